This is an optimization exercise on Yosys and OpenROAD, whose aim is small area, a short achievable clock period and few clock cycles, not a production implementation.
The RTL was checked by simulation tests, not by an equivalence proof against the original design.
Runs are listed by start time; runs that overlapped did not see each other's results, and the first one shown may already differ from the original design.
Some runs may be left out. An edit can pass the tests and still lose a function that they never use.
Power figures rest on the tool's default switching activity, not on a simulated workload.

==> flow/design.v <==
module bie_rows (
    input  wire        clk,
    input  wire        rst_n,        
    input  wire        bus_valid,
    input  wire        bus_write,
    input  wire [1:0]  bus_size,     
    input  wire [15:0] bus_addr,
    input  wire [31:0] bus_wdata,
    output reg         bus_rvalid,
    output reg  [31:0] bus_rdata,
    output reg         bus_err,
    output wire        irq
);
    localparam NROWS     = 8;
    localparam ROW_BYTES = 16;
    localparam ROW_BITS  = 8 * ROW_BYTES;
    localparam BUF_BYTES = 32;
    localparam A_ID       = 16'h0000;
    localparam A_CFG_NR   = 16'h0004;
    localparam A_CFG_RB   = 16'h0008;
    localparam A_CFG_BB   = 16'h000C;
    localparam A_CTRL     = 16'h0010;
    localparam A_STATUS   = 16'h0014;
    localparam A_CMD      = 16'h0018;
    localparam A_ARG0     = 16'h0020;
    localparam A_ARG1     = 16'h0024;
    localparam A_ARG2     = 16'h0028;
    localparam A_ARG3     = 16'h002C;
    localparam A_ARG4     = 16'h0030;
    localparam A_RESULT0  = 16'h0040;
    localparam A_RESULT1  = 16'h0044;
    localparam A_NUMROWS  = 16'h0048;
    localparam A_LEN      = 16'h0100;
    localparam A_SYNC     = 16'h0200;
    localparam A_BUF      = 16'h1000;
    localparam A_ROW      = 16'h8000;
    localparam E_ILLEGAL  = 8'h01;
    localparam E_BADROW   = 8'h02;
    localparam E_BADLEN   = 8'h03;
    localparam E_BITRANGE = 8'h04;
    localparam E_BUFRANGE = 8'h05;
    localparam S_IDLE  = 4'd0;
    localparam S_CHECK = 4'd1;
    localparam S_SRCH  = 4'd2;
    localparam S_EXTR  = 4'd3;
    localparam S_FI    = 4'd4;
    localparam S_FJ    = 4'd5;
    localparam S_INV   = 4'd6;
    localparam S_CREP  = 4'd7;
    localparam S_UART  = 4'd8;
    reg        ctrl_ie;
    reg        st_done, st_err, st_sent, st_werr;
    reg [7:0]  st_errcode;
    reg [31:0] cmd_r;
    reg [31:0] arg0, arg1, arg2, arg3, arg4;
    reg [31:0] result0, result1;
    reg [3:0]  num_rows;
    reg [7:0]  row_len [0:NROWS-1];
    reg [15:0] row_sync [0:NROWS-1];
    reg [7:0]  rmem [0:NROWS*ROW_BYTES-1];   
    reg [7:0]  bmem [0:BUF_BYTES-1];         
    reg [3:0]  state;
    wire       busy = (state != S_IDLE);
    assign irq = st_done & ctrl_ie;
    wire acc_ok  = bus_valid && (bus_size == 2'd2) && (bus_addr[1:0] == 2'b00);
    wire is_len  = (bus_addr >= A_LEN)  && (bus_addr < A_LEN  + 4 * NROWS);
    wire is_sync = (bus_addr >= A_SYNC) && (bus_addr < A_SYNC + 4 * NROWS);
    wire is_buf  = (bus_addr >= A_BUF)  && (bus_addr < A_BUF  + BUF_BYTES);
    wire is_row  = (bus_addr >= A_ROW)  && (bus_addr < A_ROW  + NROWS * ROW_BYTES);
    wire [2:0] ridx   = bus_addr[4:2];       
    wire [4:0] bbase  = {bus_addr[4:2], 2'b00};
    wire [6:0] rbase  = {bus_addr[6:2], 2'b00};
    reg mapped;
    always @(*) begin
        case (bus_addr)
            A_ID, A_CFG_NR, A_CFG_RB, A_CFG_BB, A_CTRL, A_STATUS, A_CMD,
            A_ARG0, A_ARG1, A_ARG2, A_ARG3, A_ARG4, A_RESULT0, A_RESULT1,
            A_NUMROWS: mapped = 1'b1;
            default:   mapped = is_len || is_sync || is_buf || is_row;
        endcase
    end
    wire acc_good = acc_ok && mapped;
    wire wr       = acc_good && bus_write;
    wire rd       = acc_good && !bus_write;
    wire [31:0] status_word = {16'h0, st_errcode, 2'b00, irq, st_werr, st_sent, st_err, st_done, busy};
    reg [31:0] rdata_mux;
    always @(*) begin
        case (bus_addr)
            A_ID:      rdata_mux = 32'h42490100;
            A_CFG_NR:  rdata_mux = NROWS;
            A_CFG_RB:  rdata_mux = ROW_BYTES;
            A_CFG_BB:  rdata_mux = BUF_BYTES;
            A_CTRL:    rdata_mux = {30'h0, ctrl_ie, 1'b0};
            A_STATUS:  rdata_mux = status_word;
            A_CMD:     rdata_mux = cmd_r;
            A_ARG0:    rdata_mux = arg0;
            A_ARG1:    rdata_mux = arg1;
            A_ARG2:    rdata_mux = arg2;
            A_ARG3:    rdata_mux = arg3;
            A_ARG4:    rdata_mux = arg4;
            A_RESULT0: rdata_mux = result0;
            A_RESULT1: rdata_mux = result1;
            A_NUMROWS: rdata_mux = {28'h0, num_rows};
            default: begin
                if (is_len)
                    rdata_mux = {24'h0, row_len[ridx]};
                else if (is_sync)
                    rdata_mux = {16'h0, row_sync[ridx]};
                else if (is_buf)
                    rdata_mux = {bmem[bbase + 5'd3], bmem[bbase + 5'd2], bmem[bbase + 5'd1], bmem[bbase]};
                else if (is_row)
                    rdata_mux = {rmem[rbase + 7'd3], rmem[rbase + 7'd2], rmem[rbase + 7'd1], rmem[rbase]};
                else
                    rdata_mux = 32'h0;
            end
        endcase
    end
    always @(posedge clk) begin
        if (!rst_n) begin
            bus_rvalid <= 1'b0;
            bus_rdata  <= 32'h0;
            bus_err    <= 1'b0;
        end else begin
            bus_rvalid <= bus_valid;
            bus_err    <= bus_valid && !acc_good;
            bus_rdata  <= rd ? rdata_mux : 32'h0;
        end
    end
    wire wr_cmd    = wr && (bus_addr == A_CMD);
    wire wr_arg    = wr && (bus_addr >= A_ARG0) && (bus_addr <= A_ARG4);
    wire wr_nrows  = wr && (bus_addr == A_NUMROWS);
    wire wr_len    = wr && is_len;
    wire wr_sync   = wr && is_sync;
    wire wr_buf    = wr && is_buf;
    wire wr_row    = wr && is_row;
    wire wr_ctrl   = wr && (bus_addr == A_CTRL);
    wire wr_status = wr && (bus_addr == A_STATUS);
    wire soft_rst  = wr_ctrl && bus_wdata[0];
    wire dropped   = busy && (wr_cmd || wr_arg || wr_nrows || wr_len || wr_sync || wr_buf || wr_row);
    wire refused   = !busy && ((wr_nrows && bus_wdata > NROWS) || (wr_len && bus_wdata > ROW_BITS));
    wire issue     = !busy && wr_cmd;
    wire [7:0] opc      = cmd_r[7:0];
    wire       legal    = (cmd_r[31:8] == 24'h0) && (opc <= 8'h07);
    wire       is_pfx   = (opc == 8'h04);
    wire       row_bad  = (arg0 >= {28'h0, num_rows});
    wire [2:0] r_op     = arg0[2:0];
    wire [7:0] len_r    = row_len[r_op];
    wire [32:0] ceil8_a3 = ({1'b0, arg3} + 33'd7) >> 3;
    wire [32:0] s_plus_n = {1'b0, arg1} + {1'b0, arg3};
    wire [7:0]  nframes  = arg3[7:0] / 8'd10;    
    reg [2:0]  er;           
    reg [3:0]  ei;           
    reg [3:0]  ej;           
    reg [8:0]  ep;           
    reg [8:0]  eq;           
    reg [8:0]  elen;         
    reg [8:0]  epn;          
    reg [4:0]  eda;          
    reg [3:0]  ecnt;         
    reg [4:0]  ebytes;       
    reg [3:0]  efb;          
    reg [7:0]  ev;           
    reg [3:0]  eframes;      
    function rowbit(input [2:0] r, input [6:0] p);
        reg [7:0] b;
        begin
            b = rmem[{r, p[6:3]}];
            rowbit = b[~p[2:0]];
        end
    endfunction
    function bufbit(input [4:0] a, input [7:0] q);
        reg [7:0] b;
        begin
            b = bmem[a + q[7:3]];
            bufbit = b[~q[2:0]];
        end
    endfunction
    function lencond(input [7:0] len, input [8:0] l, input pfx);
        lencond = pfx ? ({1'b0, len} >= l) : ({1'b0, len} == l);
    endfunction
    wire [6:0] sr_pos   = ep[6:0] + eq[6:0];
    wire       sr_rbit  = rowbit(er, sr_pos);
    wire       sr_bbit  = bufbit(eda, eq[7:0]);
    wire       ex_bit   = (eq < epn) ? rowbit(er, ep[6:0] + eq[6:0]) : 1'b0;
    wire [7:0] ei_len   = row_len[ei[2:0]];
    wire [7:0] ej_len   = row_len[ej[2:0]];
    wire       fj_eq    = rowbit(ei[2:0], eq[6:0]) == rowbit(ej[2:0], eq[6:0]);
    wire       cr_eq    = rowbit(ej[2:0], eq[6:0]) == rowbit(er, eq[6:0]);
    wire       ua_bit   = rowbit(er, ep[6:0]);
    wire [7:0] inv_rem  = ei_len - {ebytes, 3'b000};
    wire [7:0] inv_mask = (inv_rem >= 8'd8) ? 8'hFF : ~(8'hFF >> inv_rem[2:0]);
    wire [6:0] inv_addr = {ei[2:0], ebytes[3:0]};
    always @(posedge clk) begin
        if (!busy) begin
            if (wr_buf) begin
                bmem[bbase]        <= bus_wdata[7:0];
                bmem[bbase + 5'd1] <= bus_wdata[15:8];
                bmem[bbase + 5'd2] <= bus_wdata[23:16];
                bmem[bbase + 5'd3] <= bus_wdata[31:24];
            end
            if (wr_row) begin
                rmem[rbase]        <= bus_wdata[7:0];
                rmem[rbase + 7'd1] <= bus_wdata[15:8];
                rmem[rbase + 7'd2] <= bus_wdata[23:16];
                rmem[rbase + 7'd3] <= bus_wdata[31:24];
            end
        end else begin
            if (state == S_EXTR && eq[2:0] == 3'd7)
                bmem[eda + eq[7:3]] <= {ev[6:0], ex_bit};
            if (state == S_UART && efb == 4'd9 && ua_bit)
                bmem[eda + {1'b0, ecnt}] <= ev;
            if (state == S_INV && ei != num_rows && {ebytes, 3'b000} < ei_len)
                rmem[inv_addr] <= rmem[inv_addr] ^ inv_mask;
        end
    end
    integer x;
    task finish(input [31:0] r0, input [31:0] r1, input sent);
        begin
            result0 <= r0;
            result1 <= r1;
            st_sent <= sent;
            st_done <= 1'b1;
            state   <= S_IDLE;
        end
    endtask
    task fail_cmd(input [7:0] code);
        begin
            st_err     <= 1'b1;
            st_errcode <= code;
            st_done    <= 1'b1;
            state      <= S_IDLE;
        end
    endtask
    always @(posedge clk) begin
        if (!rst_n || soft_rst) begin
            state      <= S_IDLE;
            ctrl_ie    <= 1'b0;
            st_done    <= 1'b0;
            st_err     <= 1'b0;
            st_sent    <= 1'b0;
            st_errcode <= 8'h00;
            st_werr    <= 1'b0;
            cmd_r      <= 32'h0;
            arg0       <= 32'h0;
            arg1       <= 32'h0;
            arg2       <= 32'h0;
            arg3       <= 32'h0;
            arg4       <= 32'h0;
            result0    <= 32'h0;
            result1    <= 32'h0;
            num_rows   <= 4'd0;
            for (x = 0; x < NROWS; x = x + 1) begin
                row_len[x]  <= 8'd0;
                row_sync[x] <= 16'd0;
            end
            er <= 3'd0; ei <= 4'd0; ej <= 4'd0; ep <= 9'd0; eq <= 9'd0;
            elen <= 9'd0; epn <= 9'd0; eda <= 5'd0; ecnt <= 4'd0; ebytes <= 5'd0;
            efb <= 4'd0; ev <= 8'd0; eframes <= 4'd0;
        end else begin
            if (wr_ctrl)
                ctrl_ie <= bus_wdata[1];
            if (wr_status) begin
                if (bus_wdata[1]) st_done <= 1'b0;
                if (bus_wdata[2]) begin
                    st_err     <= 1'b0;
                    st_errcode <= 8'h00;
                end
                if (bus_wdata[4]) st_werr <= 1'b0;
            end
            if (dropped || refused)
                st_werr <= 1'b1;
            if (!busy) begin
                if (wr_arg) begin
                    case (bus_addr)
                        A_ARG0: arg0 <= bus_wdata;
                        A_ARG1: arg1 <= bus_wdata;
                        A_ARG2: arg2 <= bus_wdata;
                        A_ARG3: arg3 <= bus_wdata;
                        default: arg4 <= bus_wdata;
                    endcase
                end
                if (wr_nrows && bus_wdata <= NROWS)
                    num_rows <= bus_wdata[3:0];
                if (wr_len && bus_wdata <= ROW_BITS)
                    row_len[ridx] <= bus_wdata[7:0];
                if (wr_sync)
                    row_sync[ridx] <= bus_wdata[15:0];
            end
            if (issue) begin
                cmd_r      <= bus_wdata;
                st_done    <= 1'b0;
                st_err     <= 1'b0;
                st_errcode <= 8'h00;
                st_sent    <= 1'b0;
                state      <= S_CHECK;
            end
            case (state)
                S_CHECK: begin
                    er     <= r_op;
                    ep     <= {1'b0, arg1[7:0]};
                    eq     <= 9'd0;
                    eda    <= arg2[4:0];
                    epn    <= arg3[8:0];
                    elen   <= {1'b0, len_r};
                    ecnt   <= 4'd0;
                    ebytes <= 5'd0;
                    efb    <= 4'd0;
                    ev     <= 8'd0;
                    ei     <= 4'd0;
                    ej     <= 4'd0;
                    if (!legal) begin
                        fail_cmd(E_ILLEGAL);
                    end else begin
                        case (opc)
                            8'h00: begin                                    
                                st_done <= 1'b1;
                                state   <= S_IDLE;
                            end
                            8'h01: begin                                    
                                if (row_bad)                                         fail_cmd(E_BADROW);
                                else if (arg3 == 32'd0)                              fail_cmd(E_BADLEN);
                                else if (arg1 > {24'h0, len_r})                      fail_cmd(E_BITRANGE);
                                else if ({1'b0, arg2} + ceil8_a3 > BUF_BYTES)        fail_cmd(E_BUFRANGE);
                                else state <= S_SRCH;
                            end
                            8'h02: begin                                    
                                if (row_bad)                                         fail_cmd(E_BADROW);
                                else if (s_plus_n > {25'h0, len_r})                  fail_cmd(E_BITRANGE);
                                else if ({1'b0, arg2} + ceil8_a3 > BUF_BYTES)        fail_cmd(E_BUFRANGE);
                                else if (arg3 == 32'd0)                              finish(32'd0, 32'd0, 1'b0);
                                else state <= S_EXTR;
                            end
                            8'h03, 8'h04: begin                             
                                elen <= arg1[8:0];
                                if (arg1 > ROW_BITS) finish(32'hFFFFFFFF, 32'd0, 1'b1);
                                else state <= S_FI;
                            end
                            8'h05: begin                                    
                                state <= S_INV;
                            end
                            8'h06: begin                                    
                                ej   <= {1'b0, r_op} + 4'd1;
                                ecnt <= 4'd1;
                                eq   <= {1'b0, arg1[7:0]};
                                if (row_bad)                                         fail_cmd(E_BADROW);
                                else if (arg1 > {24'h0, len_r})                      fail_cmd(E_BITRANGE);
                                else state <= S_CREP;
                            end
                            default: begin                                  
                                eframes <= nframes[3:0];
                                if (row_bad)                                         fail_cmd(E_BADROW);
                                else if (s_plus_n > {25'h0, len_r})                  fail_cmd(E_BITRANGE);
                                else if ({1'b0, arg2} + {25'h0, nframes} > BUF_BYTES)         fail_cmd(E_BUFRANGE);
                                else if (nframes == 8'd0)                           finish(32'd0, 32'd0, 1'b0);
                                else state <= S_UART;
                            end
                        endcase
                    end
                end
                S_SRCH: begin
                    if ({1'b0, ep} + {1'b0, epn} > {1'b0, elen})
                        finish({23'h0, elen}, 32'd0, 1'b1);
                    else if (eq == epn)
                        finish({23'h0, ep}, 32'd0, 1'b0);
                    else if (sr_rbit == sr_bbit)
                        eq <= eq + 9'd1;
                    else begin
                        ep <= ep + 9'd1;
                        eq <= 9'd0;
                    end
                end
                S_EXTR: begin
                    ev <= {ev[6:0], ex_bit};
                    eq <= eq + 9'd1;
                    if (eq[2:0] == 3'd7 && eq[8:3] + 6'd1 == ceil8_a3[5:0])
                        finish({26'h0, ceil8_a3[5:0]}, 32'd0, 1'b0);
                end
                S_FI: begin
                    if (ei == num_rows)
                        finish(32'hFFFFFFFF, 32'd0, 1'b1);
                    else if (!lencond(ei_len, elen, is_pfx))
                        ei <= ei + 4'd1;
                    else begin
                        ej    <= 4'd0;
                        eq    <= 9'd0;
                        ecnt  <= 4'd0;
                        state <= S_FJ;
                    end
                end
                S_FJ: begin
                    if (ej == num_rows) begin
                        if ({28'h0, ecnt} >= arg0)
                            finish({28'h0, ei}, {28'h0, ecnt}, 1'b0);
                        else begin
                            ei    <= ei + 4'd1;
                            state <= S_FI;
                        end
                    end else if (!lencond(ej_len, elen, is_pfx)) begin
                        ej <= ej + 4'd1;
                        eq <= 9'd0;
                    end else if (eq == elen) begin
                        ecnt <= ecnt + 4'd1;
                        ej   <= ej + 4'd1;
                        eq   <= 9'd0;
                    end else if (fj_eq) begin
                        eq <= eq + 9'd1;
                    end else begin
                        ej <= ej + 4'd1;
                        eq <= 9'd0;
                    end
                end
                S_INV: begin
                    if (ei == num_rows)
                        finish(32'd0, 32'd0, 1'b0);
                    else if ({ebytes, 3'b000} >= ei_len) begin
                        ei     <= ei + 4'd1;
                        ebytes <= 5'd0;
                    end else
                        ebytes <= ebytes + 5'd1;
                end
                S_CREP: begin
                    if (ej == num_rows || ej_len != elen[7:0])
                        finish({28'h0, ecnt}, 32'd0, 1'b0);
                    else if (eq == elen) begin
                        ecnt <= ecnt + 4'd1;
                        ej   <= ej + 4'd1;
                        eq   <= {1'b0, arg1[7:0]};
                    end else if (cr_eq)
                        eq <= eq + 9'd1;
                    else
                        finish({28'h0, ecnt}, 32'd0, 1'b0);
                end
                S_UART: begin
                    ep  <= ep + 9'd1;
                    efb <= efb + 4'd1;
                    if (efb == 4'd0) begin
                        if (ua_bit)
                            finish(32'hFFFFFFFF, {28'h0, ecnt}, 1'b1);
                    end else if (efb == 4'd9) begin
                        efb <= 4'd0;
                        if (!ua_bit)
                            finish(32'hFFFFFFFF, {28'h0, ecnt}, 1'b1);
                        else begin
                            ecnt <= ecnt + 4'd1;
                            if (ecnt + 4'd1 == eframes)
                                finish({28'h0, eframes}, {28'h0, eframes}, 1'b0);
                        end
                    end else
                        ev <= {ua_bit, ev[7:1]};
                end
                default: ;
            endcase
        end
    end
endmodule
==> flow/run.sh <==
#!/bin/bash
# synth_recipe.tcl (not shown) runs the flow's synth.tcl, then flattens the netlist and writes it again
# the make line also repeats each setting of config.mk as NAME=value (left out here)
make -C /OpenROAD-flow-scripts/flow DESIGN_CONFIG=/design/flow/config.mk WORK_HOME=/design/flow/orfs CLKGATE_MAP_FILE= SYNTH_SCRIPT=/design/flow/synth_recipe.tcl finish
==> flow/config.mk <==
export PLATFORM = sky130hd
export DESIGN_NAME = bie_rows
export DESIGN_NICKNAME = bie_rows
export VERILOG_FILES = /design/flow/design.v
export SDC_FILE = /design/flow/constraint.sdc
export NUM_CORES = 8
export LEC_CHECK = 0
export CAP_MARGIN = 40
export CORE_MARGIN = 2
export CORE_UTILIZATION = 40
export SLEW_MARGIN = 40
==> flow/constraint.sdc <==
create_clock -name core_clock -period 10.0 [get_ports {clk}]
set_input_delay 2.0000 -clock core_clock [delete_from_list [all_inputs] [get_ports {clk}]]
set_output_delay 2.0000 -clock core_clock [all_outputs]
set_load 0.01 [all_outputs]
==> results of run 1 <==
-- worst max-delay path, delay by kind of cell (launching register included) --
family                   cells  cell delay (ns)
adder cells (fa/ha/maj)      1             0.49
AND/OR/NAND/NOR             20             5.77
AO/OA/AOI/OAI                5             1.43
XOR/XNOR                     1             0.09
buffers and inverters        1             0.13
flip-flops                   1             0.65
-- placed cells by master (no fill, tap or decap), types with 58 or more instances in the layout --
| cell type | n |
|---|---|
| xor2_1 | 64 |
| a31oi_1 | 132 |
| and2_1 | 212 |
| buf_4 | 662 |
| diode_2 | 95 |
| edfxtp_1 | 1472 |
| clkdlybuf4s50_1 | 58 |
| nor2_1 | 544 |
| a21o_1 | 616 |
| and3_1 | 165 |
| inv_1 | 122 |
| nand2b_1 | 91 |
| nor4_1 | 88 |
| mux2i_1 | 266 |
| o21a_1 | 163 |
| a22oi_1 | 249 |
| ha_1 | 163 |
| nand2_1 | 1778 |
| xnor2_1 | 70 |
| o22ai_1 | 65 |
| o21ai_1 | 64 |
| nor3_1 | 112 |
| clkbuf_16 | 213 |
| o21ai_0 | 388 |
| a211oi_1 | 203 |
| dfxtp_1 | 329 |
| a21oi_1 | 540 |
| nor2_2 | 60 |
| a221oi_1 | 73 |
| mux4_2 | 1432 |
| nand3_1 | 218 |
| nand4_1 | 68 |
-- final timing paths --
kind | start | endpoint | slack [ns] | cells after the start
hold / removal | arg4[10] | arg4[10] | 0.46 | 2
setup / recovery | arg3[2] | result1[2] | 1.29 | 28
setup reg to reg | arg3[2] | result1[2] | 1.29 | 28
hold reg to reg | arg4[10] | arg4[10] | 0.46 | 2
-- kinds of logic after synthesis --
logic type	synth area share
muxes	0.268
adders and majority gates	0.0167
xor gates and xnor gates	0.00946
and+or+nand+nor	0.123
AOI/OAI and AO/OA	0.158
buffers and inverters	0.0431
DFF	0.382
-- where the power goes --
group	total, mW	switching, mW	internal, mW
clock	8.48	3.73	4.75
sequential	8.21	0.0194	8.19
combinational	2.21	1.64	0.564
-- routing by layer --
metal | vias to the layer above | wire length (um) | track usage
met2 | 13900 | 329000 | 0.639
met3 | 3297 | 159000 | 0.290
li1 | 47000 | - | -
met5 | - | 1970 | 0.0330
met1 | 65900 | 300000 | 0.607
met4 | 124 | 76000 | 0.342
-- metrics by stage --
step                instances  setup slack [ns]
floorplan               12000              3.51
global placement        15900              1.44
detailed placement      16000              1.56
CTS                     16400              1.55
global route            16400             0.922
finish                  16500              1.29
-- final cells by class --
| type | instances | area share |
|---|---|---|
| Antenna cell | 95 | 0.00158 |
| Clock buffer | 243 | 0.0367 |
| Clock inverter | 142 | 0.0115 |
| Inverter | 132 | 0.00340 |
| Multi-Input combinational cell | 8831 | 0.523 |
| Sequential cell | 1819 | 0.340 |
| Tap cell | 4387 | 0.0364 |
| Timing Repair Buffer | 818 | 0.0476 |
-- registers in the layout, summed over array words and instances, names as in the netlist, 64 cells and up, named ones only --
register	count
bmem	256
row_sync	128
row_len	64
rmem	1024
==> flow_summary.yaml, run 1 <==
grt:
  grt.total_usage: 0.495
  grt_pass1_wl_um: 1130000
  antenna_found_initial: 144
  grt-ovfl-total: 0
  grt_pass1_vias: 117000
  grt_max_degree: 107
clock_network:
  cts_buffer_depth: 4
  htreeDepth: 4
  root_buffer: "clkbuf_16"
  cts.sinks: 1819
  cts_hold_buf: 0
  cts_tree: "done"
  clkTransAtPathRegs_ns: 0.07
  ctsResizeCount: 0
  post_cts_buffers: 0
  clk-insertion-delay-late_ns: 1.01
  cts-buffers-inserted: 210
pwr:
  max-vdd-ir-drop_v: 0.000174
  pwr_density_cell_nw_per_um2: 125
  p_leak_nw: 51.2
  power_mw: 18.9
floorplanning:
  rows: 212
  core_area_sq_um: 333000
  die_area_sq_um: 340000
  start_util: 0.402
  ios: 89
  die_w_um: 583
  die_h_um: 583
drt:
  detail_route.vias_per_cell: 7.91
  num_vias: 130000
  dr.pass1.iters: 15
  antenna_left: 0
  drt_iter0_drc: 28000
  wirelength_um: 865000
  drt-wirelength-per-cell_um: 52.6
  drc: 0
synthesis:
  ys_warn_count: 1
  synth_cells: 12000
  synth_most_common_cell: "nand2_1"
  avgSynthCellArea_sq_um: 11.2
  async_flop_share: 0
  yosysSeqAreaShare: 0.382
  ys_ff_latch: 1819
  yosysTopAreaCellShare: 0.330
  yosys.area.top_type: "edfxtp_1"
  synth_area_leaders: "edfxtp_1, mux4_2, dfxtp_1, nand2_1, a21o_1"
  synth_edf_count: 1472
  synth_area_sq_um: 134000
  netlist_top_cells_count: "nand2_1, edfxtp_1, mux4_2, clkbuf_1, nor2_1"
  mappedNetlistNets: 12200
  synth.distinct_cells: 122
  synth_ff_type: "edfxtp_1"
placement:
  place.port_buffers: 88
  routabilityCongestion: 1.15
  hpwl_um: 626000
  dpl_cell_area_sq_um: 143000
worst_setup_path:
  crit_path_frequent_cell: "nand4_1"
  critPathSlowestCell: "dfxtp_1"
  critical-path-max-stage-delay_ns: 0.65
  path_max_fanout: 19
  crit_path_start_kind: "flip-flop"
  cp_data_required_time_ns: 10.86
  crit_type: "reg2reg"
  crit_arrival_ns: 9.57
  end_kind: "flip-flop"
sta:
  setup_violations: 0
  finalCritPeriodShare: 0.871
  period_needed_ns: 8.71
  clock.fmax_ghz: 0.115
  whs_ns: 0.459
  worstMarginPinSlew_ns: 1.04
  slew_headroom: 0.285
  drv_slew: 0
  setup_tns_ns: 0
  finalHoldViolations: 0
  fin_worst_skew_ns: 0.0790
  rsz0062_at_grt: "false"
min_path:
  hold_path_class: "reg2reg"
flow_run:
  maxCapViolations: 0
finish:
  syn_to_final_growth_pct: 12.4
  drive_above_1_share: 0.248
  nets: 12000
  fill_cells: 30200
  fin_area_sq_um: 151000
  ff_latch_area_sq_um: 51200
  post-route-util: 0.452
  multi_input_area_sq_um: 78900
status:
  status: "no timing/DRC/antenna violations"
Testbench counts, summed over its fixed seeds: cycles 32,930.
==> run 2: changes to the inputs <==
==> flow/design.v (replaced) <==
module bie_rows (
    input  wire        clk,
    input  wire        rst_n,        
    input  wire        bus_valid,
    input  wire        bus_write,
    input  wire [1:0]  bus_size,     
    input  wire [15:0] bus_addr,
    input  wire [31:0] bus_wdata,
    output reg         bus_rvalid,
    output reg  [31:0] bus_rdata,
    output reg         bus_err,
    output wire        irq
);
    localparam K  = 8;             
    localparam WW = 32 + K - 1;    
    localparam E_ILLEGAL  = 3'd1;
    localparam E_BADROW   = 3'd2;
    localparam E_BADLEN   = 3'd3;
    localparam E_BITRANGE = 3'd4;
    localparam E_BUFRANGE = 3'd5;
    function [31:0] brev32(input [31:0] x);
        integer j, b;
        begin
            for (j = 0; j < 4; j = j + 1)
                for (b = 0; b < 8; b = b + 1)
                    brev32[8*j + b] = x[8*j + 7 - b];
        end
    endfunction
    function [2:0] first8(input [7:0] v);
        integer n;
        begin
            first8 = 3'd0;
            for (n = 7; n >= 0; n = n - 1)
                if (v[n]) first8 = n[2:0];
        end
    endfunction
    function [127:0] therm128(input [7:0] v);
        integer p;
        begin
            for (p = 0; p < 128; p = p + 1)
                therm128[p] = (p < v);
        end
    endfunction
    reg        ctrl_ie;
    reg        st_done, st_err, st_sent, st_werr;
    reg [2:0]  st_code;
    reg [31:0] cmd_r;
    reg [31:0] arg0, arg1, arg2, arg3, arg4;
    reg        res0_ones;            
    reg [7:0]  res0_v;
    reg [3:0]  res1_v;
    reg [3:0]  num_rows;
    reg [63:0] lenv;                 
    reg [127:0] syncv;               
    reg [1023:0] rmem;               
    reg [255:0]  bmem;               
    reg        busy;
    wire acc_ok  = bus_valid && (bus_size == 2'd2) && (bus_addr[1:0] == 2'b00);
    wire lo_page = (bus_addr[15:7] == 9'h000);
    wire [4:0] wi = bus_addr[6:2];
    wire is_reg  = lo_page && ((wi <= 5'd6) || (wi >= 5'd8 && wi <= 5'd12) || (wi >= 5'd16 && wi <= 5'd18));
    wire is_len  = (bus_addr[15:5] == 11'h008);
    wire is_sync = (bus_addr[15:5] == 11'h010);
    wire is_buf  = (bus_addr[15:5] == 11'h080);
    wire is_row  = (bus_addr[15:7] == 9'h100);
    wire mapped  = is_reg || is_len || is_sync || is_buf || is_row;
    wire acc_good = acc_ok && mapped;
    wire wr       = acc_good && bus_write;
    wire rd       = acc_good && !bus_write;
    wire wr_ctrl   = wr && lo_page && (wi == 5'd4);
    wire wr_status = wr && lo_page && (wi == 5'd5);
    wire wr_cmd    = wr && lo_page && (wi == 5'd6);
    wire wr_arg    = wr && lo_page && (wi >= 5'd8) && (wi <= 5'd12);
    wire wr_nrows  = wr && lo_page && (wi == 5'd18);
    wire wr_len    = wr && is_len;
    wire wr_sync   = wr && is_sync;
    wire wr_buf    = wr && is_buf;
    wire wr_row    = wr && is_row;
    wire soft_rst  = wr_ctrl && bus_wdata[0];
    wire dropped   = busy && (wr_cmd || wr_arg || wr_nrows || wr_len || wr_sync || wr_buf || wr_row);
    wire big_wd    = |bus_wdata[31:8];
    wire refused   = !busy && ((wr_nrows && (big_wd || bus_wdata[7:0] > 8'd8)) ||
                               (wr_len && (big_wd || bus_wdata[7:0] > 8'd128)));
    wire issue     = !busy && wr_cmd;
    reg        e_first;              
    reg [2:0]  e_ra, e_rb;           
    reg        e_jv;                 
    reg [7:0]  e_lo, e_hi;           
    reg [7:0]  e_U;                  
    reg [3:0]  e_cnt;
    reg [7:0]  e_p;                  
    reg [7:0]  e_rem;                
    reg        e_slow;               
    reg [1:0]  e_c, e_nclast;        
    reg [1:0]  e_nxc;                
    reg [7:0]  e_nxp;                
    reg        e_mis;                
    reg [7:0]  e_cl;                 
    reg [7:0]  e_pn;                 
    reg [7:0]  e_fx;                 
    reg [4:0]  e_fpa;                
    reg [4:0]  e_eb;                 
    reg [3:0]  e_nf;                 
    reg [4:0]  e_nb;                 
    reg [WW-1:0] win;                
    reg [31:0] pat;                  
    wire [2:0] opc = cmd_r[2:0];
    wire [2:0] pa_sel = busy ? e_ra : bus_addr[6:4];
    wire [2:0] pb_sel = busy ? e_rb : arg0[2:0];
    reg [127:0] port_a, port_b;
    integer ri;
    always @(*) begin
        port_a = 128'd0;
        port_b = 128'd0;
        for (ri = 0; ri < 8; ri = ri + 1) begin
            port_a = port_a | (rmem[128*ri +: 128] & {128{pa_sel == ri[2:0]}});
            port_b = port_b | (rmem[128*ri +: 128] & {128{pb_sel == ri[2:0]}});
        end
    end
    wire [7:0] len_a0  = lenv[8*arg0[2:0] +: 8];    
    wire [7:0] len_ea  = lenv[8*e_ra +: 8];
    wire [7:0] fsel = busy ? e_fx : {1'b0, arg1[6:0]};
    wire [101:0] f1;
    wire [69:0]  f2;
    wire [53:0]  f3;
    wire [45:0]  f4;
    wire [41:0]  f5;
    wire [39:0]  f6;
    wire [38:0]  f7;
    genvar gi;
    generate
        for (gi = 0; gi < 102; gi = gi + 1) begin : g_f1
            if (gi + 64 < 128) assign f1[gi] = fsel[6] ? port_b[gi + 64] : port_b[gi];
            else               assign f1[gi] = fsel[6] ? 1'b0 : port_b[gi];
        end
        for (gi = 0; gi < 70; gi = gi + 1) begin : g_f2
            assign f2[gi] = fsel[5] ? f1[gi + 32] : f1[gi];
        end
        for (gi = 0; gi < 54; gi = gi + 1) begin : g_f3
            assign f3[gi] = fsel[4] ? f2[gi + 16] : f2[gi];
        end
        for (gi = 0; gi < 46; gi = gi + 1) begin : g_f4
            assign f4[gi] = fsel[3] ? f3[gi + 8] : f3[gi];
        end
        for (gi = 0; gi < 42; gi = gi + 1) begin : g_f5
            assign f5[gi] = fsel[2] ? f4[gi + 4] : f4[gi];
        end
        for (gi = 0; gi < 40; gi = gi + 1) begin : g_f6
            assign f6[gi] = fsel[1] ? f5[gi + 2] : f5[gi];
        end
        for (gi = 0; gi < 39; gi = gi + 1) begin : g_f7
            assign f7[gi] = fsel[0] ? f6[gi + 1] : f6[gi];
        end
    endgenerate
    wire [WW-1:0] win_n = fsel[7] ? {WW{1'b0}} : f7;
    wire [4:0] pfa    = busy ? e_fpa : arg2[4:0];
    wire [2:0] bw_sel = (!busy && bus_valid && !bus_write) ? bus_addr[4:2] : pfa[4:2];
    wire [2:0] bw1    = pfa[4:2] + 3'd1;
    reg [31:0] bword0, bword1;
    integer bi;
    always @(*) begin
        bword0 = 32'd0;
        bword1 = 32'd0;
        for (bi = 0; bi < 8; bi = bi + 1) begin
            bword0 = bword0 | (bmem[32*bi +: 32] & {32{bw_sel == bi[2:0]}});
            if (bi > 0)
                bword1 = bword1 | (bmem[32*bi +: 32] & {32{bw1 == bi[2:0]}});
        end
    end
    wire [63:0] bpair = {bword1, bword0};
    wire [31:0] pat_n = bpair >> {pfa[1:0], 3'b000};
    wire [127:0] cmask  = therm128(e_hi) & ~therm128(e_lo);
    wire         row_eq = ~|((port_a ^ port_b) & cmask);
    wire [127:0] inv_data = port_a ^ cmask;
    reg [31:0] pmask;
    integer pi;
    always @(*) begin
        for (pi = 0; pi < 32; pi = pi + 1)
            pmask[pi] = (e_cl > pi);
    end
    reg [K-1:0] wmatch;
    integer ki;
    always @(*) begin
        for (ki = 0; ki < K; ki = ki + 1)
            wmatch[ki] = ~|((win[ki +: 32] ^ pat) & pmask);
    end
    reg [K-1:0] whit;
    always @(*) begin
        for (ki = 0; ki < K; ki = ki + 1)
            whit[ki] = wmatch[ki] && (e_rem >= ki);
    end
    reg [2:0] kf;
    always @(*) begin
        kf = 3'd0;
        for (ki = K - 1; ki >= 0; ki = ki - 1)
            if (whit[ki]) kf = ki[2:0];
    end
    wire s_found = |whit;
    wire        row_bad   = (|arg0[31:4]) || (arg0[3:0] >= num_rows);
    wire        a1_big    = |arg1[31:8];
    wire        a3_big    = |arg3[31:8];
    wire        s_gt_len  = a1_big || (arg1[7:0] > len_a0);
    wire [8:0]  sn_sum    = {1'b0, arg1[7:0]} + {1'b0, arg3[7:0]};
    wire        sn_gt_len = a1_big || a3_big || (sn_sum > {1'b0, len_a0});
    wire [5:0]  c8_a3     = (arg3[8:0] + 9'd7) >> 3;                    
    wire        a3_gt256  = (|arg3[31:9]) || (arg3[8] && |arg3[7:0]);
    wire        bufr_c8   = (|arg2[31:6]) || a3_gt256 || ({1'b0, arg2[5:0]} + {1'b0, c8_a3} > 7'd32);
    wire [3:0]  nframes   = arg3[7:0] / 8'd10;                            
    wire        bufr_uart = (|arg2[31:6]) || ({1'b0, arg2[5:0]} + {3'b0, nframes} > 7'd32);
    wire        l_big     = a1_big || (arg1[7:0] > 8'd128);
    reg  [7:0]  q_eq, q_ge;
    integer qi;
    always @(*) begin
        for (qi = 0; qi < 8; qi = qi + 1) begin
            q_eq[qi] = (qi < num_rows) && !l_big && (lenv[8*qi +: 8] == arg1[7:0]);
            q_ge[qi] = (qi < num_rows) && !l_big && (lenv[8*qi +: 8] >= arg1[7:0]);
        end
    end
    reg  [7:0]  q_rep;               
    always @(*) begin
        for (qi = 0; qi < 8; qi = qi + 1)
            q_rep[qi] = (qi < num_rows) && (lenv[8*qi +: 8] == len_a0);
    end
    wire legal = (cmd_r[31:3] == 29'd0);
    reg        fin, f_err, f_wres, f_ones, f_sent;
    reg [2:0]  f_code;
    reg [7:0]  f_r0;
    reg [3:0]  f_r1;
    reg        row_we;               
    reg        buf_we;               
    reg [7:0]  buf_wd;               
    wire [7:0] oh_j    = 8'd1 << e_rb;
    reg  [7:0] above_j;
    always @(*) begin
        for (qi = 0; qi < 8; qi = qi + 1)
            above_j[qi] = (qi > e_rb);
    end
    wire       fr_m    = e_jv && row_eq;
    wire [3:0] fr_cnt1 = e_cnt + {3'd0, fr_m};
    wire [7:0] fr_U1   = fr_m ? (e_U & ~oh_j) : e_U;
    wire [7:0] fr_later = e_U & above_j;
    wire       fr_more = e_jv && (|fr_later);
    wire [2:0] fr_nj   = first8(fr_later);
    wire [2:0] fr_ni   = first8(fr_U1);
    wire [7:0] fr_U2   = fr_U1 & ~(8'd1 << fr_ni);
    wire [2:0] fr_nj2  = first8(fr_U2);
    wire       cr_m    = e_jv && e_U[e_rb] && row_eq;
    wire [2:0] e_rb1   = e_rb + 3'd1;
    wire [2:0] e_ra1   = e_ra + 3'd1;
    wire       cr_qn   = (e_rb != 3'd7) && e_U[e_rb1];
    wire       ua_ok   = !win[0] && win[9];
    always @(*) begin
        fin = 1'b0; f_err = 1'b0; f_code = 3'd0; f_wres = 1'b0; f_ones = 1'b0; f_sent = 1'b0;
        f_r0 = 8'd0; f_r1 = 4'd0;
        row_we = 1'b0; buf_we = 1'b0; buf_wd = 8'd0;
        if (busy) begin
            if (e_first && !legal) begin
                fin = 1'b1; f_err = 1'b1; f_code = E_ILLEGAL;
            end else if (e_first && opc == 3'd0) begin
                fin = 1'b1;
            end else if (e_first && row_bad && (opc == 3'd1 || opc == 3'd2 || opc == 3'd6 || opc == 3'd7)) begin
                fin = 1'b1; f_err = 1'b1; f_code = E_BADROW;
            end else begin
                case (opc)
                    3'd1: begin                                          
                        if (e_first && arg3 == 32'd0) begin
                            fin = 1'b1; f_err = 1'b1; f_code = E_BADLEN;
                        end else if (e_first && s_gt_len) begin
                            fin = 1'b1; f_err = 1'b1; f_code = E_BITRANGE;
                        end else if (e_first && bufr_c8) begin
                            fin = 1'b1; f_err = 1'b1; f_code = E_BUFRANGE;
                        end else if (e_first && sn_gt_len) begin
                            fin = 1'b1; f_wres = 1'b1; f_r0 = len_a0; f_sent = 1'b1;
                        end else if (!e_slow) begin
                            if (s_found) begin
                                fin = 1'b1; f_wres = 1'b1; f_r0 = e_p + {5'd0, kf};
                            end else if (e_rem < 8'd8) begin
                                fin = 1'b1; f_wres = 1'b1; f_r0 = len_a0; f_sent = 1'b1;
                            end
                        end else begin
                            if (e_c == e_nclast) begin
                                if (!e_mis && wmatch[0]) begin
                                    fin = 1'b1; f_wres = 1'b1; f_r0 = e_p;
                                end else if (e_rem == 8'd0) begin
                                    fin = 1'b1; f_wres = 1'b1; f_r0 = len_a0; f_sent = 1'b1;
                                end
                            end
                        end
                    end
                    3'd2: begin                                          
                        if (e_first && sn_gt_len) begin
                            fin = 1'b1; f_err = 1'b1; f_code = E_BITRANGE;
                        end else if (e_first && bufr_c8) begin
                            fin = 1'b1; f_err = 1'b1; f_code = E_BUFRANGE;
                        end else if (e_first && arg3 == 32'd0) begin
                            fin = 1'b1; f_wres = 1'b1;
                        end else begin
                            buf_we = 1'b1;
                            buf_wd = win[7:0] & pmask[7:0];
                            f_r0 = {3'd0, e_nb};
                            f_wres = 1'b1;
                            fin = (e_cl <= 8'd8);
                        end
                    end
                    3'd3, 3'd4: begin                                    
                        if (e_first && e_cnt == 4'd0) begin
                            fin = 1'b1; f_wres = 1'b1; f_ones = 1'b1; f_sent = 1'b1;
                        end else if (!fr_more) begin
                            if (!(|arg0[31:4]) && (fr_cnt1 >= arg0[3:0])) begin
                                fin = 1'b1; f_wres = 1'b1; f_r0 = {5'd0, e_ra}; f_r1 = fr_cnt1;
                            end else if (fr_U1 == 8'd0) begin
                                fin = 1'b1; f_wres = 1'b1; f_ones = 1'b1; f_sent = 1'b1;
                            end
                        end
                    end
                    3'd5: begin                                          
                        if (e_first && num_rows == 4'd0) begin
                            fin = 1'b1; f_wres = 1'b1;
                        end else begin
                            row_we = 1'b1;
                            f_wres = 1'b1;
                            fin = ({1'b0, e_ra} == num_rows - 4'd1);
                        end
                    end
                    3'd6: begin                                          
                        if (e_first && s_gt_len) begin
                            fin = 1'b1; f_err = 1'b1; f_code = E_BITRANGE;
                        end else begin
                            f_wres = 1'b1;
                            f_r0 = {4'd0, e_cnt + {3'd0, cr_m}};
                            fin = !cr_m || !cr_qn;
                        end
                    end
                    default: begin                                       
                        if (e_first && sn_gt_len) begin
                            fin = 1'b1; f_err = 1'b1; f_code = E_BITRANGE;
                        end else if (e_first && bufr_uart) begin
                            fin = 1'b1; f_err = 1'b1; f_code = E_BUFRANGE;
                        end else if (e_first && nframes == 4'd0) begin
                            fin = 1'b1; f_wres = 1'b1;
                        end else begin
                            f_wres = 1'b1;
                            if (ua_ok) begin
                                buf_we = 1'b1;
                                buf_wd = {win[1], win[2], win[3], win[4], win[5], win[6], win[7], win[8]};
                                if (e_cnt + 4'd1 == e_nf) begin
                                    fin = 1'b1; f_r0 = {4'd0, e_nf}; f_r1 = e_nf;
                                end
                            end else begin
                                fin = 1'b1; f_ones = 1'b1; f_r1 = e_cnt; f_sent = 1'b1;
                            end
                        end
                    end
                endcase
            end
        end
    end
    wire fin_vis = fin && !ctrl_ie;
    wire vis_busy = busy && !fin_vis;
    wire vis_done = fin_vis ? 1'b1 : (st_done && !busy);
    wire vis_err  = fin_vis ? f_err : (st_err && !busy);
    wire vis_sent = fin_vis ? (f_sent && !f_err) : (st_sent && !busy);
    wire [2:0] vis_code = fin_vis ? f_code : (busy ? 3'd0 : st_code);
    assign irq = st_done & ctrl_ie;
    wire [31:0] status_word = {16'h0, 5'd0, vis_code, 2'b00, vis_done & ctrl_ie, st_werr, vis_sent,
                               vis_err, vis_done, vis_busy};
    reg [31:0] rdata_mux;
    wire [31:0] row_word = port_a[32*bus_addr[3:2] +: 32];
    always @(*) begin
        rdata_mux = 32'h0;
        if (lo_page) begin
            case (wi)
                5'd0:  rdata_mux = 32'h42490100;
                5'd1:  rdata_mux = 32'd8;
                5'd2:  rdata_mux = 32'd16;
                5'd3:  rdata_mux = 32'd32;
                5'd4:  rdata_mux = {30'h0, ctrl_ie, 1'b0};
                5'd5:  rdata_mux = status_word;
                5'd6:  rdata_mux = cmd_r;
                5'd8:  rdata_mux = arg0;
                5'd9:  rdata_mux = arg1;
                5'd10: rdata_mux = arg2;
                5'd11: rdata_mux = arg3;
                5'd12: rdata_mux = arg4;
                5'd16: rdata_mux = res0_ones ? 32'hFFFFFFFF : {24'h0, res0_v};
                5'd17: rdata_mux = {28'h0, res1_v};
                5'd18: rdata_mux = {28'h0, num_rows};
                default: rdata_mux = 32'h0;
            endcase
        end
        if (is_len)  rdata_mux = {24'h0, lenv[8*bus_addr[4:2] +: 8]};
        if (is_sync) rdata_mux = {16'h0, syncv[16*bus_addr[4:2] +: 16]};
        if (is_buf)  rdata_mux = brev32(bword0);
        if (is_row)  rdata_mux = brev32(row_word);
    end
    always @(posedge clk) begin
        if (!rst_n) begin
            bus_rvalid <= 1'b0;
            bus_rdata  <= 32'h0;
            bus_err    <= 1'b0;
        end else begin
            bus_rvalid <= bus_valid;
            bus_err    <= bus_valid && !acc_good;
            bus_rdata  <= rd ? rdata_mux : 32'h0;
        end
    end
    wire [127:0] row_wd = busy ? inv_data : {4{brev32(bus_wdata)}};
    wire [31:0]  buf_bd = brev32(bus_wdata);
    genvar gr, gw, gb;
    generate
        for (gr = 0; gr < 8; gr = gr + 1) begin : g_row
            for (gw = 0; gw < 4; gw = gw + 1) begin : g_word
                wire we = (!busy && wr_row && bus_addr[6:4] == gr && bus_addr[3:2] == gw) ||
                          (row_we && e_ra == gr);
                always @(posedge clk)
                    if (we) rmem[128*gr + 32*gw +: 32] <= row_wd[32*gw +: 32];
            end
        end
        for (gb = 0; gb < 32; gb = gb + 1) begin : g_buf
            wire we = (!busy && wr_buf && bus_addr[4:2] == gb / 4) || (buf_we && e_eb == gb);
            wire [7:0] d = busy ? buf_wd : buf_bd[8*(gb % 4) +: 8];
            always @(posedge clk)
                if (we) bmem[8*gb +: 8] <= d;
        end
    endgenerate
    wire [8:0] s_lastp  = {1'b0, len_a0} - {1'b0, arg3[7:0]};          
    wire       s_slow   = (arg3[7:0] > 8'd32) || a3_big;
    wire [1:0] s_nclast = (arg3[7:0] - 8'd1) >> 5;
    wire [2:0] w_op     = bus_wdata[2:0];
    wire [7:0] q_sel    = w_op[2] ? q_ge : q_eq;
    wire [2:0] q_i0     = first8(q_sel);
    wire [7:0] q_U0     = q_sel & ~(8'd1 << q_i0);
    integer x;
    always @(posedge clk) begin
        win <= win_n;
        pat <= pat_n;
        if (!rst_n || soft_rst) begin
            busy       <= 1'b0;
            ctrl_ie    <= 1'b0;
            st_done    <= 1'b0;
            st_err     <= 1'b0;
            st_sent    <= 1'b0;
            st_code    <= 3'd0;
            st_werr    <= 1'b0;
            cmd_r      <= 32'h0;
            arg0       <= 32'h0;
            arg1       <= 32'h0;
            arg2       <= 32'h0;
            arg3       <= 32'h0;
            arg4       <= 32'h0;
            res0_ones  <= 1'b0;
            res0_v     <= 8'd0;
            res1_v     <= 4'd0;
            num_rows   <= 4'd0;
            lenv       <= 64'd0;
            syncv      <= 128'd0;
            e_first <= 1'b0; e_ra <= 3'd0; e_rb <= 3'd0; e_jv <= 1'b0; e_lo <= 8'd0; e_hi <= 8'd0;
            e_U <= 8'd0; e_cnt <= 4'd0; e_p <= 8'd0; e_rem <= 8'd0; e_slow <= 1'b0; e_c <= 2'd0;
            e_nclast <= 2'd0; e_nxc <= 2'd0; e_nxp <= 8'd0; e_mis <= 1'b0; e_cl <= 8'd0;
            e_pn <= 8'd0; e_fx <= 8'd0; e_fpa <= 5'd0; e_eb <= 5'd0; e_nf <= 4'd0; e_nb <= 5'd0;
        end else begin
            if (wr_ctrl)
                ctrl_ie <= bus_wdata[1];
            if (wr_status) begin
                if (bus_wdata[1]) st_done <= 1'b0;
                if (bus_wdata[2]) begin
                    st_err  <= 1'b0;
                    st_code <= 3'd0;
                end
                if (bus_wdata[4]) st_werr <= 1'b0;
            end
            if (dropped || refused)
                st_werr <= 1'b1;
            if (!busy) begin
                if (wr_arg) begin
                    case (wi)
                        5'd8:  arg0 <= bus_wdata;
                        5'd9:  arg1 <= bus_wdata;
                        5'd10: arg2 <= bus_wdata;
                        5'd11: arg3 <= bus_wdata;
                        default: arg4 <= bus_wdata;
                    endcase
                end
                if (wr_nrows && !big_wd && bus_wdata[7:0] <= 8'd8)
                    num_rows <= bus_wdata[3:0];
                for (x = 0; x < 8; x = x + 1) begin
                    if (wr_len && bus_addr[4:2] == x && !big_wd && bus_wdata[7:0] <= 8'd128)
                        lenv[8*x +: 8] <= bus_wdata[7:0];
                    if (wr_sync && bus_addr[4:2] == x)
                        syncv[16*x +: 16] <= bus_wdata[15:0];
                end
            end
            if (issue) begin
                cmd_r    <= bus_wdata;
                st_done  <= 1'b0;
                st_err   <= 1'b0;
                st_code  <= 3'd0;
                st_sent  <= 1'b0;
                busy     <= 1'b1;
                e_first  <= 1'b1;
                e_cnt    <= 4'd1;
                e_lo     <= 8'd0;
                e_ra     <= arg0[2:0];
                e_rb     <= arg0[2:0];
                e_jv     <= 1'b0;
                e_U      <= 8'd0;
                e_mis    <= 1'b0;
                e_c      <= 2'd0;
                e_p      <= arg1[7:0];
                e_rem    <= s_lastp[7:0] - arg1[7:0];
                e_pn     <= arg3[7:0];
                e_cl     <= arg3[7:0];
                e_slow   <= s_slow;
                e_nclast <= s_nclast;
                e_nxp    <= arg1[7:0];
                e_nxc    <= 2'd1;
                e_fpa    <= arg2[4:0];
                e_eb     <= arg2[4:0];
                e_nf     <= nframes;
                e_nb     <= c8_a3[4:0];
                e_fx     <= arg1[7:0] + 8'd8;
                e_hi     <= len_a0;
                case (w_op)
                    3'd1: begin
                        if (s_slow) begin
                            e_fx  <= arg1[7:0] + 8'd32;
                            e_fpa <= arg2[4:0] + 5'd4;
                        end
                    end
                    3'd3, 3'd4: begin
                        e_hi  <= arg1[7:0];
                        e_ra  <= q_i0;
                        e_rb  <= first8(q_U0);
                        e_jv  <= |q_U0;
                        e_U   <= q_U0;
                        e_cnt <= (q_sel == 8'd0) ? 4'd0 : 4'd1;
                    end
                    3'd5: begin
                        e_ra <= 3'd0;
                        e_hi <= lenv[7:0];
                    end
                    3'd6: begin
                        e_lo <= arg1[7:0];
                        e_rb <= arg0[2:0] + 3'd1;
                        e_jv <= (arg0[2:0] != 3'd7);
                        e_U  <= q_rep;
                        e_cnt <= 4'd1;
                    end
                    3'd7: begin
                        e_fx  <= arg1[7:0] + 8'd10;
                        e_cnt <= 4'd0;
                    end
                    default: ;
                endcase
            end
            if (busy) begin
                e_first <= 1'b0;
                if (fin) begin
                    busy    <= 1'b0;
                    st_done <= 1'b1;
                    st_err  <= f_err;
                    st_code <= f_code;
                    st_sent <= f_sent && !f_err;
                    if (f_wres && !f_err) begin
                        res0_ones <= f_ones;
                        res0_v    <= f_ones ? 8'hFF : f_r0;
                        res1_v    <= f_r1;
                    end
                end
                case (opc)
                    3'd1: begin
                        if (!e_slow) begin
                            e_p   <= e_p + 8'd8;
                            e_rem <= e_rem - 8'd8;
                            e_fx  <= e_fx + 8'd8;
                        end else begin
                            if (e_c == e_nclast) begin
                                e_c   <= 2'd0;
                                e_mis <= 1'b0;
                                e_cl  <= e_pn;
                                e_p   <= e_p + 8'd1;
                                e_rem <= e_rem - 8'd1;
                            end else begin
                                e_c   <= e_c + 2'd1;
                                e_mis <= e_mis || !wmatch[0];
                                e_cl  <= e_cl - 8'd32;
                            end
                            if (e_nxc == e_nclast) begin
                                e_nxc <= 2'd0;
                                e_nxp <= e_nxp + 8'd1;
                                e_fx  <= e_nxp + 8'd1;
                                e_fpa <= arg2[4:0];
                            end else begin
                                e_nxc <= e_nxc + 2'd1;
                                e_fx  <= e_fx + 8'd32;
                                e_fpa <= e_fpa + 5'd4;
                            end
                        end
                    end
                    3'd2: begin
                        e_eb <= e_eb + 5'd1;
                        e_cl <= e_cl - 8'd8;
                        e_fx <= e_fx + 8'd8;
                    end
                    3'd3, 3'd4: begin
                        if (fr_more) begin
                            e_rb  <= fr_nj;
                            e_U   <= fr_U1;
                            e_cnt <= fr_cnt1;
                        end else begin
                            e_ra  <= fr_ni;
                            e_U   <= fr_U2;
                            e_rb  <= fr_nj2;
                            e_jv  <= |fr_U2;
                            e_cnt <= 4'd1;
                        end
                    end
                    3'd5: begin
                        e_ra <= e_ra + 3'd1;
                        e_hi <= lenv[8*e_ra1 +: 8];
                    end
                    3'd6: begin
                        e_rb  <= e_rb + 3'd1;
                        e_jv  <= (e_rb != 3'd7);
                        e_cnt <= e_cnt + 4'd1;
                    end
                    3'd7: begin
                        e_eb  <= e_eb + 5'd1;
                        e_cnt <= e_cnt + 4'd1;
                        e_fx  <= e_fx + 8'd10;
                    end
                    default: ;
                endcase
            end
        end
    end
endmodule
==> run 2 against run 1 <==
Still clean on timing, DRC and antenna. Via count shrank 18%. Clock power shrank 1%. Clock skew rose by 0.014 ns. Wire length fell by 25%. Critical path type is now in2reg.
==> flow_summary.yaml, run 2 <==
synthesis:
  synth_fa_ha_area_frac: 0.0227
  synth_ff_type: "edfxtp_1"
  yosys.area.top_type: "edfxtp_1"
  yosysTopAreaCellShare: 0.348
  synthSimpleGateAreaFrac: 0.135
  synth_area_leaders: "edfxtp_1, dfxtp_1, nand2_1, mux2i_1, mux4_2"
  ys_warn_count: 1
  mappedNetlistNets: 11400
  async_flop_share: 0
  yosysSeqAreaShare: 0.461
  avgSynthCellArea_sq_um: 9.90
  synth_comb_area_leader: "compound AO/OA/AOI/OAI gates"
  synth_compound_area_frac: 0.187
  synthMuxAreaShare: 0.102
  netlist_top_cells_count: "nand2_1, edfxtp_1, a21oi_1, nor2_1, dfxtp_1"
  synth_most_common_cell: "nand2_1"
  ys_ff_latch: 1906
  synth-xor-area-share: 0.0510
  synth_area_sq_um: 111000
  synth_cells: 11200
  synth.distinct_cells: 107
  synth_edf_count: 1280
sta:
  fin_worst_skew_ns: 0.0933
  worstMarginPinSlew_ns: 1.06
  slew_headroom: 0.290
  setup_violations: 0
  rsz0062_at_grt: "false"
  setup_tns_ns: 0
  drv_slew: 0
  finalCritPeriodShare: 0.909
  finalHoldViolations: 0
  clock.fmax_ghz: 0.110
  period_needed_ns: 9.09
clock_network:
  cts.sinks: 1906
  ctsResizeCount: 0
  clk-insertion-delay-late_ns: 0.99
  cts_hold_buf: 0
  post_cts_buffers: 0
  cts-buffers-inserted: 214
  cts_tree: "done"
  clkTransAtPathRegs_ns: 0.06
  root_buffer: "clkbuf_16"
  htreeDepth: 4
  cts_buffer_depth: 4
grt:
  grt_max_degree: 116
  antenna_found_initial: 61
  grt.total_usage: 0.448
  grt_pass1_vias: 97900
  grt-ovfl-total: 0
  grt_pass1_wl_um: 862000
worst_setup_path:
  critPathBufInv: 3
  crit_type: "in2reg"
  crit_path_start_kind: "primary input"
  crit_arrival_ns: 9.90
  cp_data_required_time_ns: 10.81
  critical-path-max-stage-delay_ns: 0.86
  end_kind: "flip-flop"
  cpLargestDelayFamily: "simple AND/OR/NAND/NOR gates"
  path_max_fanout: 17
  critPathSlowestCell: "nor2_4"
finish:
  largest_reg_flops: 1024
  fill_cells: 25600
  syn_to_final_growth_pct: 15.2
  most-common-layout-cells: "nand2_1, edfxtp_1, a21oi_1, nor2_1, buf_4"
  drive_above_1_share: 0.149
  post-route-util: 0.462
  layout_commonest_cell: "nand2_1"
  reg_top3: "rmem x1024, bmem x256, syncv x128"
  largest-register: "rmem"
  nets: 11500
drt:
  drt_iter0_drc: 18700
  detail_route.vias_per_cell: 7.05
  drt-wirelength-per-cell_um: 42.7
  dr.pass1.iters: 13
  antenna_left: 0
  wirelength_um: 649000
  drc: 0
  num_vias: 107000
floorplanning:
  die_w_um: 530
  start_util: 0.401
  ios: 89
  die_h_um: 530
  rows: 193
  die_area_sq_um: 281000
  core_area_sq_um: 276000
placement:
  hpwl_um: 470000
  routabilityCongestion: 1.15
  place.port_buffers: 88
pwr:
  power_mw: 18.3
  p_leak_nw: 43.9
  pwr_density_cell_nw_per_um2: 144
  max-vdd-ir-drop_v: 0.000226
status:
  status: "no timing/DRC/antenna violations"
min_path:
  hold_path_class: "reg2reg"
flow_run:
  maxCapViolations: 0
[run 2: cell count changes after synthesis, sizes merged, moves of 126 or more]
cell	before	now
mux2i	312	544
xor2	66	267
dfxtp	347	626
clkbuf	791	624
o21a	164	38
mux4	1432	233
a21o	617	62
edfxtp	1472	1280
and2	215	35
nand2	1794	1664
xnor2	78	377
o22ai	66	233
a21oi	558	1001
[run 2: metal layers]
metal / vias up / wire (um) / track usage
li1: 42200 / - / -
met1: 52900 / 231000 / 0.544
met2: 9290 / 265000 / 0.634
met3: 2520 / 84300 / 0.155
met4: 28 / 67800 / 0.376
met5: - / 193 / 0.00120
[run 2: kinds of logic after synthesis]
logic type,after synthesis
AO/OA/AOI/OAI,3171
XOR/XNOR,644
adder cells (fa/ha/maj),195
buffers and inverters,1061
flip-flops,1906
multiplexers,827
AND/OR/NAND/NOR,3368
[run 2: final cells by class]
cell class / count / area [sq um] / share of cell area
multi-input combinational: 8205 / 57000 / 0.447
sequential: 1906 / 51000 / 0.400
timing repair buffer: 791 / 6850 / 0.0538
clock buffer: 282 / 5950 / 0.0467
tap: 3705 / 4640 / 0.0364
clock inverter: 107 / 1390 / 0.0109
inverter: 123 / 464 / 0.00364
antenna: 61 / 153 / 0.00120
[run 2: worst paths after layout]
path	slack, ns	from	endpoint	cells after the start
worst min register to register	0.45	syncv[21]	syncv[21]	2
worst max register to register	1.05	busy	bus_rdata[3]	27
worst max-delay path	0.91	bus_addr[5]	bus_rdata[3]	26
worst min-delay path	0.45	syncv[21]	syncv[21]	2
[run 2: report_power, final]
group / leakage (nW) / switching [mW] / internal (mW)
Combinational: 23.8 / 1.04 / 0.413
Sequential: 16.6 / 0.0670 / 8.41
Clock: 3.57 / 3.57 / 4.81
[run 2: worst min-delay path, cell delays in order (launching register included)]
cell,delay [ns]
dfxtp_1,0.31
nand2_1,0.05
a21oi_1,0.05
[run 2: through the flow]
step	setup WS (ns)	instances	hold slack (ns)	area, sq um
after floorplan	2.19	11200	0.429	111000
after global placement	0.232	14700	0.437	119000
after detailed placement	0.290	14700	0.444	120000
after CTS	1.21	15100	0.452	127000
after global routing	0.922	15100	0.470	127000
final	0.910	15200	0.454	127000
Testbench counts for the RTL of run 2, summed over its fixed seeds: cycles 6,724.
==> run 3: changes to the inputs <==
==> flow/design.v (replaced) <==
module bie_rows (
    input  wire        clk,
    input  wire        rst_n,        
    input  wire        bus_valid,
    input  wire        bus_write,
    input  wire [1:0]  bus_size,     
    input  wire [15:0] bus_addr,
    input  wire [31:0] bus_wdata,
    output reg         bus_rvalid,
    output reg  [31:0] bus_rdata,
    output reg         bus_err,
    output wire        irq
);
    localparam K  = 8;             
    localparam WW = 32 + K - 1;    
    localparam E_ILLEGAL  = 3'd1;
    localparam E_BADROW   = 3'd2;
    localparam E_BADLEN   = 3'd3;
    localparam E_BITRANGE = 3'd4;
    localparam E_BUFRANGE = 3'd5;
    function [31:0] brev32(input [31:0] x);
        integer j, b;
        begin
            for (j = 0; j < 4; j = j + 1)
                for (b = 0; b < 8; b = b + 1)
                    brev32[8*j + b] = x[8*j + 7 - b];
        end
    endfunction
    function [2:0] first8(input [7:0] v);
        integer n;
        begin
            first8 = 3'd0;
            for (n = 7; n >= 0; n = n - 1)
                if (v[n]) first8 = n[2:0];
        end
    endfunction
    function [127:0] therm128(input [7:0] v);
        integer p;
        begin
            for (p = 0; p < 128; p = p + 1)
                therm128[p] = (p < v);
        end
    endfunction
    reg        ctrl_ie;
    reg        st_done, st_err, st_sent, st_werr;
    reg [2:0]  st_code;
    reg [31:0] cmd_r;
    reg [31:0] arg0, arg1, arg2, arg3, arg4;
    reg        res0_ones;            
    reg [7:0]  res0_v;
    reg [3:0]  res1_v;
    reg [3:0]  num_rows;
    reg [63:0] lenv;                 
    reg [127:0] syncv;               
    reg [1023:0] rmem;               
    reg [255:0]  bmem;               
    reg        busy;
    wire acc_ok  = bus_valid && (bus_size == 2'd2) && (bus_addr[1:0] == 2'b00);
    wire lo_page = (bus_addr[15:7] == 9'h000);
    wire [4:0] wi = bus_addr[6:2];
    wire is_reg  = lo_page && ((wi <= 5'd6) || (wi >= 5'd8 && wi <= 5'd12) || (wi >= 5'd16 && wi <= 5'd18));
    wire is_len  = (bus_addr[15:5] == 11'h008);
    wire is_sync = (bus_addr[15:5] == 11'h010);
    wire is_buf  = (bus_addr[15:5] == 11'h080);
    wire is_row  = (bus_addr[15:7] == 9'h100);
    wire mapped  = is_reg || is_len || is_sync || is_buf || is_row;
    wire acc_good = acc_ok && mapped;
    wire wr       = acc_good && bus_write;
    wire rd       = acc_good && !bus_write;
    wire rd_cyc   = bus_valid && !bus_write;        
    wire wr_ctrl   = wr && lo_page && (wi == 5'd4);
    wire wr_status = wr && lo_page && (wi == 5'd5);
    wire wr_cmd    = wr && lo_page && (wi == 5'd6);
    wire wr_arg    = wr && lo_page && (wi >= 5'd8) && (wi <= 5'd12);
    wire wr_nrows  = wr && lo_page && (wi == 5'd18);
    wire wr_len    = wr && is_len;
    wire wr_sync   = wr && is_sync;
    wire wr_buf    = wr && is_buf;
    wire wr_row    = wr && is_row;
    wire soft_rst  = wr_ctrl && bus_wdata[0];
    wire dropped   = busy && (wr_cmd || wr_arg || wr_nrows || wr_len || wr_sync || wr_buf || wr_row);
    wire big_wd    = |bus_wdata[31:8];
    wire refused   = !busy && ((wr_nrows && (big_wd || bus_wdata[7:0] > 8'd8)) ||
                               (wr_len && (big_wd || bus_wdata[7:0] > 8'd128)));
    wire issue     = !busy && wr_cmd;
    wire [2:0] w_op = bus_wdata[2:0];
    reg        e_first;              
    reg        e_imm;                
    reg [2:0]  e_icode;              
    reg        e_iwres, e_iones, e_isent, e_ir1;
    reg [7:0]  e_ir0;
    reg [2:0]  e_ra;                 
    reg        e_rav;                
    reg [2:0]  e_jc;                 
    reg        e_jcv;
    reg [2:0]  e_jr;                 
    reg        e_jrv;
    reg [2:0]  e_i;                  
    reg        e_load;               
    reg [7:0]  e_lo, e_hi;           
    reg [7:0]  e_U;                  
    reg [3:0]  e_cnt;
    reg [7:0]  e_p;                  
    reg [7:0]  e_rem;                
    reg        e_slow;               
    reg [1:0]  e_c, e_nclast;        
    reg [1:0]  e_nxc;                
    reg        e_mis;                
    reg [7:0]  e_cl;                 
    reg [7:0]  e_fx;                 
    reg [4:0]  e_fpa;                
    reg [4:0]  e_eb;                 
    reg [3:0]  e_nf;                 
    reg [4:0]  e_nb;                 
    reg        s_v, s_last;          
    reg [K-1:0] s_hit;
    reg [7:0]  s_p;
    reg        eq_r;                 
    reg [127:0] rq;                  
    reg [127:0] rref;                
    reg [31:0] pat;                  
    wire [2:0] opc = cmd_r[2:0];
    wire [7:0]  len_a0    = lenv[8*arg0[2:0] +: 8];    
    wire        row_bad   = (|arg0[31:4]) || (arg0[3:0] >= num_rows);
    wire        a1_big    = |arg1[31:8];
    wire        a3_big    = |arg3[31:8];
    wire        s_gt_len  = a1_big || (arg1[7:0] > len_a0);
    wire [8:0]  sn_sum    = {1'b0, arg1[7:0]} + {1'b0, arg3[7:0]};
    wire        sn_gt_len = a1_big || a3_big || (sn_sum > {1'b0, len_a0});
    wire [8:0]  c8_sum    = arg3[8:0] + 9'd7;
    wire [5:0]  c8_a3     = c8_sum[8:3];                                
    wire        a3_gt256  = (|arg3[31:9]) || (arg3[8] && |arg3[7:0]);
    wire        bufr_c8   = (|arg2[31:6]) || a3_gt256 || ({1'b0, arg2[5:0]} + {1'b0, c8_a3} > 7'd32);
    wire [3:0]  nframes   = arg3[7:0] / 8'd10;                            
    wire        bufr_uart = (|arg2[31:6]) || ({1'b0, arg2[5:0]} + {3'b0, nframes} > 7'd32);
    wire        l_big     = a1_big || (arg1[7:0] > 8'd128);
    wire        k_big     = |arg0[31:4];
    reg  [7:0]  q_eq, q_ge, q_rep;
    integer qi;
    always @(*) begin
        for (qi = 0; qi < 8; qi = qi + 1) begin
            q_eq[qi]  = (qi < num_rows) && !l_big && (lenv[8*qi +: 8] == arg1[7:0]);
            q_ge[qi]  = (qi < num_rows) && !l_big && (lenv[8*qi +: 8] >= arg1[7:0]);
            q_rep[qi] = (qi < num_rows) && (lenv[8*qi +: 8] == len_a0);    
        end
    end
    wire [2:0]  q_eq_i0   = first8(q_eq);
    wire [2:0]  q_ge_i0   = first8(q_ge);
    function [3:0] popc8(input [7:0] v);
        integer n;
        begin
            popc8 = 4'd0;
            for (n = 0; n < 8; n = n + 1)
                popc8 = popc8 + {3'd0, v[n]};
        end
    endfunction
    reg [2:0] pa_sel;
    always @(*) begin
        if (busy)
            pa_sel = e_ra;
        else if (rd_cyc)
            pa_sel = bus_addr[6:4];
        else begin
            case (w_op)
                3'd3:    pa_sel = q_eq_i0;
                3'd4:    pa_sel = q_ge_i0;
                3'd5:    pa_sel = 3'd0;
                default: pa_sel = arg0[2:0];
            endcase
        end
    end
    reg [127:0] port_a;
    integer ri;
    always @(*) begin
        port_a = 128'd0;
        for (ri = 0; ri < 8; ri = ri + 1)
            port_a = port_a | (rmem[128*ri +: 128] & {128{pa_sel == ri[2:0]}});
    end
    wire [4:0] pfa    = busy ? e_fpa : arg2[4:0];
    wire [2:0] bw_sel = (!busy && rd_cyc) ? bus_addr[4:2] : pfa[4:2];
    wire [2:0] bw1    = pfa[4:2] + 3'd1;
    reg [31:0] bword0, bword1;
    integer bi;
    always @(*) begin
        bword0 = 32'd0;
        bword1 = 32'd0;
        for (bi = 0; bi < 8; bi = bi + 1) begin
            bword0 = bword0 | (bmem[32*bi +: 32] & {32{bw_sel == bi[2:0]}});
            if (bi > 0)
                bword1 = bword1 | (bmem[32*bi +: 32] & {32{bw1 == bi[2:0]}});
        end
    end
    wire [63:0] bpair = {bword1, bword0};
    wire [31:0] pat_n = bpair[8*arg2[1:0] +: 32];
    wire [7:0] fsel = e_fx;
    wire [101:0] f1;
    wire [69:0]  f2;
    wire [53:0]  f3;
    wire [45:0]  f4;
    wire [41:0]  f5;
    wire [39:0]  f6;
    wire [38:0]  f7;
    genvar gi;
    generate
        for (gi = 0; gi < 102; gi = gi + 1) begin : g_f1
            if (gi + 64 < 128) begin : g_in
                assign f1[gi] = fsel[6] ? rq[gi + 64] : rq[gi];
            end else begin : g_out
                assign f1[gi] = fsel[6] ? 1'b0 : rq[gi];
            end
        end
        for (gi = 0; gi < 70; gi = gi + 1) begin : g_f2
            assign f2[gi] = fsel[5] ? f1[gi + 32] : f1[gi];
        end
        for (gi = 0; gi < 54; gi = gi + 1) begin : g_f3
            assign f3[gi] = fsel[4] ? f2[gi + 16] : f2[gi];
        end
        for (gi = 0; gi < 46; gi = gi + 1) begin : g_f4
            assign f4[gi] = fsel[3] ? f3[gi + 8] : f3[gi];
        end
        for (gi = 0; gi < 42; gi = gi + 1) begin : g_f5
            assign f5[gi] = fsel[2] ? f4[gi + 4] : f4[gi];
        end
        for (gi = 0; gi < 40; gi = gi + 1) begin : g_f6
            assign f6[gi] = fsel[1] ? f5[gi + 2] : f5[gi];
        end
        for (gi = 0; gi < 39; gi = gi + 1) begin : g_f7
            assign f7[gi] = fsel[0] ? f6[gi + 1] : f6[gi];
        end
    endgenerate
    wire [WW-1:0] win = fsel[7] ? {WW{1'b0}} : f7;
    wire [127:0] cmask    = therm128(e_hi) & ~therm128(e_lo);
    wire         row_eq   = ~|((rref ^ rq) & cmask);
    wire [127:0] inv_data = rq ^ cmask;
    reg [31:0] pmask;
    integer pi;
    always @(*) begin
        for (pi = 0; pi < 32; pi = pi + 1)
            pmask[pi] = (e_cl > pi);
    end
    reg [K-1:0] wmatch, whit;
    integer ki;
    always @(*) begin
        for (ki = 0; ki < K; ki = ki + 1) begin
            wmatch[ki] = ~|((win[ki +: 32] ^ pat) & pmask);
            whit[ki]   = wmatch[ki] && (e_rem >= ki);
        end
    end
    reg [7:0] kf;                    
    always @(*) begin
        kf = 8'd0;
        for (ki = K - 1; ki >= 0; ki = ki - 1)
            if (s_hit[ki]) kf = ki[7:0];
    end
    reg        fin, f_err, f_wres, f_ones, f_sent;
    reg [2:0]  f_code;
    reg [7:0]  f_r0;
    reg [3:0]  f_r1;
    reg        row_we;               
    reg        buf_we;               
    reg [7:0]  buf_wd;               
    reg  [7:0] above_ra;
    always @(*) begin
        for (qi = 0; qi < 8; qi = qi + 1)
            above_ra[qi] = (qi > e_ra);
    end
    wire [7:0] fr_nxt   = e_U & above_ra;              
    wire [7:0] oh_jr    = 8'd1 << e_jr;
    wire [7:0] oh_ra    = 8'd1 << e_ra;
    wire [3:0] cnt1     = e_cnt + {3'd0, eq_r};
    wire       cnt1_ge  = !k_big && (cnt1 >= arg0[3:0]);
    wire [7:0] fr_U1    = eq_r ? (e_U & ~oh_jr) : e_U;
    wire       fr_last  = e_jrv && !e_jcv && !e_rav;
    wire [7:0] fr_rest  = e_U & ~oh_ra;                
    wire       fr_hope  = !k_big && (popc8(e_U) >= arg0[3:0]);
    wire [2:0] e_jr1    = e_jr + 3'd1;
    wire       cr_qn    = (e_jr != 3'd7) && e_U[e_jr1];
    wire [2:0] e_ra1    = e_ra + 3'd1;
    wire       cr_fq    = (e_ra != 3'd7) && e_U[e_ra1];
    wire       ua_ok    = !win[0] && win[9];
    always @(*) begin
        fin = 1'b0; f_err = 1'b0; f_code = 3'd0; f_wres = 1'b0; f_ones = 1'b0; f_sent = 1'b0;
        f_r0 = 8'd0; f_r1 = 4'd0;
        row_we = 1'b0; buf_we = 1'b0; buf_wd = 8'd0;
        if (busy) begin
            if (e_first && e_imm) begin
                fin = 1'b1; f_err = (e_icode != 3'd0); f_code = e_icode; f_wres = e_iwres;
                f_ones = e_iones; f_sent = e_isent; f_r0 = e_ir0; f_r1 = {3'd0, e_ir1};
            end else begin
                case (opc)
                    3'd1: begin                                          
                        f_wres = 1'b1;
                        if (s_v) begin
                            if (|s_hit) begin
                                fin = 1'b1; f_r0 = s_p + kf;
                            end else if (s_last) begin
                                fin = 1'b1; f_r0 = len_a0; f_sent = 1'b1;
                            end
                        end
                    end
                    3'd2: begin                                          
                        buf_we = 1'b1;
                        buf_wd = win[7:0] & pmask[7:0];
                        f_r0 = {3'd0, e_nb};
                        f_wres = 1'b1;
                        fin = (e_cl <= 8'd8);
                    end
                    3'd3, 3'd4: begin                                    
                        f_wres = 1'b1;
                        if (e_load) begin
                            if (!fr_hope) begin
                                fin = 1'b1; f_ones = 1'b1; f_sent = 1'b1;
                            end else if (fr_rest == 8'd0) begin
                                fin = 1'b1; f_r0 = {5'd0, e_ra}; f_r1 = 4'd1;
                            end
                        end else if (fr_last) begin
                            if (cnt1_ge) begin
                                fin = 1'b1; f_r0 = {5'd0, e_i}; f_r1 = cnt1;
                            end else if (fr_U1 == 8'd0) begin
                                fin = 1'b1; f_ones = 1'b1; f_sent = 1'b1;
                            end
                        end
                    end
                    3'd5: begin                                          
                        f_wres = 1'b1;
                        row_we = 1'b1;
                        fin = ({1'b0, e_jc} == num_rows - 4'd1);
                    end
                    3'd6: begin                                          
                        f_wres = 1'b1;
                        f_r0 = {4'd0, cnt1};
                        fin = e_jrv && (!eq_r || !cr_qn);
                    end
                    default: begin                                       
                        f_wres = 1'b1;
                        if (ua_ok) begin
                            buf_we = 1'b1;
                            buf_wd = {win[1], win[2], win[3], win[4], win[5], win[6], win[7], win[8]};
                            if (e_cnt + 4'd1 == e_nf) begin
                                fin = 1'b1; f_r0 = {4'd0, e_nf}; f_r1 = e_nf;
                            end
                        end else begin
                            fin = 1'b1; f_ones = 1'b1; f_r1 = e_cnt; f_sent = 1'b1;
                        end
                    end
                endcase
            end
        end
    end
    wire fin_vis  = fin && !ctrl_ie;
    wire vis_busy = busy && !fin_vis;
    wire vis_done = fin_vis ? 1'b1 : (st_done && !busy);
    wire vis_err  = fin_vis ? f_err : (st_err && !busy);
    wire vis_sent = fin_vis ? (f_sent && !f_err) : (st_sent && !busy);
    wire [2:0] vis_code = fin_vis ? f_code : (busy ? 3'd0 : st_code);
    assign irq = st_done & ctrl_ie;
    wire [31:0] status_word = {16'h0, 5'd0, vis_code, 2'b00, vis_done & ctrl_ie, st_werr, vis_sent,
                               vis_err, vis_done, vis_busy};
    reg [31:0] rdata_mux;
    wire [31:0] row_word = port_a[32*bus_addr[3:2] +: 32];
    always @(*) begin
        rdata_mux = 32'h0;
        if (lo_page) begin
            case (wi)
                5'd0:  rdata_mux = 32'h42490100;
                5'd1:  rdata_mux = 32'd8;
                5'd2:  rdata_mux = 32'd16;
                5'd3:  rdata_mux = 32'd32;
                5'd4:  rdata_mux = {30'h0, ctrl_ie, 1'b0};
                5'd5:  rdata_mux = status_word;
                5'd6:  rdata_mux = cmd_r;
                5'd8:  rdata_mux = arg0;
                5'd9:  rdata_mux = arg1;
                5'd10: rdata_mux = arg2;
                5'd11: rdata_mux = arg3;
                5'd12: rdata_mux = arg4;
                5'd16: rdata_mux = res0_ones ? 32'hFFFFFFFF : {24'h0, res0_v};
                5'd17: rdata_mux = {28'h0, res1_v};
                5'd18: rdata_mux = {28'h0, num_rows};
                default: rdata_mux = 32'h0;
            endcase
        end
        if (is_len)  rdata_mux = {24'h0, lenv[8*bus_addr[4:2] +: 8]};
        if (is_sync) rdata_mux = {16'h0, syncv[16*bus_addr[4:2] +: 16]};
        if (is_buf)  rdata_mux = brev32(bword0);
        if (is_row)  rdata_mux = brev32(row_word);
    end
    always @(posedge clk) begin
        if (!rst_n) begin
            bus_rvalid <= 1'b0;
            bus_rdata  <= 32'h0;
            bus_err    <= 1'b0;
        end else begin
            bus_rvalid <= bus_valid;
            bus_err    <= bus_valid && !acc_good;
            bus_rdata  <= rd ? rdata_mux : 32'h0;
        end
    end
    wire [127:0] row_wd = busy ? inv_data : {4{brev32(bus_wdata)}};
    wire [31:0]  buf_bd = brev32(bus_wdata);
    genvar gr, gw, gb;
    generate
        for (gr = 0; gr < 8; gr = gr + 1) begin : g_row
            for (gw = 0; gw < 4; gw = gw + 1) begin : g_word
                wire we = (!busy && wr_row && bus_addr[6:4] == gr && bus_addr[3:2] == gw) ||
                          (row_we && e_jc == gr);
                always @(posedge clk)
                    if (we) rmem[128*gr + 32*gw +: 32] <= row_wd[32*gw +: 32];
            end
        end
        for (gb = 0; gb < 32; gb = gb + 1) begin : g_buf
            wire we = (!busy && wr_buf && bus_addr[4:2] == gb / 4) || (buf_we && e_eb == gb);
            wire [7:0] d = busy ? buf_wd : buf_bd[8*(gb % 4) +: 8];
            always @(posedge clk)
                if (we) bmem[8*gb +: 8] <= d;
        end
    endgenerate
    wire       w_legal  = (bus_wdata[31:3] == 29'd0);
    wire [8:0] s_lastp  = {1'b0, len_a0} - {1'b0, arg3[7:0]};          
    wire       s_slow   = (arg3[7:0] > 8'd32) || a3_big;
    wire [7:0] s_nc1    = arg3[7:0] - 8'd1;
    wire [1:0] s_nclast = s_nc1[6:5];
    wire [7:0] q_sel    = w_op[2] ? q_ge : q_eq;
    wire [2:0] q_i0     = w_op[2] ? q_ge_i0 : q_eq_i0;
    wire [7:0] q_U0     = q_sel & ~(8'd1 << q_i0);
    wire       q_hope   = !k_big && ((w_op[2] ? popc8(q_ge) : popc8(q_eq)) >= arg0[3:0]);
    wire [2:0] a0_1     = arg0[2:0] + 3'd1;
    wire       a0_1q    = (arg0[2:0] != 3'd7) && q_rep[a0_1];
    reg        i_imm, i_wres, i_ones, i_sent, i_r1;
    reg [2:0]  i_code;
    reg [7:0]  i_r0;
    always @(*) begin
        i_imm = 1'b1; i_wres = 1'b0; i_ones = 1'b0; i_sent = 1'b0; i_r1 = 1'b0;
        i_code = 3'd0; i_r0 = 8'd0;
        if (!w_legal)
            i_code = E_ILLEGAL;
        else begin
            case (w_op)
                3'd0: ;
                3'd1: begin
                    if (row_bad)             i_code = E_BADROW;
                    else if (arg3 == 32'd0)  i_code = E_BADLEN;
                    else if (s_gt_len)       i_code = E_BITRANGE;
                    else if (bufr_c8)        i_code = E_BUFRANGE;
                    else if (sn_gt_len) begin
                        i_wres = 1'b1; i_r0 = len_a0; i_sent = 1'b1;
                    end else
                        i_imm = 1'b0;
                end
                3'd2: begin
                    if (row_bad)             i_code = E_BADROW;
                    else if (sn_gt_len)      i_code = E_BITRANGE;
                    else if (bufr_c8)        i_code = E_BUFRANGE;
                    else if (arg3 == 32'd0)  i_wres = 1'b1;
                    else                     i_imm = 1'b0;
                end
                3'd3, 3'd4: begin
                    i_wres = 1'b1;
                    if (q_sel == 8'd0 || !q_hope) begin
                        i_ones = 1'b1; i_sent = 1'b1;
                    end else if (q_U0 == 8'd0) begin
                        i_r0 = {5'd0, q_i0}; i_r1 = 1'b1;
                    end else
                        i_imm = 1'b0;
                end
                3'd5: begin
                    i_wres = 1'b1;
                    if (num_rows != 4'd0) i_imm = 1'b0;
                end
                3'd6: begin
                    if (row_bad)             i_code = E_BADROW;
                    else if (s_gt_len)       i_code = E_BITRANGE;
                    else if (!a0_1q) begin
                        i_wres = 1'b1; i_r0 = 8'd1;
                    end else
                        i_imm = 1'b0;
                end
                default: begin
                    if (row_bad)             i_code = E_BADROW;
                    else if (sn_gt_len)      i_code = E_BITRANGE;
                    else if (bufr_uart)      i_code = E_BUFRANGE;
                    else if (nframes == 4'd0) i_wres = 1'b1;
                    else                     i_imm = 1'b0;
                end
            endcase
        end
    end
    integer x;
    always @(posedge clk) begin
        rq   <= port_a;
        pat  <= pat_n;
        eq_r <= row_eq;
        if (!busy || e_load)
            rref <= port_a;
        if (!rst_n || soft_rst) begin
            busy       <= 1'b0;
            ctrl_ie    <= 1'b0;
            st_done    <= 1'b0;
            st_err     <= 1'b0;
            st_sent    <= 1'b0;
            st_code    <= 3'd0;
            st_werr    <= 1'b0;
            cmd_r      <= 32'h0;
            arg0       <= 32'h0;
            arg1       <= 32'h0;
            arg2       <= 32'h0;
            arg3       <= 32'h0;
            arg4       <= 32'h0;
            res0_ones  <= 1'b0;
            res0_v     <= 8'd0;
            res1_v     <= 4'd0;
            num_rows   <= 4'd0;
            lenv       <= 64'd0;
            syncv      <= 128'd0;
            e_first <= 1'b0; e_imm <= 1'b0; e_icode <= 3'd0; e_iwres <= 1'b0; e_iones <= 1'b0;
            e_isent <= 1'b0; e_ir1 <= 1'b0; e_ir0 <= 8'd0;
            e_ra <= 3'd0; e_rav <= 1'b0; e_jc <= 3'd0; e_jcv <= 1'b0; e_jr <= 3'd0; e_jrv <= 1'b0;
            e_i <= 3'd0; e_load <= 1'b0;
            e_lo <= 8'd0; e_hi <= 8'd0; e_U <= 8'd0; e_cnt <= 4'd0; e_p <= 8'd0; e_rem <= 8'd0;
            e_slow <= 1'b0; e_c <= 2'd0; e_nclast <= 2'd0; e_nxc <= 2'd0; e_mis <= 1'b0;
            e_cl <= 8'd0; e_fx <= 8'd0; e_fpa <= 5'd0; e_eb <= 5'd0; e_nf <= 4'd0; e_nb <= 5'd0;
            s_v <= 1'b0; s_last <= 1'b0; s_hit <= {K{1'b0}}; s_p <= 8'd0;
        end else begin
            if (wr_ctrl)
                ctrl_ie <= bus_wdata[1];
            if (wr_status) begin
                if (bus_wdata[1]) st_done <= 1'b0;
                if (bus_wdata[2]) begin
                    st_err  <= 1'b0;
                    st_code <= 3'd0;
                end
                if (bus_wdata[4]) st_werr <= 1'b0;
            end
            if (dropped || refused)
                st_werr <= 1'b1;
            if (!busy) begin
                if (wr_arg) begin
                    case (wi)
                        5'd8:  arg0 <= bus_wdata;
                        5'd9:  arg1 <= bus_wdata;
                        5'd10: arg2 <= bus_wdata;
                        5'd11: arg3 <= bus_wdata;
                        default: arg4 <= bus_wdata;
                    endcase
                end
                if (wr_nrows && !big_wd && bus_wdata[7:0] <= 8'd8)
                    num_rows <= bus_wdata[3:0];
                for (x = 0; x < 8; x = x + 1) begin
                    if (wr_len && bus_addr[4:2] == x && !big_wd && bus_wdata[7:0] <= 8'd128)
                        lenv[8*x +: 8] <= bus_wdata[7:0];
                    if (wr_sync && bus_addr[4:2] == x)
                        syncv[16*x +: 16] <= bus_wdata[15:0];
                end
            end
            if (issue) begin
                cmd_r    <= bus_wdata;
                st_done  <= 1'b0;
                st_err   <= 1'b0;
                st_code  <= 3'd0;
                st_sent  <= 1'b0;
                busy     <= 1'b1;
                e_first  <= 1'b1;
                e_imm    <= i_imm;
                e_icode  <= i_code;
                e_iwres  <= i_wres;
                e_iones  <= i_ones;
                e_isent  <= i_sent;
                e_ir0    <= i_r0;
                e_ir1    <= i_r1;
                e_cnt    <= 4'd1;
                e_lo     <= 8'd0;
                e_hi     <= len_a0;
                e_ra     <= arg0[2:0];
                e_rav    <= 1'b0;
                e_jc     <= 3'd0;
                e_jcv    <= 1'b0;
                e_jrv    <= 1'b0;
                e_load   <= 1'b0;
                e_U      <= 8'd0;
                e_mis    <= 1'b0;
                e_c      <= 2'd0;
                e_p      <= arg1[7:0];
                e_rem    <= s_lastp[7:0] - arg1[7:0];
                e_cl     <= arg3[7:0];
                e_slow   <= s_slow;
                e_nclast <= s_nclast;
                e_nxc    <= 2'd1;
                e_fpa    <= s_slow ? arg2[4:0] + 5'd4 : arg2[4:0];
                e_eb     <= arg2[4:0];
                e_nf     <= nframes;
                e_nb     <= c8_a3[4:0];
                e_fx     <= arg1[7:0];
                s_v      <= 1'b0;
                case (w_op)
                    3'd3, 3'd4: begin
                        e_hi  <= arg1[7:0];
                        e_i   <= q_i0;
                        e_ra  <= first8(q_U0);
                        e_rav <= 1'b1;
                        e_U   <= q_U0;
                    end
                    3'd5: begin
                        e_ra <= 3'd1;
                        e_hi <= lenv[7:0];
                    end
                    3'd6: begin
                        e_lo  <= arg1[7:0];
                        e_ra  <= a0_1;
                        e_rav <= 1'b1;
                        e_U   <= q_rep;
                    end
                    3'd7: begin
                        e_cnt <= 4'd0;
                    end
                    default: ;
                endcase
            end
            if (busy) begin
                e_first <= 1'b0;
                if (fin) begin
                    busy    <= 1'b0;
                    st_done <= 1'b1;
                    st_err  <= f_err;
                    st_code <= f_code;
                    st_sent <= f_sent && !f_err;
                    if (f_wres && !f_err) begin
                        res0_ones <= f_ones;
                        res0_v    <= f_ones ? 8'hFF : f_r0;
                        res1_v    <= f_r1;
                    end
                end
                case (opc)
                    3'd1: begin
                        s_p <= e_p;
                        if (!e_slow) begin
                            s_v    <= 1'b1;
                            s_hit  <= whit;
                            s_last <= (e_rem < K);
                            e_p    <= e_p + K;
                            e_rem  <= e_rem - K;
                            e_fx   <= e_fx + K;
                        end else begin
                            s_v    <= (e_c == e_nclast);
                            s_hit  <= {{(K-1){1'b0}}, !e_mis && wmatch[0]};
                            s_last <= (e_rem == 8'd0);
                            if (e_c == e_nclast) begin
                                e_c   <= 2'd0;
                                e_mis <= 1'b0;
                                e_cl  <= arg3[7:0];
                                e_p   <= e_p + 8'd1;
                                e_rem <= e_rem - 8'd1;
                                e_fx  <= e_p + 8'd1;
                            end else begin
                                e_c   <= e_c + 2'd1;
                                e_mis <= e_mis || !wmatch[0];
                                e_cl  <= e_cl - 8'd32;
                                e_fx  <= e_fx + 8'd32;
                            end
                            if (e_nxc == e_nclast) begin
                                e_nxc <= 2'd0;
                                e_fpa <= arg2[4:0];
                            end else begin
                                e_nxc <= e_nxc + 2'd1;
                                e_fpa <= e_fpa + 5'd4;
                            end
                        end
                    end
                    3'd2: begin
                        e_eb <= e_eb + 5'd1;
                        e_cl <= e_cl - 8'd8;
                        e_fx <= e_fx + 8'd8;
                    end
                    3'd3, 3'd4: begin
                        if (e_load) begin
                            e_load <= 1'b0;
                            e_i    <= e_ra;
                            e_U    <= fr_rest;
                            e_cnt  <= 4'd1;
                            e_ra   <= first8(fr_rest);
                            e_rav  <= 1'b1;
                            e_jcv  <= 1'b0;
                            e_jrv  <= 1'b0;
                        end else begin
                            e_jc  <= e_ra;
                            e_jcv <= e_rav;
                            if (e_rav) begin
                                e_ra  <= first8(fr_nxt);
                                e_rav <= |fr_nxt;
                            end
                            e_jr  <= e_jc;
                            e_jrv <= e_jcv;
                            if (e_jrv) begin
                                e_cnt <= cnt1;
                                e_U   <= fr_U1;
                            end
                            if (fr_last) begin
                                e_ra   <= first8(fr_U1);
                                e_load <= 1'b1;
                            end
                        end
                    end
                    3'd5: begin
                        e_jc <= e_ra;
                        e_ra <= e_ra + 3'd1;
                        e_hi <= lenv[8*e_ra +: 8];
                    end
                    3'd6: begin
                        e_jc  <= e_ra;
                        e_jcv <= e_rav;
                        e_ra  <= e_ra1;
                        e_rav <= e_rav && cr_fq;
                        e_jr  <= e_jc;
                        e_jrv <= e_jcv;
                        if (e_jrv)
                            e_cnt <= cnt1;
                    end
                    3'd7: begin
                        e_eb  <= e_eb + 5'd1;
                        e_cnt <= e_cnt + 4'd1;
                        e_fx  <= e_fx + 8'd10;
                    end
                    default: ;
                endcase
            end
        end
    end
endmodule
--- a/flow/config.mk
+++ b/flow/config.mk
@@ -10,2 +10,3 @@
 export CORE_UTILIZATION = 40
+export SETUP_SLACK_MARGIN = 5
 export SLEW_MARGIN = 40
==> run 3 against run 2 <==
Sequential share of layout area is 3.7 points higher. Die area shrank 0.75%. Combinational power increased by 98%. Clock power rose by 8.0%. Count of clock-buffer cells in the layout increased by 25. Final cell count decreased by 4.4%. Worst setup slack better by 3.2 ns. Power increased by 19%. Final area is 2.8% higher. Sequential cell count up 243. Utilization grew 1.7 points. Highest routed layer unchanged.
==> flow_summary.yaml, run 3 <==
floorplanning:
  start_util: 0.402
  ios: 89
  die_area_sq_um: 279000
  core_area_sq_um: 273000
  die_h_um: 528
  die_w_um: 528
  rows: 192
min_path:
  hold_path_class: "reg2reg"
  min_path_cells: 2
finish:
  most-common-layout-cells: "edfxtp_1, nand2_1, a21oi_1, dfxtp_1, buf_4"
  syn_to_final_growth_pct: 19.3
  largest-register: "rmem"
  nets: 11000
  layout_commonest_cell: "edfxtp_1"
  fin_area_sq_um: 131000
  largest_reg_flops: 1024
  reg_top3: "rmem x1024, bmem x256"
  drive_above_1_share: 0.189
  post-route-util: 0.479
synthesis:
  synth_area_sq_um: 110000
  synth_ff_type: "edfxtp_1"
  synth.distinct_cells: 102
  mappedNetlistNets: 10700
  async_flop_share: 0
  yosys.area.top_type: "edfxtp_1"
  ys_ff_latch: 2149
  avgSynthCellArea_sq_um: 10.5
  synth_most_common_cell: "nand2_1"
  netlist_top_cells_count: "nand2_1, edfxtp_1, a21oi_1, dfxtp_1, nor2_1"
  yosysTopAreaCellShare: 0.385
  synth_cells: 10500
  ys_warn_count: 1
  yosysSeqAreaShare: 0.520
  synth_area_leaders: "edfxtp_1, dfxtp_1, nand2_1, a21oi_1, mux2i_1"
  synth_edf_count: 1408
clock_network:
  cts_tree: "done"
  cts_buffer_depth: 4
  clk-insertion-delay-late_ns: 1.01
  root_buffer: "clkbuf_16"
  cts-buffers-inserted: 237
  htreeDepth: 4
  cts.sinks: 2149
  cts_hold_buf: 0
  clkTransAtPathRegs_ns: 0.07
grt:
  grt.total_usage: 0.421
  antenna_found_initial: 39
  grt_pass1_wl_um: 804000
  grt-ovfl-total: 0
  grt_pass1_vias: 90300
  grt_max_degree: 128
worst_setup_path:
  crit_path_start_kind: "flip-flop"
  worst-r2r-setup-slack_ns: 4.10
  rr_worst_depth: 23
  crit_path_frequent_cell: "fa_1"
  end_kind: "flip-flop"
  crit_cells: 23
  cpLargestDelayFamily: "adder cells"
  critical-path-max-stage-delay_ns: 0.54
  cp_data_required_time_ns: 10.84
  critPathBufInv: 4
  crit_arrival_ns: 6.75
  path_max_fanout: 14
  worstPathCellList: "nor2_1, nand2_1, nand4_1, buf_6, buf_4, nor2_1, fa_1, inv_1, fa_1, fa_1, inv_1, ha_2, fa_1, mux2_4, ha_4, a21o_1, a21o_1, a21oi_2, nor2_1, o31ai_2, or4_4, nand2b_4, nand3_1"
  crit_type: "reg2reg"
  critPathSlowestCell: "fa_1"
placement:
  hpwl_um: 429000
  routabilityCongestion: 1.06
  place.port_buffers: 88
  dpl_cell_area_sq_um: 118000
  pre_cts_ws_ns: 2.19
pwr:
  pwr_density_cell_nw_per_um2: 167
  max-vdd-ir-drop_v: 0.000173
  p_leak_nw: 44.4
  power_mw: 21.9
status:
  status: "no timing/DRC/antenna violations"
drt:
  wirelength_um: 612000
  dr.pass1.iters: 8
  num_vias: 98300
  detail_route.vias_per_cell: 6.77
  drt-wirelength-per-cell_um: 42.2
  drc: 0
  drt_iter0_drc: 15600
  antenna_left: 0
sta:
  rsz0062_at_grt: "true"
  worstMarginPinSlew_ns: 1.04
  finalHoldViolations: 0
  drv_slew: 0
  slew_headroom: 0.304
  period_needed_ns: 5.90
  fin_worst_skew_ns: 0.138
  finalCritPeriodShare: 0.590
  setup_tns_ns: 0
  setup_slack_ns: 4.10
  setup_violations: 0
  clock.fmax_ghz: 0.169
flow_run:
  maxCapViolations: 0
==> run 3: final cells by class <==
| type | count | area, sq um |
|---|---|---|
| Timing Repair Buffer | 785 | 7650 |
| Sequential cell | 2149 | 57200 |
| Tap cell | 3589 | 4490 |
| Fill cell | 24800 | 142000 |
| Multi-Input combinational cell | 7350 | 52900 |
| Clock inverter | 129 | 1450 |
| Inverter | 179 | 716 |
| Antenna cell | 22 | 55.1 |
| Clock buffer | 307 | 6430 |
==> run 3: timing repair <==
item / 4_1_cts / 5_1_grt
pin swaps: 63 / 51
resized for setup: 385 / 214
setup endpoints to repair: 2401 / 1182
setup buffers: 122 / 68
cloned: 17 / 13
==> run 3: cell families after synthesis <==
group / synth area share
AOI/OAI and AO/OA: 0.176
adders and majority gates: 0.0259
and+or+nand+nor: 0.113
xor gates and xnor gates: 0.0510
muxes: 0.0794
buffers and inverters: 0.0344
DFF: 0.520
==> run 3: worst paths after layout <==
kind / start / end
worst max-delay path: num_rows[3] / e_ir0[1]
worst min-delay path: arg4[11] / arg4[11]
worst max register to register: num_rows[3] / e_ir0[1]
worst min register to register: arg4[11] / arg4[11]
==> run 3: metal layers <==
metal  global-route usage  part of all wire
met4                0.300             0.090
met3                0.100              0.11
met1                0.544              0.38
met5                    0           0.00069
met2                0.618              0.42
==> run 3: worst min-delay path, cell delays in order (launching register included) <==
cell     delay [ns]
dfxtp_1        0.31
nand2_1        0.05
a21oi_1        0.05
==> run 3: report_power, final <==
group	switching (mW)	total [mW]	internal [mW]	leakage, nW
sequential	0.279	9.92	9.64	18.9
clock	3.87	9.05	5.18	3.84
combinational	1.96	2.89	0.936	21.6
total	6.11	21.9	15.8	44.4
==> run 3: per-stage QoR <==
stage | instances | hold WS (ns)
5_1_grt | 14500 | 0.461
4_1_cts | 14400 | 0.450
3_5_place_dp | 13800 | 0.439
6_report | 14500 | 0.450
3_3_place_gp | 13800 | 0.434
2_1_floorplan | 10500 | 0.417
Testbench counts for the RTL of run 3, summed over its fixed seeds: cycles 6,931.
==> run 4: changes to the inputs <==
--- a/flow/design.v
+++ b/flow/design.v
@@ -67,4 +67,4 @@
     wire acc_good = acc_ok && mapped;
-    wire wr       = acc_good && bus_write;
-    wire rd       = acc_good && !bus_write;
+    wire wr       = acc_ok && bus_write;           
+    wire rd       = acc_ok && !bus_write;          
     wire rd_cyc   = bus_valid && !bus_write;        
@@ -107,3 +107,2 @@
     reg [1:0]  e_nxc;                
-    reg        e_mis;                
     reg [7:0]  e_cl;                 
@@ -114,6 +113,13 @@
     reg [4:0]  e_nb;                 
-    reg        s_v, s_last;          
-    reg [K-1:0] s_hit;
+    reg        s_v, s_end, s_last;   
+    reg [4*K-1:0] s_part;            
+    reg [K-1:0] s_rok;               
+    reg        s_mis;                
     reg [7:0]  s_p;
     reg        eq_r;                 
+    reg        u_v, u_ok, u_last;    
+    reg [7:0]  u_byte;
+    reg [3:0]  e_uf;                 
+    reg [3:0]  e_npc;                
+    reg        e_hchk;               
     reg [127:0] rq;                  
@@ -131,6 +137,8 @@
     wire [5:0]  c8_a3     = c8_sum[8:3];                                
-    wire        a3_gt256  = (|arg3[31:9]) || (arg3[8] && |arg3[7:0]);
-    wire        bufr_c8   = (|arg2[31:6]) || a3_gt256 || ({1'b0, arg2[5:0]} + {1'b0, c8_a3} > 7'd32);
+    wire [9:0]  c8_tot    = {1'b0, arg3[8:0]} + {1'b0, arg2[5:0], 3'b000};
+    wire        bufr_c8   = (|arg2[31:6]) || (|arg3[31:9]) || (c8_tot > 10'd256);
     wire [3:0]  nframes   = arg3[7:0] / 8'd10;                            
-    wire        bufr_uart = (|arg2[31:6]) || ({1'b0, arg2[5:0]} + {3'b0, nframes} > 7'd32);
+    wire [9:0]  ua_tot    = {2'b0, arg3[7:0]} + {1'b0, arg2[5:0], 3'b000} + {3'b0, arg2[5:0], 1'b0};
+    wire        bufr_uart = (|arg2[31:6]) || (ua_tot >= 10'd330);
+    wire        nb_lt10   = (arg3[7:0] < 8'd10);
     wire        l_big     = a1_big || (arg1[7:0] > 8'd128);
@@ -156,17 +164,6 @@
     endfunction
-    reg [2:0] pa_sel;
-    always @(*) begin
-        if (busy)
-            pa_sel = e_ra;
-        else if (rd_cyc)
-            pa_sel = bus_addr[6:4];
-        else begin
-            case (w_op)
-                3'd3:    pa_sel = q_eq_i0;
-                3'd4:    pa_sel = q_ge_i0;
-                3'd5:    pa_sel = 3'd0;
-                default: pa_sel = arg0[2:0];
-            endcase
-        end
-    end
+    wire [7:0] psel_pf  = 8'd1 << arg0[2:0];
+    wire [7:0] psel_bus = 8'd1 << bus_addr[6:4];
+    wire [7:0] psel_eng = 8'd1 << e_ra;
+    wire [7:0] psel     = busy ? psel_eng : (rd_cyc ? psel_bus : psel_pf);
     reg [127:0] port_a;
@@ -176,3 +173,3 @@
         for (ri = 0; ri < 8; ri = ri + 1)
-            port_a = port_a | (rmem[128*ri +: 128] & {128{pa_sel == ri[2:0]}});
+            port_a = port_a | (rmem[128*ri +: 128] & {128{psel[ri]}});
     end
@@ -240,10 +237,19 @@
     end
-    reg [K-1:0] wmatch, whit;
-    integer ki;
+    reg [4*K-1:0] wpart;
+    reg [K-1:0]   wrok;
+    reg [31:0]    wdiff;
+    integer ki, kg;
     always @(*) begin
         for (ki = 0; ki < K; ki = ki + 1) begin
-            wmatch[ki] = ~|((win[ki +: 32] ^ pat) & pmask);
-            whit[ki]   = wmatch[ki] && (e_rem >= ki);
+            wdiff = (win[ki +: 32] ^ pat) & pmask;
+            for (kg = 0; kg < 4; kg = kg + 1)
+                wpart[4*ki + kg] = |wdiff[8*kg +: 8];
+            wrok[ki] = (e_rem >= ki);
         end
     end
+    reg [K-1:0] s_hit;
+    always @(*) begin
+        for (ki = 0; ki < K; ki = ki + 1)
+            s_hit[ki] = ~|s_part[4*ki +: 4] && (e_slow ? (ki == 0 && !s_mis) : s_rok[ki]);
+    end
     reg [7:0] kf;                    
@@ -274,3 +280,4 @@
     wire [7:0] fr_rest  = e_U & ~oh_ra;                
-    wire       fr_hope  = !k_big && (popc8(e_U) >= arg0[3:0]);
+    wire       fr_hope  = !k_big && (e_npc >= arg0[3:0]);                            
+    wire       fr_hope1 = !k_big && ({1'b0, e_npc} + 5'd1 >= {1'b0, arg0[3:0]});    
     wire [2:0] e_jr1    = e_jr + 3'd1;
@@ -292,3 +299,3 @@
                         f_wres = 1'b1;
-                        if (s_v) begin
+                        if (s_v && s_end) begin
                             if (|s_hit) begin
@@ -301,7 +308,9 @@
                     3'd2: begin                                          
-                        buf_we = 1'b1;
-                        buf_wd = win[7:0] & pmask[7:0];
                         f_r0 = {3'd0, e_nb};
                         f_wres = 1'b1;
-                        fin = (e_cl <= 8'd8);
+                        if (u_v) begin
+                            buf_we = 1'b1;
+                            buf_wd = u_byte;
+                            fin = u_last;
+                        end
                     end
@@ -309,7 +318,16 @@
                         f_wres = 1'b1;
-                        if (e_load) begin
-                            if (!fr_hope) begin
+                        if (e_hchk) begin
+                            if (!fr_hope1) begin
+                                fin = 1'b1; f_ones = 1'b1; f_sent = 1'b1;
+                            end
+                        end else if (e_load) begin
+                            if (!e_first && !fr_hope) begin
                                 fin = 1'b1; f_ones = 1'b1; f_sent = 1'b1;
                             end else if (fr_rest == 8'd0) begin
-                                fin = 1'b1; f_r0 = {5'd0, e_ra}; f_r1 = 4'd1;
+                                fin = 1'b1;
+                                if (k_le1) begin
+                                    f_r0 = {5'd0, e_ra}; f_r1 = 4'd1;
+                                end else begin
+                                    f_ones = 1'b1; f_sent = 1'b1;
+                                end
                             end
@@ -325,4 +343,4 @@
                         f_wres = 1'b1;
-                        row_we = 1'b1;
-                        fin = ({1'b0, e_jc} == num_rows - 4'd1);
+                        row_we = e_jcv;
+                        fin = e_jcv && ({1'b0, e_jc} == num_rows - 4'd1);
                     end
@@ -335,10 +353,12 @@
                         f_wres = 1'b1;
-                        if (ua_ok) begin
-                            buf_we = 1'b1;
-                            buf_wd = {win[1], win[2], win[3], win[4], win[5], win[6], win[7], win[8]};
-                            if (e_cnt + 4'd1 == e_nf) begin
-                                fin = 1'b1; f_r0 = {4'd0, e_nf}; f_r1 = e_nf;
+                        if (u_v) begin
+                            if (u_ok) begin
+                                buf_we = 1'b1;
+                                buf_wd = u_byte;
+                                if (u_last) begin
+                                    fin = 1'b1; f_r0 = {4'd0, e_nf}; f_r1 = e_nf;
+                                end
+                            end else begin
+                                fin = 1'b1; f_ones = 1'b1; f_r1 = e_cnt; f_sent = 1'b1;
                             end
-                        end else begin
-                            fin = 1'b1; f_ones = 1'b1; f_r1 = e_cnt; f_sent = 1'b1;
                         end
@@ -355,3 +375,14 @@
     wire [2:0] vis_code = fin_vis ? f_code : (busy ? 3'd0 : st_code);
-    assign irq = st_done & ctrl_ie;
+    reg  irq_r;
+    assign irq = irq_r;
+    wire nx_ie = wr_ctrl ? bus_wdata[1] : ctrl_ie;
+    reg  nx_done;
+    always @(*) begin
+        nx_done = st_done;
+        if (wr_status && bus_wdata[1]) nx_done = 1'b0;
+        if (issue)                     nx_done = 1'b0;
+        if (busy && fin)               nx_done = 1'b1;
+    end
+    always @(posedge clk)
+        irq_r <= (!rst_n || soft_rst) ? 1'b0 : (nx_done && nx_ie);
     wire [31:0] status_word = {16'h0, 5'd0, vis_code, 2'b00, vis_done & ctrl_ie, st_werr, vis_sent,
@@ -425,3 +456,4 @@
     wire [7:0] q_U0     = q_sel & ~(8'd1 << q_i0);
-    wire       q_hope   = !k_big && ((w_op[2] ? popc8(q_ge) : popc8(q_eq)) >= arg0[3:0]);
+    wire       k_le1    = !k_big && (arg0[3:0] <= 4'd1);
+    wire       q_pf_ok  = (q_i0 == arg0[2:0]);                            
     wire [2:0] a0_1     = arg0[2:0] + 3'd1;
@@ -458,3 +490,3 @@
                     i_wres = 1'b1;
-                    if (q_sel == 8'd0 || !q_hope) begin
+                    if (q_sel == 8'd0 || (q_U0 == 8'd0 && !k_le1)) begin
                         i_ones = 1'b1; i_sent = 1'b1;
@@ -481,3 +513,3 @@
                     else if (bufr_uart)      i_code = E_BUFRANGE;
-                    else if (nframes == 4'd0) i_wres = 1'b1;
+                    else if (nb_lt10)        i_wres = 1'b1;
                     else                     i_imm = 1'b0;
@@ -519,5 +551,7 @@
             e_lo <= 8'd0; e_hi <= 8'd0; e_U <= 8'd0; e_cnt <= 4'd0; e_p <= 8'd0; e_rem <= 8'd0;
-            e_slow <= 1'b0; e_c <= 2'd0; e_nclast <= 2'd0; e_nxc <= 2'd0; e_mis <= 1'b0;
+            e_slow <= 1'b0; e_c <= 2'd0; e_nclast <= 2'd0; e_nxc <= 2'd0;
             e_cl <= 8'd0; e_fx <= 8'd0; e_fpa <= 5'd0; e_eb <= 5'd0; e_nf <= 4'd0; e_nb <= 5'd0;
-            s_v <= 1'b0; s_last <= 1'b0; s_hit <= {K{1'b0}}; s_p <= 8'd0;
+            s_v <= 1'b0; s_end <= 1'b0; s_last <= 1'b0; s_part <= {4*K{1'b0}}; s_rok <= {K{1'b0}};
+            s_mis <= 1'b0; s_p <= 8'd0;
+            u_v <= 1'b0; u_ok <= 1'b0; u_last <= 1'b0; u_byte <= 8'd0; e_uf <= 4'd0; e_npc <= 4'd0; e_hchk <= 1'b0;
         end else begin
@@ -561,2 +595,4 @@
                 busy     <= 1'b1;
+            end
+            if (!busy) begin
                 e_first  <= 1'b1;
@@ -578,4 +614,4 @@
                 e_load   <= 1'b0;
+                e_hchk   <= 1'b0;
                 e_U      <= 8'd0;
-                e_mis    <= 1'b0;
                 e_c      <= 2'd0;
@@ -593,2 +629,5 @@
                 s_v      <= 1'b0;
+                s_mis    <= 1'b0;
+                u_v      <= 1'b0;
+                e_uf     <= 4'd0;
                 case (w_op)
@@ -597,9 +636,19 @@
                         e_i   <= q_i0;
-                        e_ra  <= first8(q_U0);
-                        e_rav <= 1'b1;
-                        e_U   <= q_U0;
+                        if (q_pf_ok) begin
+                            e_ra  <= first8(q_U0);
+                            e_rav <= 1'b1;
+                            e_U   <= q_U0;
+                        end else begin
+                            e_ra   <= q_i0;
+                            e_U    <= q_sel;
+                            e_load <= 1'b1;
+                        end
                     end
                     3'd5: begin
-                        e_ra <= 3'd1;
-                        e_hi <= lenv[7:0];
+                        if (arg0[2:0] == 3'd0) begin
+                            e_jcv <= 1'b1;
+                            e_ra  <= 3'd1;
+                            e_hi  <= lenv[7:0];
+                        end else
+                            e_ra  <= 3'd0;
                     end
@@ -619,2 +668,3 @@
                 e_first <= 1'b0;
+                e_hchk  <= e_first && (opc == 3'd3 || opc == 3'd4);
                 if (fin) begin
@@ -633,6 +683,10 @@
                     3'd1: begin
-                        s_p <= e_p;
+                        s_v    <= 1'b1;
+                        s_p    <= e_p;
+                        s_part <= wpart;
+                        s_rok  <= wrok;
+                        if (s_v)
+                            s_mis <= s_end ? 1'b0 : (s_mis || (|s_part[3:0]));
                         if (!e_slow) begin
-                            s_v    <= 1'b1;
-                            s_hit  <= whit;
+                            s_end  <= 1'b1;
                             s_last <= (e_rem < K);
@@ -642,4 +696,3 @@
                         end else begin
-                            s_v    <= (e_c == e_nclast);
-                            s_hit  <= {{(K-1){1'b0}}, !e_mis && wmatch[0]};
+                            s_end  <= (e_c == e_nclast);
                             s_last <= (e_rem == 8'd0);
@@ -647,3 +700,2 @@
                                 e_c   <= 2'd0;
-                                e_mis <= 1'b0;
                                 e_cl  <= arg3[7:0];
@@ -654,3 +706,2 @@
                                 e_c   <= e_c + 2'd1;
-                                e_mis <= e_mis || !wmatch[0];
                                 e_cl  <= e_cl - 8'd32;
@@ -668,5 +719,9 @@
                     3'd2: begin
-                        e_eb <= e_eb + 5'd1;
-                        e_cl <= e_cl - 8'd8;
-                        e_fx <= e_fx + 8'd8;
+                        u_v    <= 1'b1;
+                        u_byte <= win[7:0] & pmask[7:0];
+                        u_last <= (e_cl <= 8'd8);
+                        e_cl   <= e_cl - 8'd8;
+                        e_fx   <= e_fx + 8'd8;
+                        if (u_v)
+                            e_eb <= e_eb + 5'd1;
                     end
@@ -677,2 +732,3 @@
                             e_U    <= fr_rest;
+                            e_npc  <= e_first ? popc8(fr_rest) : e_npc - 4'd1;
                             e_cnt  <= 4'd1;
@@ -691,2 +747,4 @@
                             e_jrv <= e_jcv;
+                            if (e_first)
+                                e_npc <= popc8(e_U);
                             if (e_jrv) begin
@@ -694,2 +752,3 @@
                                 e_U   <= fr_U1;
+                                e_npc <= e_npc - {3'd0, eq_r};
                             end
@@ -702,4 +761,5 @@
                     3'd5: begin
-                        e_jc <= e_ra;
-                        e_ra <= e_ra + 3'd1;
+                        e_jc  <= e_ra;
+                        e_jcv <= 1'b1;
+                        e_ra  <= e_ra + 3'd1;
                         e_hi <= lenv[8*e_ra +: 8];
@@ -717,5 +777,12 @@
                     3'd7: begin
-                        e_eb  <= e_eb + 5'd1;
-                        e_cnt <= e_cnt + 4'd1;
-                        e_fx  <= e_fx + 8'd10;
+                        u_v    <= 1'b1;
+                        u_ok   <= ua_ok;
+                        u_byte <= {win[1], win[2], win[3], win[4], win[5], win[6], win[7], win[8]};
+                        u_last <= (e_uf + 4'd1 == e_nf);
+                        e_uf   <= e_uf + 4'd1;
+                        e_fx   <= e_fx + 8'd10;
+                        if (u_v && u_ok) begin
+                            e_eb  <= e_eb + 5'd1;
+                            e_cnt <= e_cnt + 4'd1;
+                        end
                     end
==> flow/flow/run.sh (new file) <==
#!/bin/bash
# Layout flow: the standard layout (standard.sh), unchanged synthesis, with the timing
# repair after placement and clock-tree synthesis aimed at a setup slack of 6 ns (the
# standard settings stop at 5 ns). Each step's full output goes to a log file here.
set -euo pipefail
bash standard.sh synth > flow_synth.log 2>&1
bash standard.sh SETUP_SLACK_MARGIN=6 finish > flow_layout.log 2>&1
==> flow/standard.sh (new file) <==
#!/bin/bash
# synth_recipe.tcl (not shown) runs the flow's synth.tcl, then flattens the netlist and writes it again
# the make line also repeats each setting of config.mk as NAME=value (left out here)
make -C /OpenROAD-flow-scripts/flow DESIGN_CONFIG=/design/flow/config.mk WORK_HOME=/design/flow/orfs CLKGATE_MAP_FILE= SYNTH_SCRIPT=/design/flow/synth_recipe.tcl "${@:-finish}"
--- a/flow/config.mk
+++ b/flow/config.mk
@@ -10,3 +10,2 @@
 export CORE_UTILIZATION = 40
-export SETUP_SLACK_MARGIN = 5
 export SLEW_MARGIN = 40
removed: flow/run.sh
==> run 4 against run 3 <==
Still clean on timing, DRC and antenna. Combinational power decreased by 37%. Final cell count increased by 0.92%. Non-clock buffer count increased by 469. Sequential cell count increased by 54. Clock skew decreased by 0.0071 ns. Critical path depth decreased by 9. Maximum frequency increased by 34%. Hold slack improved by 0.0035 ns. Critical path type is now in2reg. Largest cell class unchanged.
==> flow_summary.yaml, run 4 <==
status:
  status: "no timing/DRC/antenna violations"
worst_setup_path:
  end_kind: "flip-flop"
  worstPathCellList: "buf_8, nor2b_4, buf_12, buf_6, mux2_4, buf_4, o31ai_4, buf_12, buf_16, a22oi_1, nand4_1, mux4_2, nor2_4, a211oi_1"
  path_max_fanout: 25
  crit_path_start_kind: "primary input"
  critPathBufInv: 6
  crit_type: "in2reg"
  cp_data_required_time_ns: 10.89
  crit_cells: 14
  crit_arrival_ns: 5.31
  critical-path-max-stage-delay_ns: 0.58
  reg2reg_from: "e_fx[6]"
  rr_worst_depth: 14
  cp-startpoint: "bus_write"
  crit_path_frequent_cell: "buf_12"
  cpLargestDelayFamily: "buffers and inverters"
  critPathSlowestCell: "mux4_2"
min_path:
  hold_path_class: "reg2reg"
  min_path_cells: 2
  min_from: "e_ir0[3]"
synthesis:
  mappedNetlistNets: 10300
  async_flop_share: 0
  synth_cells: 10000
  synth_area_sq_um: 109000
  yosys.area.top_type: "edfxtp_1"
  netlist_top_cells_count: "edfxtp_1, nand2_1, a21oi_1, dfxtp_1, a22oi_1"
  ys_warn_count: 1
  synth_most_common_cell: "edfxtp_1"
  ys_ff_latch: 2203
  synth_area_leaders: "edfxtp_1, dfxtp_1, nand2_1, mux4_2, a22oi_1"
  synth_ff_type: "edfxtp_1"
  synth_edf_count: 1408
  yosysSeqAreaShare: 0.536
  avgSynthCellArea_sq_um: 10.8
  yosysTopAreaCellShare: 0.389
  synth.distinct_cells: 108
sta:
  slew_headroom: 0.300
  whs_ns: 0.454
  finalHoldViolations: 0
  drv_slew: 0
  setup_slack_ns: 5.58
  finalCritPeriodShare: 0.442
  period_needed_ns: 4.42
  rsz0062_at_grt: "true"
  setup_violations: 0
  worstMarginPinSlew_ns: 1.05
  fin_worst_skew_ns: 0.131
  setup_tns_ns: 0
  clock.fmax_ghz: 0.226
drt:
  wirelength_um: 581000
  drc: 0
  antenna_left: 0
  drt_iter0_drc: 17700
  num_vias: 100000
  drt-wirelength-per-cell_um: 39.7
  dr.pass1.iters: 10
  detail_route.vias_per_cell: 6.85
grt:
  grt_pass1_wl_um: 759000
  grt.total_usage: 0.394
  grt-ovfl-total: 0
  grt_max_degree: 132
  antenna_found_initial: 47
  grt_pass1_vias: 90100
clock_network:
  clkTransAtPathRegs_ns: 0.07
  cts_tree: "done"
  cts_buffer_depth: 4
  cts-buffers-inserted: 235
  clk-insertion-delay-late_ns: 1.00
  cts.sinks: 2203
  cts_hold_buf: 0
  root_buffer: "clkbuf_16"
  htreeDepth: 4
finish:
  ff_latch_area_sq_um: 58300
  nets: 11100
  largest-register: "rmem"
  reg_top3: "rmem x1024, bmem x256"
  layout_commonest_cell: "edfxtp_1"
  drive_above_1_share: 0.248
  multi_input_area_sq_um: 52300
  fill_cells: 22900
  syn_to_final_growth_pct: 29.8
  largest_reg_flops: 1024
  most-common-layout-cells: "edfxtp_1, nand2_1, a21oi_1, dfxtp_1, buf_4"
placement:
  pre_cts_ws_ns: 3.27
  hpwl_um: 339000
  place.port_buffers: 88
  routabilityCongestion: 1.06
floorplanning:
  start_util: 0.402
  ios: 89
  die_w_um: 525
  die_area_sq_um: 276000
  rows: 191
  die_h_um: 525
  core_area_sq_um: 271000
pwr:
  p_leak_nw: 48.1
  max-vdd-ir-drop_v: 0.000170
  pwr_density_cell_nw_per_um2: 148
flow_run:
  maxCapViolations: 0
==> run 4: changes by cell type after synthesis, sizes merged, moves of 69 or more <==
cell,previous run,this run
a22oi,225,622
mux2i,370,196
o22ai,245,127
nand4,49,160
a21oi,1025,927
a221oi,210,125
nand2,1414,1334
mux2,133,64
==> run 4: cell families (layout without fill, tap and decap cells) <==
kind of cell | count (synthesis) | count (layout) | synth area share
compound gates | 2919 | 2922 | 0.176
xor+xnor | 609 | 609 | 0.0492
fa+ha+maj | 220 | 220 | 0.0269
buf+inv | 929 | 1875 | 0.0337
flops | 2203 | 2203 | 0.536
mux | 473 | 473 | 0.0689
other cells | 0 | 70 | 0
simple gates | 2687 | 2701 | 0.110
==> run 4: cell type report <==
type,count,share of cell area
diodes,70,0.00124
clock buffers,316,0.0461
clock inverters,119,0.00974
inverters,186,0.00533
multi-input cells,6925,0.371
flip-flops and latches,2203,0.413
well taps,3570,0.0317
repair buffers,1254,0.121
==> run 4: final timing paths <==
kind	endpoint	slack (ns)
worst max-delay path	bus_rdata[1]	5.58
worst min-delay path	e_ir0[3]	0.45
worst max register to register	s_part[22]	5.73
worst min register to register	e_ir0[3]	0.45
==> run 4: worst min-delay path: cells and delay by family (launching register included) <==
family / cells / cell delay [ns]
AOI/OAI and AO/OA: 1 / 0.05
and+or+nand+nor: 1 / 0.04
DFF: 1 / 0.33
==> run 4: timing repair <==
action                      CTS  global route
gates cloned                131            58
setup buffers               399           267
setup endpoints to repair  2367          1849
resized for setup           895           583
pin swaps                   213           239
==> run 4: per-stage QoR <==
step,utilization,std cells,area [sq um],power [mW]
after CTS,0.497,14200,134000,20.5
final,0.521,14600,141000,20.8
after floorplan,-,10000,110000,10.8
after global placement,0.424,13300,115000,11.4
after detailed placement,0.427,13300,115000,11.4
after global routing,0.521,14600,141000,21.1
==> run 4: layer usage <==
metal	track usage	wire length [um]	vias to the layer above
met5	0	779	-
met1	0.477	198000	49300
met4	0.307	60400	38
met2	0.562	236000	8996
met3	0.149	85700	2407
li1	-	-	39500
==> run 4: power breakdown <==
part,switching [mW],leakage (nW),internal (mW)
sequential,0.152,19.4,9.75
combinational,1.14,24.9,0.674
clock,3.92,3.84,5.20
total,5.21,48.1,15.6
Testbench counts for the RTL of run 4, summed over its fixed seeds: cycles 7,048.
==> run 5: changes to the inputs <==
--- a/flow/design.v
+++ b/flow/design.v
@@ -69,3 +69,2 @@
     wire rd       = acc_ok && !bus_write;          
-    wire rd_cyc   = bus_valid && !bus_write;        
     wire wr_ctrl   = wr && lo_page && (wi == 5'd4);
@@ -164,8 +163,14 @@
     endfunction
-    wire [7:0] psel_pf  = 8'd1 << arg0[2:0];
-    wire [7:0] psel_bus = 8'd1 << bus_addr[6:4];
-    wire [7:0] psel_eng = 8'd1 << e_ra;
-    wire [7:0] psel     = busy ? psel_eng : (rd_cyc ? psel_bus : psel_pf);
+    wire [7:0]  rsel_eng = busy ? (8'd1 << e_ra) : (8'd1 << arg0[2:0]);
+    wire [7:0]  rsel_bus = 8'd1 << bus_addr[6:4];
+    wire [3:0]  wsel_bus = 4'd1 << bus_addr[3:2];
+    wire        use_bus  = !busy && !bus_write;
+    reg  [31:0] wsel;
+    integer ri, wj;
+    always @(*) begin
+        for (ri = 0; ri < 8; ri = ri + 1)
+            for (wj = 0; wj < 4; wj = wj + 1)
+                wsel[4*ri + wj] = use_bus ? (rsel_bus[ri] && wsel_bus[wj]) : rsel_eng[ri];
+    end
     reg [127:0] port_a;
-    integer ri;
     always @(*) begin
@@ -173,6 +178,7 @@
         for (ri = 0; ri < 8; ri = ri + 1)
-            port_a = port_a | (rmem[128*ri +: 128] & {128{psel[ri]}});
+            for (wj = 0; wj < 4; wj = wj + 1)
+                port_a[32*wj +: 32] = port_a[32*wj +: 32] | (rmem[128*ri + 32*wj +: 32] & {32{wsel[4*ri + wj]}});
     end
     wire [4:0] pfa    = busy ? e_fpa : arg2[4:0];
-    wire [2:0] bw_sel = (!busy && rd_cyc) ? bus_addr[4:2] : pfa[4:2];
+    wire [2:0] bw_sel = (busy || bus_write) ? pfa[4:2] : bus_addr[4:2];
     wire [2:0] bw1    = pfa[4:2] + 3'd1;
@@ -390,3 +396,3 @@
     reg [31:0] rdata_mux;
-    wire [31:0] row_word = port_a[32*bus_addr[3:2] +: 32];
+    wire [31:0] row_word = port_a[31:0] | port_a[63:32] | port_a[95:64] | port_a[127:96];
     always @(*) begin
@@ -430,2 +436,3 @@
     wire [127:0] row_wd = busy ? inv_data : {4{brev32(bus_wdata)}};
+    wire         bwe_eng = busy && u_v && u_ok;        
     wire [31:0]  buf_bd = brev32(bus_wdata);
@@ -442,3 +449,3 @@
         for (gb = 0; gb < 32; gb = gb + 1) begin : g_buf
-            wire we = (!busy && wr_buf && bus_addr[4:2] == gb / 4) || (buf_we && e_eb == gb);
+            wire we = (!busy && wr_buf && bus_addr[4:2] == gb / 4) || (bwe_eng && e_eb == gb);
             wire [7:0] d = busy ? buf_wd : buf_bd[8*(gb % 4) +: 8];
@@ -720,2 +727,3 @@
                         u_v    <= 1'b1;
+                        u_ok   <= 1'b1;
                         u_byte <= win[7:0] & pmask[7:0];
==> flow/flow/run.sh (replaced) <==
#!/bin/bash
# Layout flow: the standard layout (standard.sh) with its synthesis unchanged, and
#  - port buffers of the plain buffer family (buf_4) instead of the default delay buffer;
#  - timing repair during placement and clock-tree synthesis aimed at a setup slack of 6 ns
#    (the standard settings stop at 5 ns), and at 5 ns after global routing, where a
#    tighter target only adds buffers.
# Each step's full output goes to a log file here (ORFS also keeps per-step logs in orfs/logs).
set -euo pipefail
ports="BUFFER_PORTS_ARGS=-buffer_cell sky130_fd_sc_hd__buf_4"
bash standard.sh synth > flow_synth.log 2>&1
bash standard.sh "$ports" SETUP_SLACK_MARGIN=6 cts > flow_place_cts.log 2>&1
bash standard.sh "$ports" SETUP_SLACK_MARGIN=5 finish > flow_route_finish.log 2>&1
--- a/flow/config.mk
+++ b/flow/config.mk
@@ -10,2 +10,4 @@
 export CORE_UTILIZATION = 40
+export CTS_CLUSTER_DIAMETER = 80
+export CTS_CLUSTER_SIZE = 24
 export SLEW_MARGIN = 40
==> run 5 against run 4 <==
Still clean on timing, DRC and antenna. Register-to-register slack worse by 0.07 ns. Sequential share of layout area grew 5.9 points. Sequential cell count unchanged.
==> flow_summary.yaml, run 5 <==
floorplanning:
  rows: 190
  ios: 89
  core_area_sq_um: 268000
  die_area_sq_um: 273000
  start_util: 0.402
  die_w_um: 523
  die_h_um: 523
sta:
  period_needed_ns: 4.45
  finalCritPeriodShare: 0.445
  slew_headroom: 0.345
  rsz0062_at_grt: "false"
  worstMarginPinSlew_ns: 0.975
  setup_violations: 0
  fin_worst_skew_ns: 0.102
  finalHoldViolations: 0
  drv_slew: 0
  clock.fmax_ghz: 0.225
  setup_tns_ns: 0
pwr:
  p_int_mw: 13.1
  combPwrFrac: 0.091
  max-vdd-ir-drop_v: 0.000182
  p_leak_nw: 40.4
  swShare: 0.270
  power_mw: 18.0
  p_clk_frac: 0.354
  p_seq_frac: 0.555
  pwr_density_cell_nw_per_um2: 146
  power.switching_mw: 4.86
synthesis:
  synth_area_sq_um: 108000
  synthMuxAreaShare: 0.0487
  synth-xor-area-share: 0.0513
  synth_edf_count: 1408
  synth_comb_area_leader: "compound AO/OA/AOI/OAI gates"
  ys_warn_count: 1
  mappedNetlistNets: 10400
  avgSynthCellArea_sq_um: 10.6
  synth_most_common_cell: "nand2_1"
  yosysSeqAreaShare: 0.541
  synth_area_leaders: "edfxtp_1, dfxtp_1, nand2_1, a21oi_1, xnor2_1"
  async_flop_share: 0
  synth_ff_type: "edfxtp_1"
  synth_cells: 10100
  yosysTopAreaCellShare: 0.393
  synthSimpleGateAreaFrac: 0.120
  synth_compound_area_frac: 0.180
  synth_fa_ha_area_frac: 0.0275
  netlist_top_cells_count: "nand2_1, edfxtp_1, a21oi_1, dfxtp_1, nor2_1"
  yosys.area.top_type: "edfxtp_1"
  synth.distinct_cells: 101
  ys_ff_latch: 2203
placement:
  hpwl_um: 370000
  routabilityCongestion: 1.08
  place.port_buffers: 88
clock_network:
  cts_buffer_depth: 3
  root_buffer: "clkbuf_16"
  cts-buffers-inserted: 137
  htreeDepth: 4
  cts.sinks: 2203
  clkTransAtPathRegs_ns: 0.09
  cts_tree: "done"
  clk-insertion-delay-late_ns: 0.88
drt:
  drt-wirelength-per-cell_um: 37.8
  num_vias: 92700
  drt_iter0_drc: 15700
  drc: 0
  antenna_left: 0
  wirelength_um: 524000
  detail_route.vias_per_cell: 6.70
  dr.pass1.iters: 9
worst_setup_path:
  crit_arrival_ns: 5.24
  crit_path_start_kind: "primary input"
  end_kind: "flip-flop"
  path_max_fanout: 8
  cp_data_required_time_ns: 10.79
  crit_type: "in2reg"
finish:
  syn_to_final_growth_pct: 14.6
  drive_above_1_share: 0.157
  layout_commonest_cell: "nand2_1"
  largest-register: "rmem"
  post-route-util: 0.461
  largest_reg_flops: 1024
  most-common-layout-cells: "nand2_1, edfxtp_1, a21oi_1, dfxtp_1, nor2_1"
  reg_top3: "rmem x1024, bmem x256"
  nets: 10400
flow_run:
  maxCapViolations: 0
grt:
  grt_pass1_vias: 85100
  antenna_found_initial: 51
  grt_pass1_wl_um: 713000
  grt_max_degree: 84
  grt.total_usage: 0.372
  grt-ovfl-total: 0
min_path:
  hold_path_class: "reg2reg"
status:
  status: "no timing/DRC/antenna violations"
run 5: cell count changes in the layout (fill, tap and decap cells not counted), moves of 110 or more:
cell       before   now
buf_12        205    49
a22oi_1       511   213
nand2_1      1274  1430
buf_4         577   409
buf_16        152    13
clkbuf_16     279   140
a22o_1         38   148
a222oi_1       20   145
run 5: worst paths after layout:
check                                 start             to  slack [ns]  depth (start not counted)
worst max-delay path            bus_addr[7]   bus_rdata[0]        5.55                          9
worst min-delay path                  e_ir1          e_ir1        0.45                          2
worst max register to register         busy  bus_rdata[13]        5.66                         13
worst min register to register        e_ir1          e_ir1        0.45                          2
run 5: final cells by class:
type / count / area [sq um]
fillers: 24700 / 144000
flip-flops and latches: 2203 / 58300
multi-input cells: 7062 / 49400
repair buffers: 576 / 5880
well taps: 3552 / 4440
clock buffers: 182 / 3680
clock inverters: 71 / 956
inverters: 169 / 681
diodes: 27 / 67.6
run 5: metrics by stage:
stage                     hold slack [ns]  cells  worst slack (ns)  area (sq um)
after floorplan                     0.415  10100              5.35        109000
after global placement              0.431  13400              3.38        114000
after detailed placement            0.435  13400              3.56        114000
after CTS                           0.447  13800              5.75        123000
after global routing                0.470  13800              5.61        123000
final                               0.448  13800              5.55        123000
run 5: power groups by stage:
stage	registers (mW)	logic (mW)	clock network [mW]
floorplan	10.0	0.839	0
global placement	10.2	1.41	0
detailed placement	10.2	1.44	0
CTS	9.96	1.56	6.38
global route	9.98	1.65	6.68
finish	9.98	1.63	6.36
run 5: cell families after synthesis:
group,count (synthesis)
flip-flops,2203
adder cells (fa/ha/maj),223
multiplexers,354
AO/OA/AOI/OAI,2901
XOR/XNOR,627
AND/OR/NAND/NOR,2952
buffers and inverters,873
run 5: routing by layer:
metal | vias up | GRT usage | share of wire
met1 | 46400 | 0.497 | 0.38
li1 | 38100 | - | -
met5 | - | 0 | 0.00054
met4 | 46 | 0.233 | 0.075
met2 | 6854 | 0.528 | 0.41
met3 | 1326 | 0.109 | 0.13
run 5: repair_timing:
action                     4_1_cts  5_1_grt
setup buffers                  149        0
setup endpoints to repair     2223        0
hold buffers                     0        0
resized for setup              520        0
run 5: worst max-delay path, cell delays in order:
cell,delay (ns)
buf_4,0.11
or4_4,0.58
nor2_2,0.42
nand4_1,0.50
o22ai_1,0.76
nor3_1,0.09
a21oi_1,0.24
a21oi_1,0.21
a211oi_1,0.32
Testbench counts for the RTL of run 5, summed over its fixed seeds: cycles 7,048.
==> run 6: changes to the inputs <==
--- a/flow/design.v
+++ b/flow/design.v
@@ -89,3 +89,2 @@
     reg        e_iwres, e_iones, e_isent, e_ir1;
-    reg [7:0]  e_ir0;
     reg [2:0]  e_ra;                 
@@ -110,4 +109,2 @@
     reg [4:0]  e_eb;                 
-    reg [3:0]  e_nf;                 
-    reg [4:0]  e_nb;                 
     reg        s_v, s_end, s_last;   
@@ -300,3 +297,4 @@
                 fin = 1'b1; f_err = (e_icode != 3'd0); f_code = e_icode; f_wres = e_iwres;
-                f_ones = e_iones; f_sent = e_isent; f_r0 = e_ir0; f_r1 = {3'd0, e_ir1};
+                f_ones = e_iones; f_sent = e_isent; f_r0 = (opc == 3'd1) ? len_a0 : (opc == 3'd3 || opc == 3'd4) ? {5'd0, e_i} :
+                       (opc == 3'd6) ? 8'd1 : 8'd0; f_r1 = {3'd0, e_ir1};
             end else begin
@@ -314,3 +312,3 @@
                     3'd2: begin                                          
-                        f_r0 = {3'd0, e_nb};
+                        f_r0 = {2'd0, c8_a3};
                         f_wres = 1'b1;
@@ -350,3 +348,3 @@
                         row_we = e_jcv;
-                        fin = e_jcv && ({1'b0, e_jc} == num_rows - 4'd1);
+                        fin = e_jcv && (e_cnt == 4'd0);
                     end
@@ -364,3 +362,3 @@
                                 if (u_last) begin
-                                    fin = 1'b1; f_r0 = {4'd0, e_nf}; f_r1 = e_nf;
+                                    fin = 1'b1; f_r0 = {4'd0, nframes}; f_r1 = nframes;
                                 end
@@ -469,6 +467,5 @@
     reg [2:0]  i_code;
-    reg [7:0]  i_r0;
     always @(*) begin
         i_imm = 1'b1; i_wres = 1'b0; i_ones = 1'b0; i_sent = 1'b0; i_r1 = 1'b0;
-        i_code = 3'd0; i_r0 = 8'd0;
+        i_code = 3'd0;
         if (!w_legal)
@@ -484,3 +481,3 @@
                     else if (sn_gt_len) begin
-                        i_wres = 1'b1; i_r0 = len_a0; i_sent = 1'b1;
+                        i_wres = 1'b1; i_sent = 1'b1;
                     end else
@@ -500,3 +497,3 @@
                     end else if (q_U0 == 8'd0) begin
-                        i_r0 = {5'd0, q_i0}; i_r1 = 1'b1;
+                        i_r1 = 1'b1;
                     end else
@@ -512,3 +509,3 @@
                     else if (!a0_1q) begin
-                        i_wres = 1'b1; i_r0 = 8'd1;
+                        i_wres = 1'b1;
                     end else
@@ -554,3 +551,3 @@
             e_first <= 1'b0; e_imm <= 1'b0; e_icode <= 3'd0; e_iwres <= 1'b0; e_iones <= 1'b0;
-            e_isent <= 1'b0; e_ir1 <= 1'b0; e_ir0 <= 8'd0;
+            e_isent <= 1'b0; e_ir1 <= 1'b0;
             e_ra <= 3'd0; e_rav <= 1'b0; e_jc <= 3'd0; e_jcv <= 1'b0; e_jr <= 3'd0; e_jrv <= 1'b0;
@@ -559,3 +556,3 @@
             e_slow <= 1'b0; e_c <= 2'd0; e_nclast <= 2'd0; e_nxc <= 2'd0;
-            e_cl <= 8'd0; e_fx <= 8'd0; e_fpa <= 5'd0; e_eb <= 5'd0; e_nf <= 4'd0; e_nb <= 5'd0;
+            e_cl <= 8'd0; e_fx <= 8'd0; e_fpa <= 5'd0; e_eb <= 5'd0;
             s_v <= 1'b0; s_end <= 1'b0; s_last <= 1'b0; s_part <= {4*K{1'b0}}; s_rok <= {K{1'b0}};
@@ -610,3 +607,2 @@
                 e_isent  <= i_sent;
-                e_ir0    <= i_r0;
                 e_ir1    <= i_r1;
@@ -632,4 +628,2 @@
                 e_eb     <= arg2[4:0];
-                e_nf     <= nframes;
-                e_nb     <= c8_a3[4:0];
                 e_fx     <= arg1[7:0];
@@ -654,8 +648,12 @@
                     3'd5: begin
-                        if (arg0[2:0] == 3'd0) begin
+                        if ({1'b0, arg0[2:0]} < num_rows) begin
+                            e_jc  <= arg0[2:0];
                             e_jcv <= 1'b1;
-                            e_ra  <= 3'd1;
-                            e_hi  <= lenv[7:0];
-                        end else
+                            e_ra  <= ({1'b0, a0_1} == num_rows) ? 3'd0 : a0_1;
+                            e_hi  <= len_a0;
+                            e_cnt <= num_rows - 4'd1;
+                        end else begin
                             e_ra  <= 3'd0;
+                            e_cnt <= num_rows;
+                        end
                     end
@@ -771,4 +769,5 @@
                         e_jcv <= 1'b1;
-                        e_ra  <= e_ra + 3'd1;
-                        e_hi <= lenv[8*e_ra +: 8];
+                        e_ra  <= ({1'b0, e_ra1} == num_rows) ? 3'd0 : e_ra1;
+                        e_hi  <= lenv[8*e_ra +: 8];
+                        e_cnt <= e_cnt - 4'd1;
                     end
@@ -788,3 +787,3 @@
                         u_byte <= {win[1], win[2], win[3], win[4], win[5], win[6], win[7], win[8]};
-                        u_last <= (e_uf + 4'd1 == e_nf);
+                        u_last <= (e_uf + 4'd1 == nframes);
                         e_uf   <= e_uf + 4'd1;
--- a/flow/flow/run.sh
+++ b/flow/flow/run.sh
@@ -4,3 +4,3 @@
 #  - timing repair during placement and clock-tree synthesis aimed at a setup slack of 6 ns
-#    (the standard settings stop at 5 ns), and at 5 ns after global routing, where a
+#    (the standard settings stop at 5 ns), and at 5.75 ns after global routing, where a
 #    tighter target only adds buffers.
@@ -11,2 +11,2 @@
 bash standard.sh "$ports" SETUP_SLACK_MARGIN=6 cts > flow_place_cts.log 2>&1
-bash standard.sh "$ports" SETUP_SLACK_MARGIN=5 finish > flow_route_finish.log 2>&1
+bash standard.sh "$ports" SETUP_SLACK_MARGIN=5.75 finish > flow_route_finish.log 2>&1
==> run 6 against run 5 <==
Still clean. Synthesized cell count is 0.50% higher. Utilization rose by 0.45 points. Final area increased by 1.2%. Non-clock buffer count grew 85. Power shrank 0.11%. Die area grew 0.26%. Maximum frequency rose by 2.7%. Combinational power grew 4%. Area after synthesis rose by 0.26%. Sequential share of layout area is 0.82 points lower. Sequential power fell by 0.7%. Global-route usage increased by 0.11 points. Largest power group unchanged.
==> flow_summary.yaml, run 6 <==
placement:
  place.port_buffers: 88
  routabilityCongestion: 1.10
  hpwl_um: 370000
  pre_cts_ws_ns: 3.88
  dp.cells: 13500
  dpl_cell_area_sq_um: 115000
grt:
  grt_max_degree: 123
  grt_pass1_vias: 86100
  grt-ovfl-total: 0
  grt_pass1_wl_um: 716000
  grt.total_usage: 0.374
  antenna_found_initial: 53
finish:
  layout_commonest_cell: "edfxtp_1"
  drive_above_1_share: 0.165
  post-route-util: 0.465
  largest-register: "rmem"
  stdcell_count: 14000
  nets: 10600
  largest_reg_flops: 1024
  fin_area_sq_um: 125000
  multi_input_area_sq_um: 50300
  reg_top3: "rmem x1024, bmem x256"
  most-common-layout-cells: "edfxtp_1, nand2_1, a21oi_1, dfxtp_1, nor2_1"
  ff_latch_area_sq_um: 57900
  syn_to_final_growth_pct: 15.7
  fill_cells: 24600
clock_network:
  htreeDepth: 4
  cts-buffers-inserted: 135
  clkTransAtPathRegs_ns: 0.09
  cts_buffer_depth: 3
  cts_tree: "done"
  cts.sinks: 2186
  cts_hold_buf: 0
  root_buffer: "clkbuf_16"
  clk-insertion-delay-late_ns: 0.88
drt:
  num_vias: 94000
  drc: 0
  drt-wirelength-per-cell_um: 37.6
  detail_route.vias_per_cell: 6.73
  drt_iter0_drc: 15900
  dr.pass1.iters: 8
  wirelength_um: 526000
  antenna_left: 0
worst_setup_path:
  crit_path_frequent_cell: "nand4_1"
  critical-path-max-stage-delay_ns: 0.62
  rr_worst_depth: 10
  path_max_fanout: 15
  crit_path_start_kind: "flip-flop"
  end_kind: "flip-flop"
  crit_type: "reg2reg"
  critPathSlowestCell: "nor3_4"
  cpLargestDelayFamily: "simple AND/OR/NAND/NOR gates"
  cp_data_required_time_ns: 10.67
  critPathBufInv: 1
  worstPathCellList: "buf_4, nor2_1, nor2b_1, o221ai_2, o22ai_1, a2111oi_2, nand4_1, nor3_2, nand4_1, nor3_4"
  crit_cells: 10
  crit_arrival_ns: 5.00
synthesis:
  synth_ff_type: "edfxtp_1"
  netlist_top_cells_count: "edfxtp_1, nand2_1, a21oi_1, dfxtp_1, nor2_1"
  yosys.area.top_type: "edfxtp_1"
  synth_compound_area_frac: 0.185
  synthMuxAreaShare: 0.0493
  async_flop_share: 0
  synth_cells: 10200
  yosysSeqAreaShare: 0.536
  mappedNetlistNets: 10500
  ys_ff_latch: 2186
  ys_warn_count: 1
  avgSynthCellArea_sq_um: 10.6
  synth_fa_ha_area_frac: 0.0276
  synth-xor-area-share: 0.0524
  yosysTopAreaCellShare: 0.392
  synth_comb_area_leader: "compound AO/OA/AOI/OAI gates"
  synth_area_sq_um: 108000
  synth.distinct_cells: 106
  synthSimpleGateAreaFrac: 0.117
  synth_edf_count: 1408
  synth_most_common_cell: "edfxtp_1"
  synth_area_leaders: "edfxtp_1, dfxtp_1, a21oi_1, nand2_1, xnor2_1"
pwr:
  max-vdd-ir-drop_v: 0.000182
  p_int_mw: 13.1
  p_leak_nw: 41.6
  p_seq_frac: 0.552
  power.switching_mw: 4.89
  pwr_density_cell_nw_per_um2: 144
  swShare: 0.272
  p_clk_frac: 0.354
  combPwrFrac: 0.094
  power_mw: 18.0
min_path:
  min_path_cells: 2
  hold_path_class: "reg2reg"
sta:
  drv_slew: 0
  finalHoldViolations: 0
  rsz0062_at_grt: "true"
  fin_worst_skew_ns: 0.0755
  setup_slack_ns: 5.67
  setup_tns_ns: 0
  clock.fmax_ghz: 0.231
  slew_headroom: 0.326
  finalCritPeriodShare: 0.433
  worstMarginPinSlew_ns: 1.01
  setup_violations: 0
  whs_ns: 0.457
  period_needed_ns: 4.33
status:
  status: "no timing/DRC/antenna violations"
flow_run:
  maxCapViolations: 0
floorplanning:
  start_util: 0.402
  core_area_sq_um: 268000
  ios: 89
  die_w_um: 523
  die_area_sq_um: 274000
  die_h_um: 523
  rows: 190
run 6: cell count changes after synthesis, moves of 25 or more:
cell	delta
a22oi_1	+170
a21oi_1	+30
a222oi_1	-90
a211oi_1	+28
nand2_1	-159
clkbuf_1	+37
nor2_1	+25
nor3_1	+37
a221oi_1	-31
run 6: area by class of cell:
type                    count  area share
flip-flops and latches   2186       0.464
repair buffers            661      0.0533
multi-input cells        7106       0.403
clock buffers             185      0.0298
diodes                     31    0.000622
well taps                3552      0.0356
clock inverters            64     0.00729
inverters                 186     0.00619
run 6: per-layer routing:
metal | vias up | track usage | wire [um]
met5 | - | 0 | 241
met4 | 36 | 0.240 | 40700
met3 | 1383 | 0.123 | 71800
met2 | 7144 | 0.519 | 213000
met1 | 47000 | 0.497 | 200000
li1 | 38400 | - | -
run 6: logic make-up after synthesis:
logic type               Yosys count
AND/OR/NAND/NOR                 2862
buffers and inverters            892
AO/OA/AOI/OAI                   3023
flip-flops                      2186
adder cells (fa/ha/maj)          224
multiplexers                     351
XOR/XNOR                         646
run 6: final timing paths:
| kind | to | startpoint | slack [ns] |
|---|---|---|---|
| hold reg to reg | syncv[84] | syncv[84] | 0.46 |
| hold / removal | syncv[84] | syncv[84] | 0.46 |
| setup reg to reg | eq_r | e_hi[1] | 5.67 |
| setup / recovery | eq_r | e_hi[1] | 5.67 |
run 6: worst reg2reg max path: cells and delay by family, from the launching register on:
| family | cells | cell delay, ns |
|---|---|---|
| flops | 1 | 0.39 |
| simple gates | 6 | 2.09 |
| buf+inv | 1 | 0.31 |
| compound gates | 3 | 1.33 |
run 6: timing repair:
action | in CTS | in global routing
setup endpoints to repair | 2225 | 215
resized for setup | 540 | 26
cloned | 21 | 0
pin swaps | 119 | 10
setup buffers | 213 | 6
run 6: power by group through the flow:
stage / registers, mW / logic (mW) / clock network, mW
after global placement: 10.1 / 1.42 / 0
after detailed placement: 10.1 / 1.44 / 0
after global routing: 9.91 / 1.71 / 6.67
after CTS: 9.89 / 1.60 / 6.38
final: 9.91 / 1.69 / 6.35
after floorplan: 9.95 / 0.839 / 0
Testbench counts for the RTL of run 6, summed over its fixed seeds: cycles 7,038.

[port drivers added, routing unchanged]
How much do the figures lean on ideal ports? The routed layouts below were timed once more, with nothing changed but the port constraints. Step 1 sets driving cells, clkbuf_16 on the clock port and buf_2 on the other inputs (assumed; they add their load-dependent delay and slew). Step 2 times the ports against the registers' clock, not the clock port: input delays grow and output delays shrink by t, the midpoint of the rising clock arrivals with the driver on. Three values: no drivers, after step 1, after step 2; two values: the first two.
run	t, ns	setup slack, ns	worst register clock-pin slew, ns
run 1	1.079	1.293 / 1.293 / 1.293	0.08 / 0.08
run 2	1.052	0.910 / 0.991 / -0.061	0.08 / 0.08
run 3	1.054	4.096 / 4.096 / 3.656	0.07 / 0.07
run 4	1.024	5.578 / 5.564 / 4.539	0.07 / 0.07
run 5	0.931	5.550 / 5.540 / 4.609	0.10 / 0.10
run 6	0.949	5.669 / 5.656 / 4.707	0.10 / 0.10
Met with ideal ports but missed after step 2: setup timing in run 2. The setup slack of run 4, which loses most, moves by -0.014 ns with the drivers and by -1.039 ns with both steps.
